Background: an optimization exercise with open tools, aiming at small area. Do not read the settings as production practice. RTL that was checked went through simulation tests only; none was proved equivalent to the original. Order is by start time. A run may have started before the one above it ended, and the first run may already hold edits. The series may have gaps, and a smaller design here may also do less where the tests do not look. The RTL of runs 9 and 10 was laid out without a check of its function.

[design/flow/config.mk]
export PLATFORM = sky130hd
export DESIGN_NAME = speckle_core
export DESIGN_NICKNAME = speckle_core
export VERILOG_FILES = /design/flow/design.v
export SDC_FILE = /design/flow/constraint.sdc
export NUM_CORES = 4
export LEC_CHECK = 0
export CAP_MARGIN = 20
export CORE_MARGIN = 2
export CORE_UTILIZATION = 40
export PLACE_DENSITY = 0.6
export SLEW_MARGIN = 20
[design/flow/constraint.sdc]
create_clock -name core_clock -period 10.0 [get_ports {clk}]
set_input_delay 2.0000 -clock core_clock [delete_from_list [all_inputs] [get_ports {clk}]]
set_output_delay 2.0000 -clock core_clock [all_outputs]
set_load 0.01 [all_outputs]
[design/flow/design.v]
module speckle_core (
    input  wire        clk,
    input  wire        rst,
    input  wire        cmd_valid,
    input  wire [31:0] cmd,
    output reg         busy,
    input  wire        transport_present,
    input  wire        cfg_variant,           
    input  wire [1:0]  cfg_width,             
    input  wire [9:0]  cfg_npix,
    input  wire [7:0]  cfg_t_settle,
    input  wire [7:0]  cfg_t_exit,
    input  wire [15:0] cfg_t_frame,
    input  wire [7:0]  cfg_reg_burst_start,
    input  wire [7:0]  cfg_reg_reset,
    input  wire [7:0]  cfg_reg_laser_ctrl,
    input  wire [7:0]  cfg_reg_frame_capture,
    input  wire [7:0]  cfg_reg_pixel,
    input  wire [55:0] cfg_reg_other,         
    input  wire [7:0]  cfg_reset_sentinel,
    input  wire [7:0]  cfg_cap_cmd1,
    input  wire [7:0]  cfg_cap_cmd2,
    input  wire [7:0]  cfg_laser_fd_mask,
    input  wire        cfg_burst_pre_wait,
    input  wire        cfg_burst_byte_delay,
    input  wire [15:0] cfg_max_att,
    input  wire        cfg_max_att_inf,
    output reg         cs,
    output wire        xfer_req,
    output reg  [7:0]  xfer_out,
    input  wire        xfer_ack,
    input  wire [7:0]  xfer_in,
    output wire [7:0]  status,
    output reg  [3:0]  fault,
    output reg  [9:0]  finfo,
    output reg  [8:0]  flog,
    output reg  [1:0]  pstate,
    output reg  [2:0]  fstate,
    output reg  [7:0]  resb,
    output reg  [15:0] res0,
    output reg  [15:0] res1,
    output reg  [15:0] dx,
    output reg  [15:0] dy,
    output reg  [7:0]  sq,
    output reg  [15:0] shutter,
    output reg  [7:0]  pixmax,
    output reg  [7:0]  pixacc,
    output reg  [7:0]  motion,
    output reg  [7:0]  obs,
    output reg  [7:0]  pixsum,
    output reg  [7:0]  pixmin,
    output reg  [15:0] fperiod,
    output reg         pix_valid,
    output reg  [9:0]  pix_index,
    output reg  [6:0]  pix_data
);
    localparam [7:0] OP_INIT    = 8'h01;
    localparam [7:0] OP_SEL     = 8'h10;
    localparam [7:0] OP_DES     = 8'h11;
    localparam [7:0] OP_XFER    = 8'h12;
    localparam [7:0] OP_WRREG   = 8'h20;
    localparam [7:0] OP_RDREG   = 8'h21;
    localparam [7:0] OP_BBEGIN  = 8'h22;
    localparam [7:0] OP_BRDB    = 8'h23;
    localparam [7:0] OP_BEND    = 8'h24;
    localparam [7:0] OP_DEC8    = 8'h30;
    localparam [7:0] OP_DEC16   = 8'h31;
    localparam [7:0] OP_DEC12   = 8'h32;
    localparam [7:0] OP_RDBURST = 8'h40;
    localparam [7:0] OP_FCAP    = 8'h50;
    localparam [7:0] OP_FCEND   = 8'h51;
    localparam [3:0] F_NONE        = 4'd0;
    localparam [3:0] F_TRANSPORT   = 4'd1;
    localparam [3:0] F_PROFILE     = 4'd2;
    localparam [3:0] F_ILLEGAL     = 4'd3;
    localparam [3:0] F_ADDRESS     = 4'd4;
    localparam [3:0] F_NOTCONFIG   = 4'd5;
    localparam [3:0] F_ALREADY     = 4'd6;
    localparam [3:0] F_BUSSTATE    = 4'd7;
    localparam [3:0] F_TIMEOUT     = 4'd8;
    localparam [1:0] P_IDLE      = 2'd0;
    localparam [1:0] P_SELECTED  = 2'd1;
    localparam [1:0] P_STREAMING = 2'd2;
    localparam [2:0] FS_IDLE  = 3'd0;
    localparam [2:0] FS_RESET = 3'd1;
    localparam [2:0] FS_LASER = 3'd2;
    localparam [2:0] FS_ARM   = 3'd3;
    localparam [2:0] FS_WAIT  = 3'd4;
    localparam [2:0] FS_PIXEL = 3'd5;
    localparam [7:0] DUMMY = 8'h00;
    localparam [1:0] TK_WRITE = 2'd0;
    localparam [1:0] TK_READ  = 2'd1;
    localparam [1:0] TK_BURST = 2'd2;
    localparam [4:0] S_IDLE     = 5'd0;
    localparam [4:0] S_CHECK    = 5'd1;
    localparam [4:0] S_GUARD    = 5'd2;
    localparam [4:0] S_ADDR     = 5'd3;
    localparam [4:0] S_WDATA    = 5'd4;
    localparam [4:0] S_SETTLE   = 5'd5;
    localparam [4:0] S_RDATA    = 5'd6;
    localparam [4:0] S_TDES     = 5'd7;
    localparam [4:0] S_TDONE    = 5'd8;
    localparam [4:0] S_PREWAIT  = 5'd9;
    localparam [4:0] S_BDELAY   = 5'd10;
    localparam [4:0] S_BBYTE    = 5'd11;
    localparam [4:0] S_BDES     = 5'd12;
    localparam [4:0] S_DECODE   = 5'd13;
    localparam [4:0] S_FWAIT    = 5'd14;
    localparam [4:0] S_BRDLY    = 5'd15;
    localparam [4:0] S_BRBYTE   = 5'd16;
    localparam [4:0] S_XBYTE    = 5'd17;
    function [15:0] dec8;
        input [7:0] b;
        begin
            if (b[7] == 1'b0)
                dec8 = {8'd0, b};
            else
                dec8 = 16'd0 - ({8'd0, ~b} + 16'd1);
        end
    endfunction
    function [15:0] dec16;
        input [7:0] high;
        input [7:0] low;
        reg   [15:0] w;
        begin
            w = {high, low};
            if (w[15] == 1'b0)
                dec16 = w;
            else
                dec16 = 16'd0 - (~w + 16'd1);
        end
    endfunction
    function [15:0] dec12a;
        input [7:0] high;
        input [7:0] alow;
        reg   [11:0] f;
        begin
            if (high[7] == 1'b0)
                dec12a = {4'd0, high[7:4], alow};
            else begin
                f = {(~high) & 8'hF0, 4'd0} | {4'd0, ~alow};
                dec12a = 16'd0 - {4'd0, (f + 12'd1) & 12'hFFF};
            end
        end
    endfunction
    function [15:0] dec12b;
        input [7:0] high;
        input [7:0] blow;
        reg   [11:0] f;
        begin
            if (high[3] == 1'b0)
                dec12b = {4'd0, high[3:0], blow};
            else begin
                f = {(~high) & 8'h0F, 8'd0} | {4'd0, ~blow};
                dec12b = 16'd0 - {4'd0, (f + 12'd1) & 12'hFFF};
            end
        end
    endfunction
    reg  [4:0]  state;
    reg  [31:0] cmd_q;
    reg         configured;
    reg         haz_guard;
    reg         resb_valid, res_valid, sample_valid, frame_valid;
    reg  [7:0]  since_des;         
    reg         p_variant;
    reg  [1:0]  p_width;
    reg  [9:0]  p_npix;
    reg  [7:0]  p_t_settle;
    reg  [7:0]  p_t_exit;
    reg  [15:0] p_t_frame;
    reg  [6:0]  p_reg_burst_start;
    reg  [6:0]  p_reg_reset;
    reg  [6:0]  p_reg_laser_ctrl;
    reg  [6:0]  p_reg_frame_capture;
    reg  [6:0]  p_reg_pixel;
    reg  [7:0]  p_reset_sentinel;
    reg  [7:0]  p_cap_cmd1;
    reg  [7:0]  p_cap_cmd2;
    reg  [7:0]  p_laser_fd_mask;
    reg         p_burst_pre_wait;
    reg         p_burst_byte_delay;
    reg  [15:0] p_max_att;
    reg         p_max_att_inf;
    reg  [1:0]  tk;                
    reg  [7:0]  t_addr;            
    reg  [7:0]  t_wdata;           
    reg  [7:0]  t_rdata;           
    reg  [2:0]  step;              
    reg  [16:0] dly;               
    reg  [3:0]  fidx;
    reg  [9:0]  pidx;
    reg  [15:0] att;
    reg  [7:0]  raw [0:13];
    wire [7:0] op = cmd_q[31:24];
    wire [7:0] oa = cmd_q[23:16];
    wire [7:0] ob = cmd_q[15:8];
    wire [7:0] oc = cmd_q[7:0];
    assign status   = {haz_guard, frame_valid, sample_valid, res_valid,
                       resb_valid, configured, cs, busy};
    assign xfer_req = (state == S_ADDR)  || (state == S_WDATA) ||
                      (state == S_RDATA) || (state == S_BBYTE) ||
                      (state == S_BRBYTE) || (state == S_XBYTE);
    wire guard_ok = ({1'b0, since_des} + 9'd1) >= {1'b0, p_t_exit};
    wire [3:0] burst_nf = p_variant ? 4'd14 : (p_width == 2'd1 ? 4'd8 : 4'd7);
    reg        legal;
    reg        is_dec;
    reg        bus_ok;
    reg        is_addr_op;
    always @(*) begin
        legal = 1'b0;
        case (op)
            OP_INIT, OP_SEL, OP_DES, OP_BEND, OP_RDBURST, OP_FCAP, OP_FCEND:
                legal = (oa == 8'd0) && (ob == 8'd0) && (oc == 8'd0);
            OP_XFER, OP_RDREG, OP_BBEGIN, OP_DEC8:
                legal = (ob == 8'd0) && (oc == 8'd0);
            OP_BRDB:
                legal = (oa[7:1] == 7'd0) && (ob == 8'd0) && (oc == 8'd0);
            OP_WRREG, OP_DEC16:
                legal = (oc == 8'd0);
            OP_DEC12:
                legal = 1'b1;
            default:
                legal = 1'b0;
        endcase
        is_dec = (op == OP_DEC8) || (op == OP_DEC16) || (op == OP_DEC12);
        case (op)
            OP_SEL:              bus_ok = !cs;
            OP_DES, OP_XFER:     bus_ok = cs;
            OP_BRDB, OP_BEND:    bus_ok = (pstate != P_IDLE);
            default:             bus_ok = !cs;
        endcase
        is_addr_op = (op == OP_WRREG) || (op == OP_RDREG) || (op == OP_BBEGIN);
    end
    reg [9:0] prof_fail;
    always @(*) begin
        prof_fail = 10'd0;
        if (!(cfg_variant ? (cfg_width == 2'd2)
                          : (cfg_width == 2'd0 || cfg_width == 2'd1)))
            prof_fail = 10'd2;
        else if (!(cfg_npix == 10'd484 || cfg_npix == 10'd900))
            prof_fail = 10'd3;
        else if (cfg_reg_burst_start[7] || cfg_reg_reset[7] || cfg_reg_laser_ctrl[7] ||
                 cfg_reg_frame_capture[7] || cfg_reg_pixel[7] ||
                 cfg_reg_other[7]  || cfg_reg_other[15] || cfg_reg_other[23] ||
                 cfg_reg_other[31] || cfg_reg_other[39] || cfg_reg_other[47] ||
                 cfg_reg_other[55])
            prof_fail = 10'd4;
        else if (!(cfg_laser_fd_mask != 8'd0 &&
                   (cfg_laser_fd_mask & (cfg_laser_fd_mask - 8'd1)) == 8'd0))
            prof_fail = 10'd5;
        else if (!cfg_max_att_inf && cfg_max_att == 16'd0)
            prof_fail = 10'd6;
    end
    task finish_ok;
        begin
            fault <= F_NONE;
            finfo <= 10'd0;
            busy  <= 1'b0;
            state <= S_IDLE;
        end
    endtask
    task finish_fault;
        input [3:0] code;
        input [9:0] info;
        begin
            fault       <= code;
            finfo       <= info;
            flog[code]  <= 1'b1;
            busy        <= 1'b0;
            state       <= S_IDLE;
        end
    endtask
    task start_txn;
        input [1:0] k;
        input [6:0] addr;
        input [7:0] wdata;
        begin
            tk      <= k;
            t_addr  <= (k == TK_WRITE) ? {1'b1, addr} : {1'b0, addr};
            t_wdata <= wdata;
            state   <= S_GUARD;
        end
    endtask
    integer i;
    always @(posedge clk) begin
        pix_valid <= 1'b0;
        if (since_des != 8'hFF)
            since_des <= since_des + 8'd1;
        if (rst) begin
            state        <= S_IDLE;
            busy         <= 1'b0;
            configured   <= 1'b0;
            cs           <= 1'b0;
            pstate       <= P_IDLE;
            fstate       <= FS_IDLE;
            haz_guard    <= 1'b0;
            resb_valid   <= 1'b0;
            res_valid    <= 1'b0;
            sample_valid <= 1'b0;
            frame_valid  <= 1'b0;
            fault        <= F_NONE;
            finfo        <= 10'd0;
            flog         <= 9'd0;
            since_des    <= 8'd0;
            fidx         <= 4'd0;
            pidx         <= 10'd0;
            att          <= 16'd0;
            step         <= 3'd0;
            dly          <= 17'd0;
            pix_valid    <= 1'b0;
        end else begin
            case (state)
            S_IDLE: begin
                if (cmd_valid) begin
                    cmd_q <= cmd;
                    busy  <= 1'b1;
                    state <= S_CHECK;
                end
            end
            S_CHECK: begin
                if (!legal)
                    finish_fault(F_ILLEGAL, {2'b00, op});
                else if (op == OP_INIT && configured)
                    finish_fault(F_ALREADY, 10'd0);
                else if (op != OP_INIT && !is_dec && !configured)
                    finish_fault(F_NOTCONFIG, 10'd0);
                else if (op != OP_INIT && !is_dec && !bus_ok)
                    finish_fault(F_BUSSTATE, {7'd0, cs, pstate});
                else if (is_addr_op && oa[7])
                    finish_fault(F_ADDRESS, {2'b00, oa});
                else if (op == OP_INIT && !transport_present)
                    finish_fault(F_TRANSPORT, 10'd0);
                else if (op == OP_INIT && prof_fail != 10'd0)
                    finish_fault(F_PROFILE, prof_fail);
                else begin
                    case (op)
                    OP_INIT: begin
                        p_variant           <= cfg_variant;
                        p_width             <= cfg_width;
                        p_npix              <= cfg_npix;
                        p_t_settle          <= cfg_t_settle;
                        p_t_exit            <= cfg_t_exit;
                        p_t_frame           <= cfg_t_frame;
                        p_reg_burst_start   <= cfg_reg_burst_start[6:0];
                        p_reg_reset         <= cfg_reg_reset[6:0];
                        p_reg_laser_ctrl    <= cfg_reg_laser_ctrl[6:0];
                        p_reg_frame_capture <= cfg_reg_frame_capture[6:0];
                        p_reg_pixel         <= cfg_reg_pixel[6:0];
                        p_reset_sentinel    <= cfg_reset_sentinel;
                        p_cap_cmd1          <= cfg_cap_cmd1;
                        p_cap_cmd2          <= cfg_cap_cmd2;
                        p_laser_fd_mask     <= cfg_laser_fd_mask;
                        p_burst_pre_wait    <= cfg_burst_pre_wait;
                        p_burst_byte_delay  <= cfg_burst_byte_delay;
                        p_max_att           <= cfg_max_att;
                        p_max_att_inf       <= cfg_max_att_inf;
                        configured          <= 1'b1;
                        finish_ok;
                    end
                    OP_DEC8: begin
                        res0      <= dec8(oa);
                        res_valid <= 1'b1;
                        finish_ok;
                    end
                    OP_DEC16: begin
                        res0      <= dec16(oa, ob);
                        res_valid <= 1'b1;
                        finish_ok;
                    end
                    OP_DEC12: begin
                        res0      <= dec12a(oa, ob);
                        res1      <= dec12b(oa, oc);
                        res_valid <= 1'b1;
                        finish_ok;
                    end
                    OP_SEL: begin
                        if (!guard_ok)
                            haz_guard <= 1'b1;
                        cs <= 1'b1;
                        finish_ok;
                    end
                    OP_DES, OP_BEND: begin
                        cs        <= 1'b0;
                        since_des <= 8'd0;
                        pstate    <= P_IDLE;
                        finish_ok;
                    end
                    OP_XFER: begin
                        resb_valid <= 1'b0;
                        state      <= S_XBYTE;
                    end
                    OP_WRREG:  start_txn(TK_WRITE, oa[6:0], ob);
                    OP_RDREG: begin
                        resb_valid <= 1'b0;
                        start_txn(TK_READ, oa[6:0], 8'd0);
                    end
                    OP_BBEGIN: start_txn(TK_BURST, oa[6:0], 8'd0);
                    OP_BRDB: begin
                        resb_valid <= 1'b0;
                        dly        <= {9'd0, p_t_settle};
                        state      <= oa[0] ? S_BRDLY : S_BRBYTE;
                    end
                    OP_RDBURST: begin
                        sample_valid <= 1'b0;
                        start_txn(TK_BURST, p_reg_burst_start, 8'd0);
                    end
                    OP_FCAP: begin
                        frame_valid <= 1'b0;
                        fstate      <= FS_RESET;
                        step        <= 3'd0;
                        start_txn(TK_WRITE, p_reg_reset, p_reset_sentinel);
                    end
                    OP_FCEND: begin
                        step <= 3'd0;
                        start_txn(TK_WRITE, p_reg_reset, p_reset_sentinel);
                    end
                    default: finish_fault(F_ILLEGAL, {2'b00, op});
                    endcase
                end
            end
            S_GUARD: begin
                if (guard_ok) begin
                    cs    <= 1'b1;
                    state <= S_ADDR;
                end
            end
            S_ADDR: begin
                if (xfer_ack) begin
                    if (tk == TK_WRITE)
                        state <= S_WDATA;
                    else begin
                        dly   <= {9'd0, p_t_settle};
                        state <= S_SETTLE;
                    end
                end
            end
            S_WDATA: begin
                if (xfer_ack)
                    state <= S_TDES;
            end
            S_SETTLE: begin
                if (dly != 17'd0)
                    dly <= dly - 17'd1;
                else if (tk == TK_READ)
                    state <= S_RDATA;
                else begin
                    pstate <= P_SELECTED;
                    if (op == OP_BBEGIN)
                        finish_ok;
                    else if (p_burst_pre_wait) begin
                        dly   <= {1'b0, p_t_frame};
                        state <= S_PREWAIT;
                    end else begin
                        fidx  <= 4'd0;
                        dly   <= {9'd0, p_t_settle};
                        state <= p_burst_byte_delay ? S_BDELAY : S_BBYTE;
                    end
                end
            end
            S_RDATA: begin
                if (xfer_ack) begin
                    t_rdata <= xfer_in;
                    state   <= S_TDES;
                end
            end
            S_TDES: begin
                cs        <= 1'b0;
                since_des <= 8'd0;
                state     <= S_TDONE;
            end
            S_TDONE: begin
                case (op)
                OP_WRREG: finish_ok;
                OP_RDREG: begin
                    resb       <= t_rdata;
                    resb_valid <= 1'b1;
                    finish_ok;
                end
                OP_FCEND: begin
                    step <= step + 3'd1;
                    case (step)
                    3'd0: start_txn(TK_READ, p_reg_laser_ctrl, 8'd0);
                    3'd1: start_txn(TK_WRITE, p_reg_laser_ctrl, t_rdata | p_laser_fd_mask);
                    default: finish_ok;
                    endcase
                end
                OP_FCAP: begin
                    case (step)
                    3'd0: begin
                        fstate <= FS_LASER;
                        step   <= 3'd1;
                        start_txn(TK_READ, p_reg_laser_ctrl, 8'd0);
                    end
                    3'd1: begin
                        step <= 3'd2;
                        start_txn(TK_WRITE, p_reg_laser_ctrl, t_rdata & ~p_laser_fd_mask);
                    end
                    3'd2: begin
                        fstate <= FS_ARM;
                        step   <= 3'd3;
                        start_txn(TK_WRITE, p_reg_frame_capture, p_cap_cmd1);
                    end
                    3'd3: begin
                        step <= 3'd4;
                        start_txn(TK_WRITE, p_reg_frame_capture, p_cap_cmd2);
                    end
                    3'd4: begin
                        fstate <= FS_WAIT;
                        step   <= 3'd5;
                        dly    <= {p_t_frame, 1'b0};
                        state  <= S_FWAIT;
                    end
                    default: begin
                        if (t_rdata[7]) begin
                            pix_valid <= 1'b1;
                            pix_index <= pidx;
                            pix_data  <= t_rdata[6:0];
                            if (pidx == p_npix - 10'd1) begin
                                fstate      <= FS_IDLE;
                                frame_valid <= 1'b1;
                                finish_ok;
                            end else begin
                                pidx <= pidx + 10'd1;
                                att  <= 16'd0;
                                start_txn(TK_READ, p_reg_pixel, 8'd0);
                            end
                        end else if (!p_max_att_inf && (att + 16'd1 == p_max_att)) begin
                            fstate <= FS_IDLE;
                            finish_fault(F_TIMEOUT, pidx);
                        end else begin
                            att <= att + 16'd1;
                            start_txn(TK_READ, p_reg_pixel, 8'd0);
                        end
                    end
                    endcase
                end
                default: finish_ok;
                endcase
            end
            S_FWAIT: begin
                if (dly != 17'd0)
                    dly <= dly - 17'd1;
                else begin
                    fstate <= FS_PIXEL;
                    pidx   <= 10'd0;
                    att    <= 16'd0;
                    start_txn(TK_READ, p_reg_pixel, 8'd0);
                end
            end
            S_PREWAIT: begin
                if (dly != 17'd0)
                    dly <= dly - 17'd1;
                else begin
                    fidx  <= 4'd0;
                    dly   <= {9'd0, p_t_settle};
                    state <= p_burst_byte_delay ? S_BDELAY : S_BBYTE;
                end
            end
            S_BDELAY: begin
                if (dly != 17'd0)
                    dly <= dly - 17'd1;
                else
                    state <= S_BBYTE;
            end
            S_BBYTE: begin
                if (xfer_ack) begin
                    raw[fidx] <= xfer_in;
                    pstate    <= P_STREAMING;
                    fidx      <= fidx + 4'd1;
                    if (fidx + 4'd1 == burst_nf)
                        state <= S_BDES;
                    else begin
                        dly   <= {9'd0, p_t_settle};
                        state <= p_burst_byte_delay ? S_BDELAY : S_BBYTE;
                    end
                end
            end
            S_BDES: begin
                cs        <= 1'b0;
                since_des <= 8'd0;
                pstate    <= P_IDLE;
                state     <= S_DECODE;
            end
            S_DECODE: begin
                if (p_variant) begin
                    motion  <= raw[0];
                    obs     <= raw[1];
                    dx      <= dec16(raw[3], raw[2]);
                    dy      <= dec16(raw[5], raw[4]);
                    sq      <= raw[6];
                    pixsum  <= raw[7];
                    pixmax  <= raw[8];
                    pixmin  <= raw[9];
                    shutter <= {raw[10], raw[11]};
                    fperiod <= {raw[12], raw[13]};
                end else if (p_width == 2'd1) begin
                    dx      <= dec12a(raw[2], raw[0]);
                    dy      <= dec12b(raw[2], raw[1]);
                    sq      <= raw[3];
                    shutter <= {raw[4], raw[5]};
                    pixmax  <= raw[6];
                    pixacc  <= raw[7];
                end else begin
                    dx      <= dec8(raw[0]);
                    dy      <= dec8(raw[1]);
                    sq      <= raw[2];
                    shutter <= {raw[3], raw[4]};
                    pixmax  <= raw[5];
                    pixacc  <= raw[6];
                end
                sample_valid <= 1'b1;
                finish_ok;
            end
            S_BRDLY: begin
                if (dly != 17'd0)
                    dly <= dly - 17'd1;
                else
                    state <= S_BRBYTE;
            end
            S_BRBYTE: begin
                if (xfer_ack) begin
                    resb       <= xfer_in;
                    resb_valid <= 1'b1;
                    pstate     <= P_STREAMING;
                    finish_ok;
                end
            end
            S_XBYTE: begin
                if (xfer_ack) begin
                    resb       <= xfer_in;
                    resb_valid <= 1'b1;
                    finish_ok;
                end
            end
            default: state <= S_IDLE;
            endcase
        end
    end
    always @(*) begin
        case (state)
            S_ADDR:  xfer_out = t_addr;
            S_WDATA: xfer_out = t_wdata;
            S_XBYTE: xfer_out = oa;
            default: xfer_out = DUMMY;
        endcase
    end
endmodule
[design/flow/run.sh]
#!/bin/bash
# synth_recipe.tcl (not shown) runs the flow's synth.tcl, then flattens the netlist and writes it again
# the make line also repeats each setting of config.mk as NAME=value (left out here)
make -C /OpenROAD-flow-scripts/flow DESIGN_CONFIG=/design/flow/config.mk WORK_HOME=/design/flow/orfs CLKGATE_MAP_FILE= SYNTH_SCRIPT=/design/flow/synth_recipe.tcl finish
==> reports/results.txt, run 1 <==
GR Util All Layers - 24.1%
Max Cap Violations - 0
Synth async-reset ratio - 0%
Cell accounting for the most synthesized area - edfxtp_1
Routed via count - 21000
Crit-path cells - clkdlybuf4s50_1 -> nor4_1 -> nand4b_1 -> nand4_1 -> o21a_1 -> a31oi_1 -> or3_1 -> nor2_4 -> buf_12
Core ar. - 0.0670 mm2
Top_reg_cell synth - edfxtp_1
Seq/Total Area, Yosys - 60.2%
Postcts setup bufs - 0
Top cells by area, synth - edfxtp_1 53%, dfxtp_1 7.3%, nand2_1 3.1%, o21ai_0 2.8%, nor2_1 2.5%
Total iterations of the first detailed-routing run - 8
Max reg flops - 112
Slew @ Worst Pin - 1.13 ns
Max incr delay on CP - 0.76 ns
NumNets Final - 2985
Period utilization - 55.7%
DRC - 0
Unrepaired setup endpoints after global routing - no
First-pass GRT wire length - 128000 um
Ratio of cells with drive above 1 in the final layout - 6.92%
CTS Buf Count - 61
Worst setup SP type - primary input
Root buffer cell - clkbuf_16
Crit-path max FO - 97
WHS Path Cells - 0
Vias in the first global route - 20400
CTS tree - done
Initial antenna violation count - 5
Kind of critical path - primary input to register
Die Span Y - 264 um
Drt via density - 5.75
Clock sink count - 574
Die area - 0.0696 mm2
Clock skew - 0.0418 ns
EDFF count, synth - 475
Register clock-pin slew on the reported worst setup and hold paths - 0.06 ns
Critical path required time - 10.29 ns
Die width - 264 um
I/O Buffers - 411
Core Rows - 95
Final setup viols - 0
Worst setup EP type - register
Post-synthesis sequential element count - 574
Ys Warns - 1
Register with the most flip-flops - raw
CTS resizes - 0
CTS Buffer Depth - 3
Slew headroom - 24.7%
Remaining global-route overflow - 0
Yosys top cell area share - 52.8%
Gp weighted congestion - 0.923
Wire per inst - 23.6 um
WP data arrival - 5.86 ns
Area growth syn-to-layout - 25.8%
H-tree levels - 2
Synthesized area - 0.0270 mm2
Crit-path slowest cell - nor2_4
Hold Path Class - register to register
Antenna Nets Post-Route - 0
Skew-Pair Late Insertion Delay - 0.66 ns
# IOs - 462
Syn Area/Cell - 11.5 um2
Filler cells - 5857
List of most frequent post-synthesis cells - 475 x edfxtp_1, 220 x nand2_1, 178 x nor2_1
Hold Violations, Final - 0
Setup tns final - 0 ns
Iteration-0 DRC Markers - 2260
Synth Instances - 2355
Reg2Reg Depth - 11
Maximum clock frequency - 179 MHz
Most common cell in the synthesized netlist - edfxtp_1
Syn Nets - 2618
HPWL after DPL - 63300 um
Final max-slew violation count - 0
Largest net degree at the start of global routing - 98
Hold buffers post-CTS - 0
Status - finished clean
Top Registers - raw x112, cmd_q x32, dly x17
Yosys cell types - 95
Initial Util - 40.3%
WL final - 86000 um
Period minus WS final - 5.57 ns
[final timing paths]
kind | endpoint | slack, ns | start
worst min register to register | fperiod[13]$_DFFE_PP_ | 0.41 | raw[12][5]$_DFFE_PP_
worst max register to register | p_npix[4]$_DFFE_PP_ | 4.56 | cmd_q[8]$_DFFE_PP_
worst max-delay path | p_npix[4]$_DFFE_PP_ | 4.43 | cfg_laser_fd_mask[2]
worst min-delay path | fperiod[13]$_DFFE_PP_ | 0.41 | raw[12][5]$_DFFE_PP_
[cells by family after synthesis]
logic type / Yosys count / synth area share, %
simple gates: 795 / 15.0
compound gates: 598 / 15.2
flops: 574 / 60.2
buf+inv: 209 / 3.20
xor+xnor: 98 / 3.18
mux: 53 / 2.04
fa+ha+maj: 27 / 1.24
other cells: 1 / 0.0139
[worst max-delay path: cells and delay by family]
family	cells	cell delay [ns]
compound gates	2	0.41
buf+inv	2	0.94
simple gates	5	2.33
[cell type report]
type,count,area (um2),share of cell area (%)
inverters,64,240,0.707
repair buffers,449,4410,13.0
clock inverters,35,394,1.16
flip-flops and latches,574,16200,47.8
clock buffers,80,1660,4.88
diodes,2,5.00,0.0147
multi-input cells,1572,9930,29.2
well taps,873,1090,3.22
[metrics by stage]
step | area, um2 | hold slack [ns] | utilization, % | worst slack, ns | instances
floorplan | 27000 | 0.400 | - | 0.455 | 2355
global placement | 31900 | 0.404 | 47.6 | 3.91 | 3531
detailed placement | 31900 | 0.405 | 47.6 | 3.75 | 3531
CTS | 33900 | 0.414 | 50.6 | 4.45 | 3646
global route | 34000 | 0.419 | 50.7 | 4.10 | 3647
finish | 34000 | 0.412 | 50.7 | 4.43 | 3649
[routing by layer]
layer | part of all wire, % | vias up | GRT usage (%)
met1 | 41 | 10200 | 31.4
li1 | - | 9736 | -
met2 | 48 | 870 | 40.8
met4 | 2.9 | 2 | 7.09
met5 | 0.014 | - | 0
met3 | 7.4 | 159 | 4.82
[placed cells by master, fill, tap and decap left out, types with 19 or more instances in the layout]
cell	count
a211oi_1	25
a21oi_1	115
a221oi_1	21
a222oi_1	21
a31oi_1	20
and3_1	23
buf_4	36
clkbuf_16	62
clkdlybuf4s50_1	410
dfxtp_1	99
edfxtp_1	475
ha_1	26
inv_1	61
mux2i_1	37
nand2_1	220
nand2b_1	29
nand3_1	50
nand4_1	24
nor2_1	175
nor2b_1	22
nor3_1	67
nor4_1	28
o211ai_1	19
o21ai_0	151
o31ai_1	27
or3_1	28
or4_1	22
xnor2_1	62
xor2_1	36
Power of run 1 is not shown: the default activity estimate is doubtful for this run.
==> inputs of run 2 (changes only) <==
==> design/flow/design.v (replaced) <==
module speckle_core (
    input  wire        clk,
    input  wire        rst,
    input  wire        cmd_valid,
    input  wire [31:0] cmd,
    output wire        busy,
    input  wire        transport_present,
    input  wire        cfg_variant,           
    input  wire [1:0]  cfg_width,             
    input  wire [9:0]  cfg_npix,
    input  wire [7:0]  cfg_t_settle,
    input  wire [7:0]  cfg_t_exit,
    input  wire [15:0] cfg_t_frame,
    input  wire [7:0]  cfg_reg_burst_start,
    input  wire [7:0]  cfg_reg_reset,
    input  wire [7:0]  cfg_reg_laser_ctrl,
    input  wire [7:0]  cfg_reg_frame_capture,
    input  wire [7:0]  cfg_reg_pixel,
    input  wire [55:0] cfg_reg_other,         
    input  wire [7:0]  cfg_reset_sentinel,
    input  wire [7:0]  cfg_cap_cmd1,
    input  wire [7:0]  cfg_cap_cmd2,
    input  wire [7:0]  cfg_laser_fd_mask,
    input  wire        cfg_burst_pre_wait,
    input  wire        cfg_burst_byte_delay,
    input  wire [15:0] cfg_max_att,
    input  wire        cfg_max_att_inf,
    output reg         cs,
    output wire        xfer_req,
    output reg  [7:0]  xfer_out,
    input  wire        xfer_ack,
    input  wire [7:0]  xfer_in,
    output wire [7:0]  status,
    output reg  [3:0]  fault,
    output reg  [9:0]  finfo,
    output reg  [8:0]  flog,
    output reg  [1:0]  pstate,
    output wire [2:0]  fstate,
    output reg  [7:0]  resb,
    output reg  [15:0] res0,
    output wire [15:0] res1,
    output wire [15:0] dx,
    output wire [15:0] dy,
    output reg  [7:0]  sq,
    output wire [15:0] shutter,
    output reg  [7:0]  pixmax,
    output wire [7:0]  pixacc,
    output reg  [7:0]  motion,
    output reg  [7:0]  obs,
    output reg  [7:0]  pixsum,
    output reg  [7:0]  pixmin,
    output wire [15:0] fperiod,
    output reg         pix_valid,
    output wire [9:0]  pix_index,
    output reg  [6:0]  pix_data
);
    localparam [7:0] OP_INIT    = 8'h01;
    localparam [7:0] OP_SEL     = 8'h10;
    localparam [7:0] OP_DES     = 8'h11;
    localparam [7:0] OP_XFER    = 8'h12;
    localparam [7:0] OP_WRREG   = 8'h20;
    localparam [7:0] OP_RDREG   = 8'h21;
    localparam [7:0] OP_BBEGIN  = 8'h22;
    localparam [7:0] OP_BRDB    = 8'h23;
    localparam [7:0] OP_BEND    = 8'h24;
    localparam [7:0] OP_DEC8    = 8'h30;
    localparam [7:0] OP_DEC16   = 8'h31;
    localparam [7:0] OP_DEC12   = 8'h32;
    localparam [7:0] OP_RDBURST = 8'h40;
    localparam [7:0] OP_FCAP    = 8'h50;
    localparam [7:0] OP_FCEND   = 8'h51;
    localparam [3:0] F_TRANSPORT   = 4'd1;
    localparam [3:0] F_PROFILE     = 4'd2;
    localparam [3:0] F_ILLEGAL     = 4'd3;
    localparam [3:0] F_ADDRESS     = 4'd4;
    localparam [3:0] F_NOTCONFIG   = 4'd5;
    localparam [3:0] F_ALREADY     = 4'd6;
    localparam [3:0] F_BUSSTATE    = 4'd7;
    localparam [3:0] F_TIMEOUT     = 4'd8;
    localparam [2:0] K_WR = 3'd0;    
    localparam [2:0] K_RD = 3'd1;    
    localparam [2:0] K_BB = 3'd2;    
    localparam [2:0] K_RB = 3'd3;    
    localparam [2:0] K_FC = 3'd4;    
    localparam [2:0] K_FE = 3'd5;    
    localparam [2:0] K_X  = 3'd6;    
    localparam [2:0] K_BR = 3'd7;    
    localparam [3:0] S_IDLE   = 4'd0;
    localparam [3:0] S_GUARD  = 4'd1;    
    localparam [3:0] S_ADDR   = 4'd2;    
    localparam [3:0] S_WDATA  = 4'd3;    
    localparam [3:0] S_WAIT   = 4'd4;    
    localparam [3:0] S_RDATA  = 4'd5;    
    localparam [3:0] S_BYTE   = 4'd6;    
    localparam [3:0] S_DES    = 4'd7;    
    localparam [3:0] S_TDONE  = 4'd8;    
    localparam [3:0] S_CHECK  = 4'd9;    
    localparam [3:0] ST_RESET  = 4'd3;   
    localparam [3:0] ST_LRD    = 4'd4;   
    localparam [3:0] ST_LWR    = 4'd5;   
    localparam [3:0] ST_CMD1   = 4'd6;
    localparam [3:0] ST_CMD2   = 4'd7;
    localparam [3:0] ST_FW     = 4'd9;   
    localparam [3:0] ST_PIX    = 4'd10;  
    localparam [1:0] W_SETTLE = 2'd0;    
    localparam [1:0] W_PRE    = 2'd1;    
    localparam [1:0] W_BDLY   = 2'd2;    
    localparam [1:0] W_FRAME  = 2'd3;    
    reg  [3:0]  state;
    reg  [2:0]  ck;
    reg  [1:0]  wph;
    reg         configured;
    reg         haz_guard;
    reg         resb_valid, res_valid, sample_valid, frame_valid;
    reg  [15:0] cnt;               
    reg  [15:0] att;               
    reg         p_variant;
    reg         p_w12;
    reg         p_n900;
    reg  [7:0]  p_t_settle;
    reg  [7:0]  p_t_exit;
    reg  [15:0] p_t_frame;
    reg  [6:0]  p_reg_burst_start;
    reg  [6:0]  p_reg_reset;
    reg  [6:0]  p_reg_laser_ctrl;
    reg  [6:0]  p_reg_frame_capture;
    reg  [6:0]  p_reg_pixel;
    reg  [7:0]  p_reset_sentinel;
    reg  [7:0]  p_cap_cmd1;
    reg  [7:0]  p_cap_cmd2;
    reg  [2:0]  p_mask_bit;
    reg         p_burst_pre_wait;
    reg         p_burst_byte_delay;
    reg  [15:0] p_max_att;
    reg         p_max_att_inf;
    reg  [7:0]  dxl, dxh, dyl, dyh, shh, shl, fph, fpl;
    reg  [11:0] res1_q;
    assign dx      = {dxh, dxl};
    assign dy      = {dyh, dyl};
    assign shutter = {shh, shl};
    assign fperiod = {fph, fpl};
    assign pixacc  = pixsum;       
    assign res1    = {{4{res1_q[11]}}, res1_q};
    assign pix_index = finfo;
    assign busy     = (state != S_IDLE);
    assign status   = {haz_guard, frame_valid, sample_valid, res_valid,
                       resb_valid, configured, cs, busy};
    assign xfer_req = (state == S_ADDR) || (state == S_WDATA) ||
                      (state == S_RDATA) || (state == S_BYTE);
    assign fstate   = (busy && ck == K_FC) ? fault[3:1] : 3'd0;
    wire [3:0] step = fault;
    wire       fcx  = (ck == K_FC) || (ck == K_FE);
    wire [7:0] op = cmd[31:24];
    wire [7:0] oa = cmd[23:16];
    wire [7:0] ob = cmd[15:8];
    wire [7:0] oc = cmd[7:0];
    reg legal, bus_ok;
    always @(*) begin
        case (op)
            OP_INIT, OP_SEL, OP_DES, OP_BEND, OP_RDBURST, OP_FCAP, OP_FCEND:
                legal = (oa == 8'd0) && (ob == 8'd0) && (oc == 8'd0);
            OP_XFER, OP_RDREG, OP_BBEGIN, OP_DEC8:
                legal = (ob == 8'd0) && (oc == 8'd0);
            OP_BRDB:
                legal = (oa[7:1] == 7'd0) && (ob == 8'd0) && (oc == 8'd0);
            OP_WRREG, OP_DEC16:
                legal = (oc == 8'd0);
            OP_DEC12:
                legal = 1'b1;
            default:
                legal = 1'b0;
        endcase
        case (op)
            OP_DES, OP_XFER:     bus_ok = cs;
            OP_BRDB, OP_BEND:    bus_ok = (pstate != 2'd0);
            default:             bus_ok = !cs;
        endcase
    end
    wire is_init    = (op == OP_INIT);
    wire is_dec     = (op == OP_DEC8) || (op == OP_DEC16) || (op == OP_DEC12);
    wire is_addr_op = (op == OP_WRREG) || (op == OP_RDREG) || (op == OP_BBEGIN);
    reg [2:0] prof_fail;
    always @(*) begin
        prof_fail = 3'd0;
        if (!(cfg_variant ? (cfg_width == 2'd2) : !cfg_width[1]))
            prof_fail = 3'd2;
        else if (!(cfg_npix == 10'd484 || cfg_npix == 10'd900))
            prof_fail = 3'd3;
        else if (cfg_reg_burst_start[7] || cfg_reg_reset[7] || cfg_reg_laser_ctrl[7] ||
                 cfg_reg_frame_capture[7] || cfg_reg_pixel[7] ||
                 cfg_reg_other[7]  || cfg_reg_other[15] || cfg_reg_other[23] ||
                 cfg_reg_other[31] || cfg_reg_other[39] || cfg_reg_other[47] ||
                 cfg_reg_other[55])
            prof_fail = 3'd4;
        else if (!(cfg_laser_fd_mask != 8'd0 &&
                   (cfg_laser_fd_mask & (cfg_laser_fd_mask - 8'd1)) == 8'd0))
            prof_fail = 3'd5;
        else if (!cfg_max_att_inf && cfg_max_att == 16'd0)
            prof_fail = 3'd6;
    end
    reg        rej;
    reg [3:0]  rcode;
    reg [9:0]  rinfo;
    always @(*) begin
        rej   = 1'b1;
        rcode = 4'd0;
        rinfo = 10'd0;
        if (!legal) begin
            rcode = F_ILLEGAL;  rinfo = {2'b00, op};
        end else if (is_init && configured) begin
            rcode = F_ALREADY;
        end else if (!is_init && !is_dec && !configured) begin
            rcode = F_NOTCONFIG;
        end else if (!is_init && !is_dec && !bus_ok) begin
            rcode = F_BUSSTATE; rinfo = {7'd0, cs, pstate};
        end else if (is_addr_op && oa[7]) begin
            rcode = F_ADDRESS;  rinfo = {2'b00, oa};
        end else if (is_init && !transport_present) begin
            rcode = F_TRANSPORT;
        end else if (is_init && prof_fail != 3'd0) begin
            rcode = F_PROFILE;  rinfo = {7'd0, prof_fail};
        end else
            rej = 1'b0;
    end
    wire        guard_ok  = (cnt[15:8] != 8'd0) || ({1'b0, cnt[7:0]} + 9'd1 >= {1'b0, p_t_exit});
    wire        frame_w   = wph[0];    
    wire        wait_done = (cnt == (frame_w ? p_t_frame : {8'd0, p_t_settle}));
    wire is_write = (ck == K_WR) ||
                    (fcx && (step == ST_RESET || step == ST_LWR ||
                             step == ST_CMD1  || step == ST_CMD2));
    reg [6:0] addr7;
    always @(*) begin
        case (ck)
            K_RB:       addr7 = p_reg_burst_start;
            K_FC, K_FE: begin
                case (step)
                    ST_RESET:        addr7 = p_reg_reset;
                    ST_LRD, ST_LWR:  addr7 = p_reg_laser_ctrl;
                    ST_CMD1, ST_CMD2: addr7 = p_reg_frame_capture;
                    default:         addr7 = p_reg_pixel;
                endcase
            end
            default:    addr7 = pix_data;
        endcase
    end
    always @(*) begin
        case (state)
            S_ADDR:  xfer_out = {is_write, addr7};
            S_WDATA: begin
                if (ck == K_WR || step == ST_LWR)
                    xfer_out = finfo[7:0];
                else if (step == ST_RESET)
                    xfer_out = p_reset_sentinel;
                else if (step == ST_CMD1)
                    xfer_out = p_cap_cmd1;
                else
                    xfer_out = p_cap_cmd2;
            end
            S_BYTE:  xfer_out = (ck == K_X) ? finfo[7:0] : 8'h00;
            default: xfer_out = 8'h00;
        endcase
    end
    wire [7:0] mask_dec = 8'd1 << p_mask_bit;
    wire [7:0] laser_new;
    genvar gi;
    generate
        for (gi = 0; gi < 8; gi = gi + 1) begin : g_laser
            assign laser_new[gi] = mask_dec[gi] ? (ck == K_FE) : xfer_in[gi];
        end
    endgenerate
    wire       vb   = p_variant;
    wire       va12 = !p_variant && p_w12;
    wire       va8  = !p_variant && !p_w12;
    wire [3:0] fidx = fault;
    wire [3:0] nf_last = vb ? 4'd13 : (p_w12 ? 4'd7 : 4'd6);
    wire e_motion = vb && fidx == 4'd0;
    wire e_obs    = vb && fidx == 4'd1;
    wire e_dxl    = vb ? fidx == 4'd2 : fidx == 4'd0;
    wire e_dxh    = vb ? fidx == 4'd3 : (va8 ? fidx == 4'd0 : fidx == 4'd2);
    wire e_dyl    = vb ? fidx == 4'd4 : fidx == 4'd1;
    wire e_dyh    = vb ? fidx == 4'd5 : (va8 ? fidx == 4'd1 : fidx == 4'd2);
    wire e_sq     = vb ? fidx == 4'd6 : (va12 ? fidx == 4'd3 : fidx == 4'd2);
    wire e_pixsum = vb ? fidx == 4'd7 : (va12 ? fidx == 4'd7 : fidx == 4'd6);
    wire e_pixmax = vb ? fidx == 4'd8 : (va12 ? fidx == 4'd6 : fidx == 4'd5);
    wire e_pixmin = vb && fidx == 4'd9;
    wire e_shh    = vb ? fidx == 4'd10 : (va12 ? fidx == 4'd4 : fidx == 4'd3);
    wire e_shl    = vb ? fidx == 4'd11 : (va12 ? fidx == 4'd5 : fidx == 4'd4);
    wire e_fph    = vb && fidx == 4'd12;
    wire e_fpl    = vb && fidx == 4'd13;
    wire [7:0] dxh_in = vb ? xfer_in :
                        va8 ? {8{xfer_in[7]}} : {{4{xfer_in[7]}}, xfer_in[7:4]};
    wire [7:0] dyh_in = vb ? xfer_in :
                        va8 ? {8{xfer_in[7]}} : {{4{xfer_in[3]}}, xfer_in[3:0]};
    wire bbyte_ack = (state == S_BYTE) && xfer_ack && (ck == K_RB);
    always @(posedge clk) begin
        if (bbyte_ack) begin
            if (e_motion) motion <= xfer_in;
            if (e_obs)    obs    <= xfer_in;
            if (e_dxl)    dxl    <= xfer_in;
            if (e_dxh)    dxh    <= dxh_in;
            if (e_dyl)    dyl    <= xfer_in;
            if (e_dyh)    dyh    <= dyh_in;
            if (e_sq)     sq     <= xfer_in;
            if (e_pixsum) pixsum <= xfer_in;
            if (e_pixmax) pixmax <= xfer_in;
            if (e_pixmin) pixmin <= xfer_in;
            if (e_shh)    shh    <= xfer_in;
            if (e_shl)    shl    <= xfer_in;
            if (e_fph)    fph    <= xfer_in;
            if (e_fpl)    fpl    <= xfer_in;
        end
    end
    wire [9:0] last_pix = p_n900 ? 10'd899 : 10'd483;
    wire       multi    = (op == OP_XFER) || (op == OP_WRREG) || (op == OP_RDREG) ||
                          (op == OP_BBEGIN) || (op == OP_BRDB) || (op == OP_RDBURST) ||
                          (op == OP_FCAP) || (op == OP_FCEND);
    always @(posedge clk) begin
        pix_valid <= 1'b0;
        if (cnt != 16'hFFFF)
            cnt <= cnt + 16'd1;
        if (rst) begin
            state        <= S_IDLE;
            configured   <= 1'b0;
            cs           <= 1'b0;
            pstate       <= 2'd0;
            haz_guard    <= 1'b0;
            resb_valid   <= 1'b0;
            res_valid    <= 1'b0;
            sample_valid <= 1'b0;
            frame_valid  <= 1'b0;
            fault        <= 4'd0;
            finfo        <= 10'd0;
            flog         <= 9'd0;
            cnt          <= 16'd0;
            pix_valid    <= 1'b0;
        end else begin
            case (state)
            S_IDLE: begin
                if (cmd_valid) begin
                    fault <= rcode;
                    finfo <= rinfo;
                    ck    <= K_WR;
                    state <= (rej || !multi) ? S_TDONE : S_CHECK;
                    if (rej)
                        flog[rcode] <= 1'b1;
                    else begin
                        case (op)
                        OP_INIT: begin
                            p_variant           <= cfg_variant;
                            p_w12               <= cfg_width[0];
                            p_n900              <= cfg_npix[9];
                            p_t_settle          <= cfg_t_settle;
                            p_t_exit            <= cfg_t_exit;
                            p_t_frame           <= cfg_t_frame;
                            p_reg_burst_start   <= cfg_reg_burst_start[6:0];
                            p_reg_reset         <= cfg_reg_reset[6:0];
                            p_reg_laser_ctrl    <= cfg_reg_laser_ctrl[6:0];
                            p_reg_frame_capture <= cfg_reg_frame_capture[6:0];
                            p_reg_pixel         <= cfg_reg_pixel[6:0];
                            p_reset_sentinel    <= cfg_reset_sentinel;
                            p_cap_cmd1          <= cfg_cap_cmd1;
                            p_cap_cmd2          <= cfg_cap_cmd2;
                            p_mask_bit          <= {|cfg_laser_fd_mask[7:4],
                                                    |{cfg_laser_fd_mask[7:6], cfg_laser_fd_mask[3:2]},
                                                    |{cfg_laser_fd_mask[7], cfg_laser_fd_mask[5],
                                                      cfg_laser_fd_mask[3], cfg_laser_fd_mask[1]}};
                            p_burst_pre_wait    <= cfg_burst_pre_wait;
                            p_burst_byte_delay  <= cfg_burst_byte_delay;
                            p_max_att           <= cfg_max_att;
                            p_max_att_inf       <= cfg_max_att_inf;
                            configured          <= 1'b1;
                        end
                        OP_DEC8, OP_DEC16, OP_DEC12: begin
                            res0[7:0]   <= (op == OP_DEC8) ? oa : ob;
                            res0[11:8]  <= (op == OP_DEC16) ? oa[3:0] :
                                           (op == OP_DEC12) ? oa[7:4] : {4{oa[7]}};
                            res0[15:12] <= (op == OP_DEC16) ? oa[7:4] : {4{oa[7]}};
                            res1_q      <= {oa[3:0], oc};
                            res_valid   <= 1'b1;
                        end
                        OP_SEL: begin
                            if (!guard_ok)
                                haz_guard <= 1'b1;
                            cs <= 1'b1;
                        end
                        OP_DES, OP_BEND: begin
                            cs     <= 1'b0;
                            cnt    <= 16'd0;
                            pstate <= 2'd0;
                        end
                        OP_XFER: begin
                            resb_valid <= 1'b1;
                            finfo      <= {2'b00, oa};
                            ck         <= K_X;
                        end
                        OP_WRREG: begin
                            pix_data <= oa[6:0];
                            finfo    <= {2'b00, ob};
                            ck       <= K_WR;
                        end
                        OP_RDREG: begin
                            resb_valid <= 1'b1;
                            pix_data   <= oa[6:0];
                            ck         <= K_RD;
                        end
                        OP_BBEGIN: begin
                            pstate   <= 2'd1;
                            pix_data <= oa[6:0];
                            ck       <= K_BB;
                        end
                        OP_BRDB: begin
                            resb_valid <= 1'b1;
                            pstate     <= 2'd2;
                            wph        <= oa[0] ? W_BDLY : W_SETTLE;
                            ck         <= K_BR;
                        end
                        OP_RDBURST: begin
                            sample_valid <= 1'b1;
                            ck           <= K_RB;
                        end
                        OP_FCAP: begin
                            frame_valid <= 1'b0;
                            fault       <= ST_RESET;
                            ck          <= K_FC;
                        end
                        OP_FCEND: begin
                            fault       <= ST_RESET;
                            ck          <= K_FE;
                        end
                        default: ;
                        endcase
                    end
                end
            end
            S_CHECK: begin
                if (ck == K_X)
                    state <= S_BYTE;
                else if (ck == K_BR) begin
                    cnt   <= 16'd0;
                    state <= (wph == W_BDLY) ? S_WAIT : S_BYTE;
                end else
                    state <= S_GUARD;
            end
            S_GUARD: begin
                if (guard_ok) begin
                    cs    <= 1'b1;
                    state <= S_ADDR;
                end
            end
            S_ADDR: begin
                if (xfer_ack) begin
                    if (is_write)
                        state <= S_WDATA;
                    else begin
                        cnt   <= 16'd0;
                        wph   <= W_SETTLE;
                        state <= S_WAIT;
                    end
                end
            end
            S_WDATA: begin
                if (xfer_ack)
                    state <= S_DES;
            end
            S_WAIT: begin
                if (wait_done) begin
                    cnt <= 16'd0;
                    case (wph)
                    W_SETTLE: begin
                        if (ck == K_BB) begin
                            fault <= 4'd0;
                            finfo <= 10'd0;
                            state <= S_IDLE;
                        end else if (ck == K_RB) begin
                            fault <= 4'd0;
                            if (p_burst_pre_wait)
                                wph <= W_PRE;
                            else if (p_burst_byte_delay)
                                wph <= W_BDLY;
                            else
                                state <= S_BYTE;
                        end else
                            state <= S_RDATA;
                    end
                    W_PRE: begin
                        if (ck == K_FC) begin
                            fault <= ST_PIX;         
                            state <= S_GUARD;
                        end
                        else if (p_burst_byte_delay)
                            wph <= W_BDLY;
                        else
                            state <= S_BYTE;
                    end
                    W_BDLY:
                        state <= S_BYTE;
                    default:
                        wph <= W_PRE;                
                    endcase
                end
            end
            S_RDATA: begin
                if (xfer_ack) begin
                    if (ck == K_RD)
                        resb <= xfer_in;
                    if (step == ST_LRD)
                        finfo[7:0] <= laser_new;
                    if (step == ST_PIX) begin
                        pix_valid <= xfer_in[7];
                        pix_data  <= xfer_in[6:0];
                    end
                    state <= S_DES;
                end
            end
            S_BYTE: begin
                if (xfer_ack) begin
                    if (ck == K_RB) begin
                        fault <= fault + 4'd1;
                        cnt   <= 16'd0;
                        if (fidx == nf_last)
                            state <= S_DES;
                        else if (p_burst_byte_delay) begin
                            wph   <= W_BDLY;
                            state <= S_WAIT;
                        end
                    end else begin
                        resb  <= xfer_in;
                        fault <= 4'd0;
                        finfo <= 10'd0;
                        state <= S_IDLE;
                    end
                end
            end
            S_DES: begin
                cs    <= 1'b0;
                cnt   <= 16'd0;
                state <= S_TDONE;
                if (fcx && !(ck == K_FE && step == ST_LWR)) begin
                    if (step != ST_PIX) begin
                        fault <= (step == ST_CMD2) ? ST_FW : step + 4'd1;
                        if (step == ST_CMD2) begin
                            finfo <= 10'd0;
                            att   <= 16'd1;
                        end
                    end else if (pix_valid) begin
                        if (finfo == last_pix) begin
                            frame_valid <= 1'b1;
                            fault       <= 4'd0;
                            finfo       <= 10'd0;
                        end else begin
                            finfo <= finfo + 10'd1;
                            att   <= 16'd1;
                        end
                    end else if (!p_max_att_inf && att == p_max_att) begin
                        fault    <= F_TIMEOUT;
                        flog[8]  <= 1'b1;
                    end else
                        att   <= att + 16'd1;
                end else begin
                    fault <= 4'd0;
                    finfo <= 10'd0;
                end
            end
            S_TDONE: begin
                if (fcx && fault != 4'd0 && fault != F_TIMEOUT) begin
                    if (fault == ST_FW) begin
                        cnt   <= 16'd0;
                        wph   <= W_FRAME;
                        state <= S_WAIT;
                    end else
                        state <= S_GUARD;
                end else
                    state <= S_IDLE;
            end
            default: state <= S_IDLE;
            endcase
        end
    end
endmodule
==> reports/results.txt, run 2 <==
Gp weighted congestion - 0.938
Total iterations of the first detailed-routing run - 6
Vias in the first global route - 12700
WP data arrival - 6.66 ns
Yosys cell types - 84
Status - finished clean
CTS tree - done
Ys Warns - 1
Worst Path Buf+Inv - 2
CTS resizes - 0
Stages on worst setup path - 10
Postcts setup bufs - 0
CTS Buf Count - 39
Remaining global-route overflow - 0
Max Cap Violations - 0
Core Rows - 74
Most common cell in the synthesized netlist - edfxtp_1
Skew-Pair Late Insertion Delay - 0.54 ns
List of most frequent post-synthesis cells - 292 x edfxtp_1, 133 x nand2_1, 112 x nor2_1
Post-synthesis sequential element count - 345
Multi-input gate area - 0.00600 mm2
Register clock-pin slew on the reported worst setup and hold paths - 0.06 ns
Crit-path slowest cell - clkdlybuf4s50_1
Drt via density - 5.60
Synthesized area - 0.0164 mm2
WHS Path Cells - 2
Hold Path Class - register to register
Unrepaired setup endpoints after global routing - no
Cell accounting for the most synthesized area - edfxtp_1
CTS Buffer Depth - 3
Critical path required time - 10.18 ns
NumNets Final - 2045
DRC - 0
Clock sink count - 345
H-tree levels - 2
Seq/Total Area, Yosys - 60.0%
Final max-slew violation count - 0
Commonest non-fill, non-tap cell in the layout - clkdlybuf4s50_1
Syn Area/Cell - 11.6 um2
Crit path max-delay family - simple AND/OR/NAND/NOR gates
Worst setup SP type - primary input
CP most frequent cell - a211o_1
Die Span Y - 206 um
Reg2Reg Depth - 8
Top cells by area, synth - edfxtp_1 54%, dfxtp_1 6.5%, nand2_1 3.0%, nor2_1 2.6%, o21ai_0 1.9%
Setup tns final - 0 ns
Commonest cells after routing, fill and taps aside - 412 x clkdlybuf4s50_1, 292 x edfxtp_1, 133 x nand2_1, 111 x nor2_1, 62 x o21ai_0
Synth async-reset ratio - 0%
Slew @ Worst Pin - 1.14 ns
Antenna Nets Post-Route - 0
Hold buffers post-CTS - 0
Top_reg_cell synth - edfxtp_1
# IOs - 462
Wire per inst - 22.6 um
Yosys top cell area share - 53.5%
Ratio of cells with drive above 1 in the final layout - 7.10%
First-pass GRT wire length - 77400 um
HPWL after DPL - 38900 um
WL final - 53000 um
Die area - 0.0426 mm2
Syn Nets - 1668
GR Util All Layers - 24.2%
Crit-path max FO - 86
Period minus WS final - 6.48 ns
Synth Instances - 1411
Max incr delay on CP - 1.06 ns
Period utilization - 64.8%
Clock skew - 0.0111 ns
Routed via count - 13200
Crit-path cells - clkdlybuf4s50_1 -> or3b_2 -> a211o_1 -> mux2_2 -> a211o_1 -> a211o_1 -> nor2_2 -> nand2_1 -> nor2_4 -> buf_12
Register area - 0.00983 mm2
Core ar. - 0.0406 mm2
Filler cells - 3476
Worst setup EP type - register
I/O Buffers - 412
Die width - 206 um
Largest net degree at the start of global routing - 87
Final setup viols - 0
Iteration-0 DRC Markers - 1044
Root buffer cell - clkbuf_16
Kind of critical path - primary input to register
Hold Violations, Final - 0
Initial antenna violation count - 1
Maximum clock frequency - 154 MHz
Initial Util - 40.3%
EDFF count, synth - 292
Area growth syn-to-layout - 35.6%
Slew headroom - 23.6%
## run 2: kinds of logic after synthesis
| group | count (synthesis) | share of synthesized area [%] |
|---|---|---|
| AOI/OAI and AO/OA | 310 | 13.2 |
| DFF | 345 | 60.0 |
| adders and majority gates | 21 | 1.59 |
| xor gates and xnor gates | 53 | 2.83 |
| muxes | 45 | 2.89 |
| and+or+nand+nor | 496 | 15.6 |
| buffers and inverters | 141 | 3.96 |
## run 2: metrics by stage
stage          std cells  util [%]  hold WS [ns]  cell area [um2]  setup WS [ns]
2_1_floorplan       1411         -         0.433            16400          0.300
3_3_place_gp        2278      51.4         0.451            20900           2.54
3_5_place_dp        2278      51.5         0.451            20900           2.52
4_1_cts             2348      54.6         0.461            22200           3.12
5_1_grt             2350      54.7         0.492            22200           3.39
6_report            2350      54.7         0.459            22200           3.52
## run 2: worst paths after layout
kind / from / to / slack [ns]
max reg2reg: wph[0]$_DFFE_PP_ / finfo[6]$_SDFFE_PP0P_ / 5.84
min reg2reg: res_valid$_SDFFE_PP0P_ / res_valid$_SDFFE_PP0P_ / 0.46
max: cmd[24] / p_t_frame[7]$_DFFE_PP_ / 3.52
min: res_valid$_SDFFE_PP0P_ / res_valid$_SDFFE_PP0P_ / 0.46
## run 2: worst reg2reg max path, delay by kind of cell (launching register included)
| kind | cells | cell delay, ns |
|---|---|---|
| flip-flops | 1 | 0.75 |
| AO/OA/AOI/OAI | 4 | 1.74 |
| buffers and inverters | 1 | 0.29 |
| AND/OR/NAND/NOR | 3 | 1.25 |
## run 2: layout make-up
type | instances | area share [%]
diodes | 1 | 0.0113
clock buffers | 48 | 4.54
clock inverters | 22 | 1.10
inverters | 42 | 0.709
multi-input cells | 925 | 27.0
flip-flops and latches | 345 | 44.2
well taps | 532 | 2.99
repair buffers | 435 | 19.4
## run 2: metal layers
metal / GRT usage (%) / share of wire, %
met5: 0 / 0
met4: 7.19 / 2.1
met3: 5.08 / 8.7
met2: 37.2 / 46
met1: 34.4 / 43
Power of run 2 is not shown: the default activity estimate is doubtful for this run.
==> inputs of run 3 (changes only) <==
--- a/design/flow/design.v
+++ b/design/flow/design.v
@@ -114,3 +114,3 @@
     reg         resb_valid, res_valid, sample_valid, frame_valid;
-    reg  [15:0] cnt;               
+    reg  [7:0]  cnt;               
     reg  [15:0] att;               
@@ -224,5 +224,6 @@
     end
-    wire        guard_ok  = (cnt[15:8] != 8'd0) || ({1'b0, cnt[7:0]} + 9'd1 >= {1'b0, p_t_exit});
+    wire        guard_ok  = ({1'b0, cnt} + 9'd1 >= {1'b0, p_t_exit});
     wire        frame_w   = wph[0];    
-    wire        wait_done = (cnt == (frame_w ? p_t_frame : {8'd0, p_t_settle}));
+    wire        att_eq    = (att == (frame_w ? p_t_frame : p_max_att));
+    wire        wait_done = frame_w ? att_eq : (cnt == p_t_settle);
     wire is_write = (ck == K_WR) ||
@@ -318,4 +319,6 @@
         pix_valid <= 1'b0;
-        if (cnt != 16'hFFFF)
-            cnt <= cnt + 16'd1;
+        if (cnt != 8'hFF)
+            cnt <= cnt + 8'd1;
+        if (state == S_WAIT && frame_w)
+            att <= att + 16'd1;
         if (rst) begin
@@ -333,3 +336,3 @@
             flog         <= 9'd0;
-            cnt          <= 16'd0;
+            cnt          <= 8'd0;
             pix_valid    <= 1'b0;
@@ -387,3 +390,3 @@
                             cs     <= 1'b0;
-                            cnt    <= 16'd0;
+                            cnt    <= 8'd0;
                             pstate <= 2'd0;
@@ -438,3 +441,3 @@
                 else if (ck == K_BR) begin
-                    cnt   <= 16'd0;
+                    cnt   <= 8'd0;
                     state <= (wph == W_BDLY) ? S_WAIT : S_BYTE;
@@ -454,3 +457,3 @@
                     else begin
-                        cnt   <= 16'd0;
+                        cnt   <= 8'd0;
                         wph   <= W_SETTLE;
@@ -466,3 +469,3 @@
                 if (wait_done) begin
-                    cnt <= 16'd0;
+                    cnt <= 8'd0;
                     case (wph)
@@ -475,2 +478,3 @@
                             fault <= 4'd0;
+                            att <= 16'd0;
                             if (p_burst_pre_wait)
@@ -486,2 +490,3 @@
                         if (ck == K_FC) begin
+                            att   <= 16'd1;
                             fault <= ST_PIX;         
@@ -496,4 +501,6 @@
                         state <= S_BYTE;
-                    default:
+                    default: begin
+                        att <= 16'd0;
                         wph <= W_PRE;                
+                    end
                     endcase
@@ -518,3 +525,3 @@
                         fault <= fault + 4'd1;
-                        cnt   <= 16'd0;
+                        cnt   <= 8'd0;
                         if (fidx == nf_last)
@@ -535,3 +542,3 @@
                 cs    <= 1'b0;
-                cnt   <= 16'd0;
+                cnt   <= 8'd0;
                 state <= S_TDONE;
@@ -540,6 +547,4 @@
                         fault <= (step == ST_CMD2) ? ST_FW : step + 4'd1;
-                        if (step == ST_CMD2) begin
+                        if (step == ST_CMD2)
                             finfo <= 10'd0;
-                            att   <= 16'd1;
-                        end
                     end else if (pix_valid) begin
@@ -553,3 +558,3 @@
                         end
-                    end else if (!p_max_att_inf && att == p_max_att) begin
+                    end else if (!p_max_att_inf && att_eq) begin
                         fault    <= F_TIMEOUT;
@@ -566,3 +571,3 @@
                     if (fault == ST_FW) begin
-                        cnt   <= 16'd0;
+                        att   <= 16'd0;
                         wph   <= W_FRAME;
==> design/flow/flow/run.sh (new file) <==
#!/bin/bash
set -euo pipefail
export BUFFER_PORTS_ARGS="-buffer_cell sky130_fd_sc_hd__buf_1"
bash standard.sh > standard_make.log 2>&1
==> design/flow/standard.sh (new file) <==
#!/bin/bash
# synth_recipe.tcl (not shown) runs the flow's synth.tcl, then flattens the netlist and writes it again
# the make line also repeats each setting of config.mk as NAME=value (left out here)
make -C /OpenROAD-flow-scripts/flow DESIGN_CONFIG=/design/flow/config.mk WORK_HOME=/design/flow/orfs CLKGATE_MAP_FILE= SYNTH_SCRIPT=/design/flow/synth_recipe.tcl "${@:-finish}"
removed: design/flow/run.sh
==> reports/results.txt, run 3 <==
Crit-path cells - nor2b_1 -> nand2_1 -> nand2_1 -> nor3_1 -> nand2_1 -> a21oi_1 -> a221oi_1 -> o221ai_1 -> buf_1
Register area - 0.00951 mm2
Crit-path max FO - 17
Unrepaired setup endpoints after global routing - no
Postcts setup bufs - 0
Crit-path slowest cell - dfxtp_1
CTS tree - done
Cell accounting for the most synthesized area - edfxtp_1
Clock sink count - 337
Die area - 0.0417 mm2
Hold Path Class - register to register
Commonest non-fill, non-tap cell in the layout - buf_1
Hold buffers post-CTS - 0
Worst r2r dst - att[7]$_DFF_P_
Ys Warns - 1
Area growth syn-to-layout - 20.4%
Most common cell in the synthesized netlist - edfxtp_1
List of most frequent post-synthesis cells - 276 x edfxtp_1, 106 x nand2_1, 100 x nor2_1
WL final - 48500 um
Final setup viols - 0
Max Cap Violations - 0
CTS Buffer Depth - 3
Synthesized area - 0.0160 mm2
Wire per inst - 21.0 um
HPWL after DPL - 36000 um
Worst r2r src - ck[2]$_SDFFCE_PP0P_
Multi-input gate area - 0.00587 mm2
Antenna Nets Post-Route - 0
Setup tns final - 0 ns
CTS resizes - 0
Syn Nets - 1636
Period utilization - 58.4%
Core ar. - 0.0396 mm2
Commonest cells after routing, fill and taps aside - 411 x buf_1, 276 x edfxtp_1, 106 x nand2_1, 100 x nor2_1, 86 x a21oi_1
Initial Util - 40.4%
Die width - 204 um
Slew headroom - 25.0%
Remaining global-route overflow - 0
GR Util All Layers - 22.7%
Register clock-pin slew on the reported worst setup and hold paths - 0.06 ns
Yosys top cell area share - 51.7%
Reg2Reg Depth - 8
Dpl ws - 3.68 ns
Drt via density - 5.60
Final core utilization - 48.7%
Vias in the first global route - 12000
Final worst setup slack - 4.16 ns
Max incr delay on CP - 0.79 ns
Gp weighted congestion - 0.928
Synth async-reset ratio - 0%
Hold Violations, Final - 0
Iteration-0 DRC Markers - 1121
Critical path launch point - fault[3]$_SDFFE_PP0P_
Status - finished clean
Stages on worst setup path - 9
Slew @ Worst Pin - 1.11 ns
Largest net degree at the start of global routing - 66
Top_reg_cell synth - edfxtp_1
DRC - 0
WP data arrival - 3.84 ns
Total iterations of the first detailed-routing run - 7
# IOs - 462
WHS Path Cells - 1
Kind of critical path - register to primary output
Maximum clock frequency - 171 MHz
First-pass GRT wire length - 71400 um
Crit path max-delay family - simple AND/OR/NAND/NOR gates
Final max-slew violation count - 0
Top cells by area, synth - edfxtp_1 52%, dfxtp_1 7.6%, a21oi_1 2.7%, nand2_1 2.5%, nor2_1 2.3%
End of the critical path - xfer_out[0]
Initial antenna violation count - 2
Worst Path Buf+Inv - 1
Hold Startpoint - flog[4]$_SDFFE_PP0P_
Die Span Y - 204 um
Post-synthesis sequential element count - 337
H-tree levels - 2
I/O Buffers - 412
Seq/Total Area, Yosys - 59.3%
EDFF count, synth - 276
Clock skew - 0.0302 ns
CP most frequent cell - nand2_1
Critical path required time - 8.00 ns
Worst setup EP type - primary output
Skew-Pair Late Insertion Delay - 0.55 ns
NumNets Final - 2021
CTS Buf Count - 38
Syn Area/Cell - 11.7 um2
Filler cells - 3711
Synth Instances - 1375
Core Rows - 73
Routed via count - 12900
Period minus WS final - 5.84 ns
R2R Setup Slk - 6.14 ns
Yosys cell types - 92
Ratio of cells with drive above 1 in the final layout - 8.06%
Worst setup SP type - register
Root buffer cell - clkbuf_16
==> run 3: cell count changes after synthesis, moves of 8 or more <==
cell / delta
nor2_1: -12
inv_1: +11
nand2_1: -27
edfxtp_1: -16
a21oi_1: +25
nand4_1: -9
and3_1: +8
or3_1: -11
o221ai_1: +13
dfxtp_1: +8
xor2_1: -10
==> run 3: final cells by class <==
class                      count  area share (%)
timing repair buffer         442            9.19
tap                          525            3.40
clock inverter                26            1.65
inverter                      54            1.05
clock buffer                  40            5.02
antenna                        2          0.0259
sequential                   337            49.3
multi-input combinational    887            30.4
==> run 3: cells by family after synthesis <==
kind of cell,after synthesis,synth area share [%]
flops,337,59.3
xor+xnor,44,2.40
simple gates,429,14.1
mux,44,2.93
fa+ha+maj,25,1.94
compound gates,345,15.1
buf+inv,151,4.29
==> run 3: layer usage <==
metal,global-route usage (%),up-vias,wire (um)
met1,28.4,6110,19300
met5,0,-,0
met3,5.45,136,3860
met4,12.4,0,2620
li1,-,6046,-
met2,36.4,655,22700
==> run 3: worst min path at each step <==
| stage | end | slack (ns) |
|---|---|---|
| after floorplan | resb_valid$_SDFFE_PP0P_ | 0.44 |
| after global placement | flog[4]$_SDFFE_PP0P_ | 0.45 |
| after detailed placement | flog[4]$_SDFFE_PP0P_ | 0.46 |
| after CTS | flog[4]$_SDFFE_PP0P_ | 0.47 |
| after global routing | flog[4]$_SDFFE_PP0P_ | 0.48 |
| final | flog[4]$_SDFFE_PP0P_ | 0.47 |
==> run 3: worst register-to-register path: cells and delay by family, from the launching register on <==
family / cells / cell delay [ns]
AOI/OAI and AO/OA: 5 / 1.56
and+or+nand+nor: 3 / 1.48
DFF: 1 / 0.73
==> run 3: stage by stage <==
stage / hold WS [ns] / area [um2] / cells
after detailed placement: 0.460 / 18000 / 2245
after global placement: 0.451 / 18000 / 2245
final: 0.468 / 19300 / 2313
after global routing: 0.482 / 19300 / 2313
after CTS: 0.475 / 19300 / 2311
after floorplan: 0.438 / 16000 / 1375
Power of run 3 is not shown: the default activity estimate is doubtful for this run.
==> inputs of run 4 (changes only) <==
==> design/flow/flow/run.sh (replaced) <==
#!/bin/bash
set -euo pipefail
export BUFFER_PORTS_ARGS="-buffer_cell sky130_fd_sc_hd__buf_1"
export CTS_ARGS="-sink_clustering_enable -repair_clock_nets -dont_use_dummy_load -sink_clustering_size 24 -sink_clustering_max_diameter 70 -buf_list {sky130_fd_sc_hd__clkbuf_16}"
bash standard.sh > standard_make.log 2>&1
--- a/design/flow/config.mk
+++ b/design/flow/config.mk
@@ -9,4 +9,4 @@
 export CORE_MARGIN = 2
-export CORE_UTILIZATION = 40
-export PLACE_DENSITY = 0.6
+export CORE_UTILIZATION = 70
+export PLACE_DENSITY = 0.8
 export SLEW_MARGIN = 20
==> reports/results.txt, run 4 <==
WP data arrival - 6.05 ns
Gp weighted congestion - 0.958
Antenna Nets Post-Route - 0
Synthesized area - 0.0160 mm2
Commonest cells after routing, fill and taps aside - 411 x buf_1, 276 x edfxtp_1, 106 x nand2_1, 100 x nor2_1, 86 x a21oi_1
Worst setup EP type - register
Iteration-0 DRC Markers - 1579
Routed via count - 13400
Hold Violations, Final - 0
EDFF count, synth - 276
Register area - 0.00951 mm2
Period minus WS final - 5.96 ns
Core ar. - 0.0226 mm2
WL final - 46800 um
Syn Nets - 1636
Register clock-pin slew on the reported worst setup and hold paths - 0.08 ns
CTS tree - done
Synth Instances - 1375
DRC - 0
Final setup viols - 0
Vias in the first global route - 12400
Period utilization - 59.6%
Worst setup SP type - primary input
GR Util All Layers - 37.2%
Final max-slew violation count - 0
Slew @ Worst Pin - 1.04 ns
Syn Area/Cell - 11.7 um2
Status - finished clean
I/O Buffers - 412
Postcts setup bufs - 0
Maximum clock frequency - 168 MHz
Initial antenna violation count - 0
Area growth syn-to-layout - 13.1%
Filler cells - 1390
CTS resizes - 0
Die width - 155 um
H-tree levels - 1
Setup tns final - 0 ns
Max Cap Violations - 0
Diodes inserted - 0
Root buffer cell - clkbuf_16
Top cells by area, synth - edfxtp_1 52%, dfxtp_1 7.6%, a21oi_1 2.7%, nand2_1 2.5%, nor2_1 2.3%
Wire per inst - 23.2 um
Remaining global-route overflow - 0
Final worst setup slack - 4.04 ns
First-pass GRT wire length - 68900 um
Critical path required time - 10.09 ns
Post-synthesis sequential element count - 337
Die Span Y - 155 um
Hold buffers post-CTS - 0
Initial Util - 71.0%
Dpl ws - 3.68 ns
Yosys cell types - 92
Kind of critical path - primary input to register
Core Rows - 55
Clock sink count - 337
Final core utilization - 80.3%
HPWL after DPL - 33300 um
Unrepaired setup endpoints after global routing - no
Slew headroom - 30.7%
NumNets Final - 1993
Die area - 0.0241 mm2
Largest net degree at the start of global routing - 70
Skew-Pair Late Insertion Delay - 0.54 ns
Total iterations of the first detailed-routing run - 9
Hold slack final - 0.481 ns
Ratio of cells with drive above 1 in the final layout - 5.66%
Clock skew - 0.0713 ns
List of most frequent post-synthesis cells - 276 x edfxtp_1, 106 x nand2_1, 100 x nor2_1
CTS Buffer Depth - 3
Multi-input gate area - 0.00589 mm2
Commonest non-fill, non-tap cell in the layout - buf_1
Cell accounting for the most synthesized area - edfxtp_1
Hold Path Class - register to register
Crit-path max FO - 69
Yosys top cell area share - 51.7%
Seq/Total Area, Yosys - 59.3%
Most common cell in the synthesized netlist - edfxtp_1
Synth async-reset ratio - 0%
# IOs - 462
CTS Buf Count - 19
Top_reg_cell synth - edfxtp_1
Ys Warns - 1
Drt via density - 6.65
-- run 4: changes by cell type in the layout (fill, tap and decap cells not counted), sizes merged, moves of 6 or more --
cell      delta
clkbuf      -20
buf         -10
clkinv      -10
clkinvlp     -8
bufinv       -6
-- run 4: cell families after synthesis --
family	after synthesis	synth area share, %
and+or+nand+nor	429	14.1
AOI/OAI and AO/OA	345	15.1
DFF	337	59.3
buffers and inverters	151	4.29
xor gates and xnor gates	44	2.40
muxes	44	2.93
adders and majority gates	25	1.94
-- run 4: critical path, cell delays in order --
cell,delay [ns]
buf_1,0.45
or4b_1,0.65
nor2_1,0.72
a21oi_1,0.14
a21bo_2,0.25
o211ai_4,0.16
nor2_4,0.40
nand3_1,0.27
nor3_4,0.24
buf_4,0.75
-- run 4: area by class of cell --
cell class              instances  area share, %
clock buffers                  19           2.62
inverters                      54           1.12
multi-input cells             887           32.5
flip-flops and latches        337           52.4
well taps                     285           1.97
repair buffers                433           9.41
-- run 4: through the flow --
step / instance area [um2] / instances
after floorplan: 16000 / 1375
after global placement: 17600 / 1994
after detailed placement: 17600 / 1994
after CTS: 18100 / 2013
after global routing: 18100 / 2015
final: 18100 / 2015
-- run 4: final timing paths --
path | start | end | slack, ns | depth (start not counted)
setup / recovery | cmd[24] | p_mask_bit[2]$_DFFE_PP_ | 4.04 | 10
hold / removal | flog[0]$_SDFFE_PP0P_ | flog[0]$_SDFFE_PP0P_ | 0.48 | 1
setup reg to reg | state[2]$_SDFFE_PP0P_ | dyh[1]$_DFFE_PP_ | 5.81 | 8
hold reg to reg | flog[0]$_SDFFE_PP0P_ | flog[0]$_SDFFE_PP0P_ | 0.48 | 1
-- run 4: layer usage --
metal  track usage, %  up-vias  part of all wire [%]
met5                0        -                     0
met2             65.1      973                    50
met1             46.0     6302                    35
li1                 -     5943                     -
met3             6.18      177                    10
met4             16.3        0                   5.1
Power of run 4 is not shown: the default activity estimate is doubtful for this run.
==> inputs of run 5 (changes only) <==
==> design/flow/flow/run.sh (replaced) <==
#!/bin/bash
set -euo pipefail
export BUFFER_PORTS_ARGS="-buffer_cell sky130_fd_sc_hd__buf_1"
export CTS_ARGS="-sink_clustering_enable -repair_clock_nets -dont_use_dummy_load -sink_clustering_size 16 -sink_clustering_max_diameter 60 -buf_list {sky130_fd_sc_hd__clkbuf_8}"
bash standard.sh > standard_make.log 2>&1
==> reports/results.txt, run 5 <==
Root buffer cell - clkbuf_8
Worst setup EP type - register
Maximum clock frequency - 169 MHz
Busiest grt layer - met2
Ratio of cells with drive above 1 in the final layout - 6.15%
Routed via count - 13300
Top_reg_cell synth - edfxtp_1
Commonest non-fill, non-tap cell in the layout - buf_1
Crit-path max FO - 69
Crit-path cells - buf_1 -> or4b_1 -> nor2_1 -> a21oi_1 -> a21bo_2 -> o211ai_4 -> nor2_4 -> nand3_1 -> nor3_4 -> buf_4
Hold Violations, Final - 0
Skew-Pair Late Insertion Delay - 0.59 ns
Die width - 155 um
Register clock-pin slew on the reported worst setup and hold paths - 0.10 ns
Core Rows - 55
DRC - 0
Crit-path slowest cell - buf_4
GR Util met3 - 6.71%
Syn Nets - 1636
Synthesized area - 0.0160 mm2
Final setup viols - 0
Hold buffers post-CTS - 0
Synth async-reset ratio - 0%
Postcts setup bufs - 0
NumNets Final - 2002
List of most frequent post-synthesis cells - 276 x edfxtp_1, 106 x nand2_1, 100 x nor2_1
Vias in the first global route - 12400
Die Span Y - 155 um
CTS resizes - 0
Area growth syn-to-layout - 12.6%
First-pass GRT wire length - 68900 um
Synth Instances - 1375
Syn Area/Cell - 11.7 um2
Iteration-0 DRC Markers - 1426
WP data arrival - 6.06 ns
Final max-slew violation count - 0
Slew headroom - 24.9%
Drt via density - 6.58
Core ar. - 0.0226 mm2
Setup tns final - 0 ns
Period minus WS final - 5.91 ns
Unrepaired setup endpoints after global routing - no
Worst Path Buf+Inv - 2
Largest net degree at the start of global routing - 70
Worst setup SP type - primary input
Die area - 0.0241 mm2
Remaining global-route overflow - 0
HPWL after DPL - 33300 um
H-tree levels - 1
Kind of critical path - primary input to register
Max Cap Violations - 0
CTS tree - done
Total iterations of the first detailed-routing run - 6
Most common cell in the synthesized netlist - edfxtp_1
Gp weighted congestion - 0.958
CTS Buf Count - 28
Clock sink count - 337
Antenna Nets Post-Route - 0
Slew @ Worst Pin - 1.13 ns
Diodes inserted - 0
Period utilization - 59.1%
Crit path max-delay family - simple AND/OR/NAND/NOR gates
Yosys cell types - 92
# IOs - 462
Post-synthesis sequential element count - 337
WL final - 46600 um
Commonest cells after routing, fill and taps aside - 411 x buf_1, 276 x edfxtp_1, 106 x nand2_1, 100 x nor2_1, 86 x a21oi_1
CTS Buffer Depth - 3
Initial antenna violation count - 0
Clock skew - 0.0557 ns
Hold Path Class - register to register
I/O Buffers - 412
Grt met1 use - 45.6%
Seq/Total Area, Yosys - 59.3%
Yosys top cell area share - 51.7%
Status - finished clean
GR Util All Layers - 37.2%
Critical path required time - 10.16 ns
Top cells by area, synth - edfxtp_1 52%, dfxtp_1 7.6%, a21oi_1 2.7%, nand2_1 2.5%, nor2_1 2.3%
Max incr delay on CP - 0.74 ns
Wire per inst - 23.0 um
Initial Util - 71.0%
Cell accounting for the most synthesized area - edfxtp_1
EDFF count, synth - 276
Met2 usage - 64.1%
Ys Warns - 1
-- run 5: cell counts after synthesis --
No cell type changed its count.
-- run 5: tightest hold or removal path, delay by kind of cell, from the launching register on --
kind	cells	cell delay (ns)
and+or+nand+nor	1	0.07
AOI/OAI and AO/OA	1	0.04
DFF	1	0.34
-- run 5: final timing paths --
path	from	end	slack, ns	cells past startpoint
setup reg to reg	state[2]$_SDFFE_PP0P_	dyh[5]$_DFFE_PP_	5.85	8
hold / removal	res_valid$_SDFFE_PP0P_	res_valid$_SDFFE_PP0P_	0.49	2
hold reg to reg	res_valid$_SDFFE_PP0P_	res_valid$_SDFFE_PP0P_	0.49	2
setup / recovery	cmd[24]	p_mask_bit[1]$_DFFE_PP_	4.09	10
-- run 5: layer usage --
layer | share of wire, % | wire [um]
met5 | 0 | 0
met4 | 5.4 | 2500
met3 | 10 | 4720
met2 | 49 | 23100
met1 | 35 | 16300
-- run 5: kinds of logic after synthesis --
kind of cell,count (synthesis),synth area share (%)
simple gates,429,14.1
compound gates,345,15.1
flops,337,59.3
buf+inv,151,4.29
xor+xnor,44,2.40
mux,44,2.93
fa+ha+maj,25,1.94
-- run 5: layout make-up --
class                      count  area [um2]
timing repair buffer         433        1710
sequential                   337        9510
multi-input combinational    887        5890
tap                          285         357
inverter                      54         203
clock buffer                  28         385
fill                        1410        4530
-- run 5: metrics by stage --
| stage | std cells | hold slack, ns | instance area, um2 | utilization, % | setup slack [ns] |
|---|---|---|---|---|---|
| detailed placement | 1994 | 0.464 | 17600 | 78.1 | 3.68 |
| CTS | 2022 | 0.487 | 18000 | 79.8 | 4.26 |
| global placement | 1994 | 0.449 | 17600 | 78.0 | 3.78 |
| finish | 2024 | 0.485 | 18000 | 80.0 | 4.09 |
| global route | 2024 | 0.516 | 18000 | 80.0 | 3.88 |
| floorplan | 1375 | 0.438 | 16000 | - | 0.843 |
Power of run 5 is not shown: the default activity estimate is doubtful for this run.
==> inputs of run 6 (changes only) <==
==> design/flow/flow/run.sh (replaced) <==
#!/bin/bash
set -euo pipefail
export BUFFER_PORTS_ARGS="-buffer_cell sky130_fd_sc_hd__buf_1"
export CTS_ARGS="-sink_clustering_enable -repair_clock_nets -dont_use_dummy_load -sink_clustering_size 20 -sink_clustering_max_diameter 50 -buf_list {sky130_fd_sc_hd__clkbuf_8}"
bash standard.sh > standard_make.log 2>&1
--- a/design/flow/config.mk
+++ b/design/flow/config.mk
@@ -7,3 +7,3 @@
 export LEC_CHECK = 0
-export CAP_MARGIN = 20
+export CAP_MARGIN = 0
 export CORE_MARGIN = 2
@@ -11,2 +11,2 @@
 export PLACE_DENSITY = 0.8
-export SLEW_MARGIN = 20
+export SLEW_MARGIN = 0
==> reports/results.txt, run 6 <==
Die Span Y - 155 um
Crit-path max FO - 69
Critical path required time - 10.21 ns
WL final - 46000 um
CTS Buf Count - 29
Drt via density - 6.60
Unrepaired setup endpoints after global routing - no
Syn Nets - 1636
Synth async-reset ratio - 0%
Gp weighted congestion - 0.958
First-pass GRT wire length - 68400 um
Setup tns final - 0 ns
WP data arrival - 6.10 ns
Top cells by area, synth - edfxtp_1 52%, dfxtp_1 7.6%, a21oi_1 2.7%, nand2_1 2.5%, nor2_1 2.3%
CTS tree - done
Die area - 0.0241 mm2
Final max-slew violation count - 0
Yosys cell types - 92
Kind of critical path - primary input to register
Period minus WS final - 5.88 ns
HPWL after DPL - 33300 um
Yosys top cell area share - 51.7%
Largest net degree at the start of global routing - 70
Synth Instances - 1375
Initial antenna violation count - 0
Hold buffers post-CTS - 0
CTS resizes - 0
Hold Startpoint - haz_guard$_SDFFE_PP0P_
Slew headroom - 9.90%
Post-synthesis sequential element count - 337
DRC - 0
Cell accounting for the most synthesized area - edfxtp_1
Syn Area/Cell - 11.7 um2
Commonest cells after routing, fill and taps aside - 411 x buf_1, 276 x edfxtp_1, 106 x nand2_1, 100 x nor2_1, 86 x a21oi_1
Die width - 155 um
Busiest grt layer - met2
Total iterations of the first detailed-routing run - 7
Vias in the first global route - 12400
Core ar. - 0.0226 mm2
Skew-Pair Late Insertion Delay - 0.62 ns
Antenna Nets Post-Route - 0
Max Cap Violations - 0
Maximum clock frequency - 170 MHz
Wire per inst - 22.8 um
Met2 usage - 63.4%
Slew @ Worst Pin - 1.35 ns
GR Util met3 - 5.93%
Root buffer cell - clkbuf_8
Worst setup EP type - register
Initial Util - 71.0%
Commonest non-fill, non-tap cell in the layout - buf_1
Clock skew - 0.0885 ns
EDFF count, synth - 276
Clock sink count - 337
Synthesized area - 0.0160 mm2
Iteration-0 DRC Markers - 1524
Worst r2r src - state[2]$_SDFFE_PP0P_
Register clock-pin slew on the reported worst setup and hold paths - 0.07 ns
Ys Warns - 1
Status - finished clean
Area growth syn-to-layout - 12.4%
# IOs - 462
Hold Violations, Final - 0
Routed via count - 13300
H-tree levels - 1
Final setup viols - 0
Remaining global-route overflow - 0
CTS Buffer Depth - 3
Critical path launch point - cmd[24]
Seq/Total Area, Yosys - 59.3%
Grt met1 use - 45.8%
Most common cell in the synthesized netlist - edfxtp_1
NumNets Final - 2001
Core Rows - 55
Period utilization - 58.8%
Diodes inserted - 0
Top_reg_cell synth - edfxtp_1
Hold Path Class - register to register
Worst setup SP type - primary input
List of most frequent post-synthesis cells - 276 x edfxtp_1, 106 x nand2_1, 100 x nor2_1
Ratio of cells with drive above 1 in the final layout - 5.81%
I/O Buffers - 412
Postcts setup bufs - 0
GR Util All Layers - 36.8%
## run 6: cell counts after synthesis
No cell type changed its count.
## run 6: final timing paths
check,to,slack (ns),depth (start not counted)
setup / recovery,p_cap_cmd2[2]$_DFFE_PP_,4.12,10
hold / removal,haz_guard$_SDFFE_PP0P_,0.48,2
setup reg to reg,dxh[3]$_DFFE_PP_,5.69,7
hold reg to reg,haz_guard$_SDFFE_PP0P_,0.48,2
## run 6: critical path, stage by stage
cell and delay, ns:
buf_1 0.46, or4b_1 0.66, nor2_1 0.71, a21oi_1 0.14, a21bo_2 0.25, o211ai_4 0.16
nor2_4 0.40, nand3_1 0.27, nor3_4 0.24, buf_4 0.74
## run 6: metal layers
metal | vias up | wire (um)
li1 | 5960 | -
met1 | 6286 | 16200
met2 | 931 | 22700
met3 | 167 | 4510
met4 | 0 | 2620
met5 | - | 0
## run 6: logic make-up (layout without fill, tap and decap cells)
group,count (synthesis),after routing,synth area share (%)
adders and majority gates,25,25,1.94
DFF,337,337,59.3
and+or+nand+nor,429,429,14.1
xor gates and xnor gates,44,44,2.40
buffers and inverters,151,514,4.29
AOI/OAI and AO/OA,345,345,15.1
muxes,44,44,2.93
## run 6: area by class of cell
type | instances | area (um2)
fill | 1432 | 4560
timing repair buffer | 431 | 1690
sequential | 337 | 9510
multi-input combinational | 887 | 5860
tap | 285 | 357
clock buffer | 29 | 399
inverter | 54 | 203
## run 6: per-stage QoR
stage / util, % / hold slack, ns / cells / area, um2 / setup WS (ns)
finish: 79.8 / 0.478 / 2023 / 18000 / 4.12
global route: 79.8 / 0.496 / 2023 / 18000 / 3.86
CTS: 79.8 / 0.485 / 2023 / 18000 / 4.28
detailed placement: 78.0 / 0.466 / 1994 / 17600 / 3.69
global placement: 78.0 / 0.449 / 1994 / 17600 / 3.78
floorplan: - / 0.438 / 1375 / 16000 / 0.843
Power of run 6 is not shown: the default activity estimate is doubtful for this run.
==> inputs of run 7 (changes only) <==
--- a/design/flow/config.mk
+++ b/design/flow/config.mk
@@ -10,2 +10,3 @@
 export CORE_UTILIZATION = 70
+export GPL_TIMING_DRIVEN = 0
 export PLACE_DENSITY = 0.8
==> reports/results.txt, run 7 <==
Core ar. - 0.0226 mm2
CTS Buf Count - 29
List of most frequent post-synthesis cells - 276 x edfxtp_1, 106 x nand2_1, 100 x nor2_1
DRC - 0
Clock sink count - 337
HPWL after DPL - 35800 um
Initial Util - 71.0%
Slew @ Worst Pin - 1.32 ns
I/O Buffers - 410
Synth async-reset ratio - 0%
Period minus WS final - 5.83 ns
Root buffer cell - clkbuf_8
Ratio of cells with drive above 1 in the final layout - 7.07%
Antenna Nets Post-Route - 0
Clock skew - 0.0900 ns
Period utilization - 58.3%
Top_reg_cell synth - edfxtp_1
Unrepaired setup endpoints after global routing - no
Seq/Total Area, Yosys - 59.3%
Diodes inserted - 0
R2R Setup Slk - 5.87 ns
Core Rows - 55
Register clock-pin slew on the reported worst setup and hold paths - 0.12 ns
Iteration-0 DRC Markers - 1767
Most common cell in the synthesized netlist - edfxtp_1
Die width - 155 um
Area growth syn-to-layout - 15.6%
# IOs - 462
EDFF count, synth - 276
Skew-Pair Late Insertion Delay - 0.62 ns
Final max-slew violation count - 0
Ys Warns - 1
Yosys cell types - 92
Multi-input gate area - 0.00587 mm2
GR Util All Layers - 38.9%
Crit-path max FO - 10
CTS resizes - 0
WL final - 48200 um
Worst setup EP type - primary output
Die Span Y - 155 um
Syn Nets - 1636
Wire per inst - 22.9 um
H-tree levels - 1
Total iterations of the first detailed-routing run - 8
Gp weighted congestion - 0.996
Critical path required time - 8.00 ns
Final setup viols - 0
NumNets Final - 2088
CTS Buffer Depth - 3
Hold Violations, Final - 0
Post-synthesis sequential element count - 337
Die area - 0.0241 mm2
CTS tree - done
Kind of critical path - register to primary output
Drt via density - 6.66
Vias in the first global route - 13000
Worst setup SP type - register
Routed via count - 14100
First-pass GRT wire length - 72300 um
Synth Instances - 1375
Remaining global-route overflow - 0
Largest net degree at the start of global routing - 25
Filler cells - 1349
Status - finished clean
Commonest non-fill, non-tap cell in the layout - buf_1
Register area - 0.00951 mm2
Slew headroom - 11.3%
Top cells by area, synth - edfxtp_1 52%, dfxtp_1 7.6%, a21oi_1 2.7%, nand2_1 2.5%, nor2_1 2.3%
Hold buffers post-CTS - 0
Cell accounting for the most synthesized area - edfxtp_1
Synthesized area - 0.0160 mm2
Hold slack final - 0.476 ns
Postcts setup bufs - 0
Initial antenna violation count - 0
Max Cap Violations - 0
Commonest cells after routing, fill and taps aside - 414 x buf_1, 276 x edfxtp_1, 106 x nand2_1, 100 x nor2_1, 86 x a21oi_1
Hold Path Class - register to register
WP data arrival - 3.83 ns
Syn Area/Cell - 11.7 um2
WHS Path Cells - 2
Maximum clock frequency - 172 MHz
Yosys top cell area share - 51.7%
Reg2Reg Depth - 7
-- run 7: cell counts after synthesis --
Identical to the previous run, type by type.
-- run 7: stage by stage --
| stage | instance area, um2 | std cells | util, % | worst slack (ns) | setup TNS [ns] |
|---|---|---|---|---|---|
| finish | 18500 | 2110 | 82.1 | 4.17 | 0 |
| global route | 18500 | 2110 | 82.1 | 3.91 | 0 |
| CTS | 18500 | 2109 | 82.1 | 4.28 | 0 |
| detailed placement | 18100 | 2080 | 80.3 | 3.70 | 0 |
| global placement | 17900 | 2070 | 79.4 | -1.35 | -155.22 |
| floorplan | 16000 | 1375 | - | 0.843 | 0 |
-- run 7: final cells by class --
cell class / instances / share of cell area [%]
multi-input combinational: 887 / 31.7
sequential: 337 / 51.3
tap: 285 / 1.92
timing repair buffer: 421 / 9.25
clock buffer: 29 / 2.15
buffer: 97 / 2.62
inverter: 54 / 1.09
-- run 7: cell families (layout without fill, tap and decap cells) --
kind of cell	after synthesis	count (layout)	synth area share (%)
flip-flops	337	337	59.3
multiplexers	44	44	2.93
adder cells (fa/ha/maj)	25	25	1.94
XOR/XNOR	44	44	2.40
AO/OA/AOI/OAI	345	345	15.1
buffers and inverters	151	601	4.29
AND/OR/NAND/NOR	429	429	14.1
-- run 7: worst max-delay path, cell delays in order (launching register included) --
cell,delay (ns)
dfxtp_1,0.56
inv_1,0.12
ha_1,0.21
clkbuf_1,0.26
nand2_1,0.16
nand2_1,0.23
nor3_1,0.76
nand2_1,0.11
a21oi_1,0.26
a221oi_1,0.09
o221ai_1,0.21
buf_1,0.24
-- run 7: layer usage --
layer | track usage (%) | vias up | routed length (um)
li1 | - | 6133 | -
met1 | 47.8 | 6615 | 16600
met2 | 65.8 | 1072 | 23500
met3 | 7.19 | 233 | 5070
met4 | 20.8 | 0 | 3070
met5 | 0 | - | 0
-- run 7: worst paths after layout --
path / startpoint / endpoint
min reg2reg: resb_valid$_SDFFE_PP0P_ / resb_valid$_SDFFE_PP0P_
max: fault[0]$_SDFFE_PP0P_ / xfer_out[1]
max reg2reg: state[2]$_SDFFE_PP0P_ / dxh[6]$_DFFE_PP_
min: resb_valid$_SDFFE_PP0P_ / resb_valid$_SDFFE_PP0P_
Power of run 7 is not shown: the default activity estimate is doubtful for this run.
==> inputs of run 8 (changes only) <==
==> design/flow/flow/run.sh (replaced) <==
#!/bin/bash
set -euo pipefail
export BUFFER_PORTS_ARGS="-buffer_cell sky130_fd_sc_hd__buf_1"
export CTS_ARGS="-sink_clustering_enable -repair_clock_nets -dont_use_dummy_load -sink_clustering_size 18 -sink_clustering_max_diameter 80 -buf_list {sky130_fd_sc_hd__clkbuf_8}"
bash standard.sh > standard_make.log 2>&1
--- a/design/flow/config.mk
+++ b/design/flow/config.mk
@@ -7,7 +7,6 @@
 export LEC_CHECK = 0
-export CAP_MARGIN = 0
+export CAP_MARGIN = 20
 export CORE_MARGIN = 2
 export CORE_UTILIZATION = 70
-export GPL_TIMING_DRIVEN = 0
 export PLACE_DENSITY = 0.8
-export SLEW_MARGIN = 0
+export SLEW_MARGIN = 20
==> reports/results.txt, run 8 <==
Status - finished clean
Syn Nets - 1636
Root buffer cell - clkbuf_8
Hold Violations, Final - 0
Die area - 0.0241 mm2
Ratio of cells with drive above 1 in the final layout - 5.83%
Filler cells - 1416
Worst Hold End - flog[0]$_SDFFE_PP0P_
Period minus WS final - 5.89 ns
Drt via density - 6.63
Core Rows - 55
Worst r2r src - state[2]$_SDFFE_PP0P_
Remaining global-route overflow - 0
Die width - 155 um
CTS Buffer Depth - 3
Unrepaired setup endpoints after global routing - no
Slew @ Worst Pin - 1.03 ns
Syn Area/Cell - 11.7 um2
Worst setup EP type - register
Final core utilization - 79.6%
WP data arrival - 6.07 ns
EDFF count, synth - 276
Top_reg_cell synth - edfxtp_1
Worst r2r dst - dyh[3]$_DFFE_PP_
Top cells by area, synth - edfxtp_1 52%, dfxtp_1 7.6%, a21oi_1 2.7%, nand2_1 2.5%, nor2_1 2.3%
Initial Util - 71.0%
# IOs - 462
Worst setup SP type - primary input
Wire per inst - 23.1 um
R2R Setup Slk - 5.90 ns
Postcts setup bufs - 0
Final setup viols - 0
Critical path required time - 10.18 ns
Largest net degree at the start of global routing - 70
Kind of critical path - primary input to register
Commonest cells after routing, fill and taps aside - 411 x buf_1, 276 x edfxtp_1, 106 x nand2_1, 100 x nor2_1, 86 x a21oi_1
Hold Path Class - register to register
DRC - 0
Setup tns final - 0 ns
WHS Path Cells - 1
Crit-path max FO - 69
Most common cell in the synthesized netlist - edfxtp_1
Ys Warns - 1
First-pass GRT wire length - 68600 um
Core ar. - 0.0226 mm2
I/O Buffers - 412
GR Util All Layers - 37.0%
Seq/Total Area, Yosys - 59.3%
Yosys cell types - 92
WL final - 46600 um
Hold Startpoint - flog[0]$_SDFFE_PP0P_
Clock sink count - 337
Crit-path cells - buf_1 -> or4b_1 -> nor2_1 -> a21oi_1 -> a21bo_2 -> o211ai_4 -> nor2_4 -> nand3_1 -> nor3_4 -> buf_4
Area growth syn-to-layout - 12.1%
Commonest non-fill, non-tap cell in the layout - buf_1
Period utilization - 58.9%
H-tree levels - 1
Antenna Nets Post-Route - 0
Synth Instances - 1375
Iteration-0 DRC Markers - 1623
Yosys top cell area share - 51.7%
NumNets Final - 1996
CTS tree - done
Skew-Pair Late Insertion Delay - 0.58 ns
Vias in the first global route - 12400
Final max-slew violation count - 0
Register clock-pin slew on the reported worst setup and hold paths - 0.10 ns
Reg2Reg Depth - 8
Die Span Y - 155 um
Maximum clock frequency - 170 MHz
Synth async-reset ratio - 0%
Crit-path slowest cell - buf_4
Clock skew - 0.0349 ns
Gp weighted congestion - 0.958
Slew headroom - 31.2%
Initial antenna violation count - 0
Max Cap Violations - 0
CTS resizes - 0
Max incr delay on CP - 0.74 ns
Post-synthesis sequential element count - 337
HPWL after DPL - 33300 um
Cell accounting for the most synthesized area - edfxtp_1
List of most frequent post-synthesis cells - 276 x edfxtp_1, 106 x nand2_1, 100 x nor2_1
CTS Buf Count - 22
Routed via count - 13400
Synthesized area - 0.0160 mm2
Total iterations of the first detailed-routing run - 8
Hold buffers post-CTS - 0
-- run 8: cell type report --
cell class / instances / area [um2] / share of cell area [%]
Sequential cell: 337 / 9510 / 52.9
Inverter: 54 / 203 / 1.13
Antenna cell: 1 / 2.50 / 0.0139
Multi-Input combinational cell: 887 / 5890 / 32.8
Clock buffer: 22 / 303 / 1.69
Timing Repair Buffer: 433 / 1710 / 9.52
Tap cell: 285 / 357 / 1.98
-- run 8: how the worst max path moves through the flow --
stage | start | end | slack, ns | depth (start not counted)
after global placement | cmd[24] | p_max_att[5]$_DFFE_PP_ | 3.78 | 10
final | cmd[24] | p_reg_burst_start[5]$_DFFE_PP_ | 4.11 | 10
after CTS | cmd[24] | p_cap_cmd1[6]$_DFFE_PP_ | 4.28 | 10
after floorplan | cmd[30] | p_burst_byte_delay$_DFFE_PP_ | 0.84 | 11
after detailed placement | cmd[24] | p_cap_cmd2[5]$_DFFE_PP_ | 3.68 | 10
after global routing | cmd[24] | p_max_att[6]$_DFFE_PP_ | 3.90 | 10
-- run 8: kinds of logic after synthesis --
family | after synthesis | share of synthesized area, %
adders and majority gates | 25 | 1.94
DFF | 337 | 59.3
xor gates and xnor gates | 44 | 2.40
and+or+nand+nor | 429 | 14.1
muxes | 44 | 2.93
buffers and inverters | 151 | 4.29
AOI/OAI and AO/OA | 345 | 15.1
-- run 8: through the flow --
stage	cell area [um2]	std cells	setup slack [ns]	hold slack [ns]
final	18000	2019	4.11	0.482
after global routing	18000	2018	3.90	0.496
after CTS	17900	2016	4.28	0.483
after detailed placement	17600	1994	3.68	0.464
after global placement	17600	1994	3.78	0.449
after floorplan	16000	1375	0.843	0.438
-- run 8: metal layers --
layer	vias up	track usage (%)	share of wire (%)
met5	-	0	0
met1	6343	45.4	35
li1	5942	-	-
met2	918	64.5	50
met4	0	17.0	5.2
met3	174	6.32	9.8
-- run 8: worst max-delay path, delay by kind of cell --
family | cells | cell delay [ns]
compound gates | 3 | 0.55
buf+inv | 2 | 1.20
simple gates | 5 | 2.27
Power of run 8 is not shown: the default activity estimate is doubtful for this run.
==> inputs of run 9 (changes only) <==
--- a/design/flow/design.v
+++ b/design/flow/design.v
@@ -79,10 +79,11 @@
     localparam [3:0] F_TIMEOUT     = 4'd8;
-    localparam [2:0] K_WR = 3'd0;    
-    localparam [2:0] K_RD = 3'd1;    
-    localparam [2:0] K_BB = 3'd2;    
-    localparam [2:0] K_RB = 3'd3;    
-    localparam [2:0] K_FC = 3'd4;    
-    localparam [2:0] K_FE = 3'd5;    
-    localparam [2:0] K_X  = 3'd6;    
-    localparam [2:0] K_BR = 3'd7;    
+    localparam [3:0] K_WR   = 4'b0000;   
+    localparam [3:0] K_RD   = 4'b0001;   
+    localparam [3:0] K_BB   = 4'b0010;   
+    localparam [3:0] K_BR   = 4'b0011;   
+    localparam [3:0] K_X    = 4'b0110;   
+    localparam [3:0] K_RB   = 4'b1000;   
+    localparam [3:0] K_FC   = 4'b1100;   
+    localparam [3:0] K_FE   = 4'b1101;   
+    localparam [3:0] K_NONE = 4'b0111;
     localparam [3:0] S_IDLE   = 4'd0;
@@ -109,3 +110,3 @@
     reg  [3:0]  state;
-    reg  [2:0]  ck;
+    reg  [3:0]  ck;
     reg  [1:0]  wph;
@@ -151,3 +152,3 @@
     wire [3:0] step = fault;
-    wire       fcx  = (ck == K_FC) || (ck == K_FE);
+    wire       fcx  = ck[3] && ck[2];
     wire [7:0] op = cmd[31:24];
@@ -344,3 +345,3 @@
                     finfo <= rinfo;
-                    ck    <= K_WR;
+                    ck    <= (rej || !multi) ? K_NONE : {op[6], op[4], op[1], op[0]};
                     state <= (rej || !multi) ? S_TDONE : S_CHECK;
@@ -396,3 +397,2 @@
                             finfo      <= {2'b00, oa};
-                            ck         <= K_X;
                         end
@@ -401,3 +401,2 @@
                             finfo    <= {2'b00, ob};
-                            ck       <= K_WR;
                         end
@@ -406,3 +405,2 @@
                             pix_data   <= oa[6:0];
-                            ck         <= K_RD;
                         end
@@ -411,3 +409,2 @@
                             pix_data <= oa[6:0];
-                            ck       <= K_BB;
                         end
@@ -417,3 +414,2 @@
                             wph        <= oa[0] ? W_BDLY : W_SETTLE;
-                            ck         <= K_BR;
                         end
@@ -421,3 +417,2 @@
                             sample_valid <= 1'b1;
-                            ck           <= K_RB;
                         end
@@ -426,3 +421,2 @@
                             fault       <= ST_RESET;
-                            ck          <= K_FC;
                         end
@@ -430,3 +424,2 @@
                             fault       <= ST_RESET;
-                            ck          <= K_FE;
                         end
==> design/flow/flow/run.sh (replaced) <==
#!/bin/bash
set -euo pipefail
export BUFFER_PORTS_ARGS="-buffer_cell sky130_fd_sc_hd__buf_1"
export CTS_ARGS="-sink_clustering_enable -repair_clock_nets -dont_use_dummy_load -sink_clustering_size 16 -sink_clustering_max_diameter 60 -buf_list {sky130_fd_sc_hd__clkbuf_8}"
bash standard.sh > standard_make.log 2>&1
==> reports/results.txt, run 9 <==
M1 WL - 17200 um
Most common cell in the synthesized netlist - edfxtp_1
Worst setup EP type - register
Core ar. - 0.0226 mm2
Syn Nets - 1644
Post-synthesis sequential element count - 338
Top Layer Used - met4
Postcts setup bufs - 0
CTS Buffer Depth - 3
Area growth syn-to-layout - 12.6%
Root buffer cell - clkbuf_8
Vias in the first global route - 12600
DR WL met2 - 23000 um
Slew headroom - 28.1%
Antenna Nets Post-Route - 0
DRC - 0
Period minus WS final - 6.19 ns
I/O Buffers - 412
Setup tns final - 0 ns
Clock sink count - 338
Top_reg_cell synth - edfxtp_1
Reg2Reg Depth - 8
Syn Area/Cell - 11.6 um2
Total iterations of the first detailed-routing run - 6
WHS Path Cells - 2
Worst r2r dst - p_reg_pixel[5]$_DFFE_PP_
Hold buffers post-CTS - 0
Top cells by area, synth - edfxtp_1 52%, dfxtp_1 7.6%, nand2_1 2.6%, nor2_1 2.4%, a21oi_1 2.3%
Register clock-pin slew on the reported worst setup and hold paths - 0.10 ns
EDFF count, synth - 277
Unrepaired setup endpoints after global routing - no
List of most frequent post-synthesis cells - 277 x edfxtp_1, 112 x nand2_1, 104 x nor2_1
CTS tree - done
Remaining global-route overflow - 0
NumNets Final - 2005
Final max-slew violation count - 0
Initial antenna violation count - 1
Maximum clock frequency - 162 MHz
Status - finished clean
Wire per inst - 23.2 um
GR Util All Layers - 37.7%
R2R Setup Slk - 5.90 ns
Cell accounting for the most synthesized area - edfxtp_1
Synthesized area - 0.0160 mm2
Largest net degree at the start of global routing - 65
Final setup viols - 0
Iteration-0 DRC Markers - 1632
Gp weighted congestion - 0.976
Ys Warns - 1
Kind of critical path - primary input to register
Initial Util - 71.0%
Commonest cells after routing, fill and taps aside - 411 x buf_1, 277 x edfxtp_1, 112 x nand2_1, 104 x nor2_1, 75 x a21oi_1
Crit-path max FO - 64
Worst setup SP type - primary input
Ratio of cells with drive above 1 in the final layout - 5.79%
Hold Path Class - register to register
Final worst setup slack - 3.81 ns
Commonest non-fill, non-tap cell in the layout - buf_1
Slew @ Worst Pin - 1.07 ns
H-tree levels - 1
Critical path required time - 10.20 ns
Filler cells - 1418
Max Cap Violations - 0
Seq/Total Area, Yosys - 59.5%
DR WL met3 - 4670 um
Hold Startpoint - flog[6]$_SDFFE_PP0P_
Yosys cell types - 86
Core Rows - 55
HPWL after DPL - 34600 um
Die width - 155 um
# IOs - 462
Period utilization - 61.9%
CTS Buf Count - 27
Clock skew - 0.0711 ns
First-pass GRT wire length - 70100 um
Dpl ws - 3.41 ns
WP data arrival - 6.39 ns
Die Span Y - 155 um
Worst r2r src - pstate[1]$_SDFFE_PP0P_
Synth Instances - 1386
Skew-Pair Late Insertion Delay - 0.61 ns
Die area - 0.0241 mm2
Routed via count - 13400
Synth async-reset ratio - 0%
CTS resizes - 0
Hold slack final - 0.465 ns
Hold Violations, Final - 0
Drt via density - 6.60
Yosys top cell area share - 51.9%
WL final - 47100 um
Worst Hold End - flog[6]$_SDFFE_PP0P_
==> run 9: cell count changes after synthesis, moves of 9 or more <==
cell,change
o21ai_0,+19
or3_1,+17
a21oi_1,-11
inv_1,-11
o221ai_1,-10
a31oi_1,-9
==> run 9: layout make-up <==
type | instances | area (um2) | share of cell area, %
inverter | 41 | 154 | 0.853
antenna | 1 | 2.50 | 0.0139
clock buffer | 27 | 372 | 2.06
sequential | 338 | 9540 | 52.9
tap | 285 | 357 | 1.98
multi-input combinational | 902 | 5880 | 32.6
timing repair buffer | 437 | 1730 | 9.61
==> run 9: worst max-delay path, cell delays in order <==
cell and delay (ns):
buf_1 0.62, or3b_2 0.53, a211oi_1 0.54, o21ai_0 0.36, a2111oi_4 0.60, nand2b_1 0.58, nor4_4 0.38, buf_4 0.70
==> run 9: per-stage QoR <==
step           instances  util (%)  instance area (um2)
4_1_cts             2029      79.8                18000
5_1_grt             2031      79.9                18000
3_5_place_dp        2002      78.1                17600
6_report            2031      79.9                18000
2_1_floorplan       1386         -                16000
3_3_place_gp        2002      78.1                17600
==> run 9: worst max-delay path by stage <==
stage | start | endpoint | slack, ns | cells past startpoint
global route | fault[2]$_SDFFE_PP0P_ | xfer_out[3] | 3.50 | 8
finish | cmd[24] | p_reg_pixel[5]$_DFFE_PP_ | 3.81 | 8
detailed placement | cmd[24] | p_reg_reset[3]$_DFFE_PP_ | 3.41 | 8
CTS | fault[2]$_SDFFE_PP0P_ | xfer_out[3] | 3.94 | 8
global placement | cmd[24] | p_reg_reset[3]$_DFFE_PP_ | 3.53 | 8
floorplan | cmd[30] | p_burst_byte_delay$_DFFE_PP_ | 1.61 | 10
==> run 9: cells by family (layout without fill, tap and decap cells) <==
| logic type | after synthesis | after routing | share of synthesized area [%] |
|---|---|---|---|
| AO/OA/AOI/OAI | 337 | 337 | 14.5 |
| XOR/XNOR | 45 | 45 | 2.46 |
| adder cells (fa/ha/maj) | 21 | 21 | 1.64 |
| buffers and inverters | 146 | 505 | 4.24 |
| flip-flops | 338 | 338 | 59.5 |
| multiplexers | 46 | 46 | 3.01 |
| other | 0 | 1 | 0 |
| AND/OR/NAND/NOR | 453 | 453 | 14.6 |
==> run 9: routing by layer <==
metal	GRT usage (%)	vias up
met5	0	-
met4	16.0	0
met3	5.82	161
met2	65.2	988
met1	47.7	6279
li1	-	5967
Power of run 9 is not shown: the default activity estimate is doubtful for this run.
==> inputs of run 10 (changes only) <==
--- a/design/flow/design.v
+++ b/design/flow/design.v
@@ -225,3 +225,3 @@
     end
-    wire        guard_ok  = ({1'b0, cnt} + 9'd1 >= {1'b0, p_t_exit});
+    wire        guard_ok  = (cnt >= p_t_exit);
     wire        frame_w   = wph[0];    
@@ -337,3 +337,3 @@
             flog         <= 9'd0;
-            cnt          <= 8'd0;
+            cnt          <= 8'd1;
             pix_valid    <= 1'b0;
@@ -391,3 +391,3 @@
                             cs     <= 1'b0;
-                            cnt    <= 8'd0;
+                            cnt    <= 8'd1;
                             pstate <= 2'd0;
@@ -535,3 +535,3 @@
                 cs    <= 1'b0;
-                cnt   <= 8'd0;
+                cnt   <= 8'd1;
                 state <= S_TDONE;
==> reports/results.txt, run 10 <==
Status - finished clean
Clock sink count - 338
List of most frequent post-synthesis cells - 277 x edfxtp_1, 119 x nand2_1, 106 x nor2_1
H-tree levels - 1
Core ar. - 0.0225 mm2
Commonest cells after routing, fill and taps aside - 411 x buf_1, 277 x edfxtp_1, 119 x nand2_1, 106 x nor2_1, 79 x a21oi_1
CTS tree - done
HPWL after DPL - 35900 um
Setup tns final - 0 ns
Kind of critical path - primary input to register
Diodes inserted - 0
Top Layer Used - met4
Initial Util - 70.8%
CTS Buf Count - 27
Crit-path cells - buf_1 -> nand2_1 -> nor3_1 -> o211a_1 -> o221ai_1 -> nand2_1 -> and3_1 -> nand2_1 -> nor3_4 -> buf_4 -> buf_4
WL final - 49400 um
Worst setup EP type - register
Iteration-0 DRC Markers - 1764
Slew headroom - 23.9%
Die area - 0.0240 mm2
Worst r2r dst - dyh[0]$_DFFE_PP_
Worst Path Buf+Inv - 3
Worst r2r src - ck[0]$_SDFFCE_PP1P_
Hold Violations, Final - 0
Crit-path max FO - 65
Layout Cells excl Fill - 2017
R2R Setup Slk - 6.07 ns
Synthesized area - 0.0159 mm2
NumNets Final - 1992
DRC - 0
Die Span Y - 155 um
Hold buffers post-CTS - 0
Hold Path Class - register to register
Antenna Nets Post-Route - 0
M1 WL - 17000 um
Maximum clock frequency - 154 MHz
Routed via count - 13600
Worst Hold End - resb_valid$_SDFFE_PP0P_
Unrepaired setup endpoints after global routing - no
Dpl ws - 3.12 ns
Most common cell in the synthesized netlist - edfxtp_1
EDFF count, synth - 277
Max incr delay on CP - 0.74 ns
Critical path required time - 10.20 ns
First-pass GRT wire length - 73200 um
WHS Path Cells - 2
Post-synthesis sequential element count - 338
Drt via density - 6.74
Max Cap Violations - 0
Period utilization - 64.9%
Slew @ Worst Pin - 1.13 ns
Register clock-pin slew on the reported worst setup and hold paths - 0.09 ns
Yosys top cell area share - 52.2%
WP data arrival - 6.69 ns
Commonest non-fill, non-tap cell in the layout - buf_1
Skew-Pair Late Insertion Delay - 0.59 ns
Hold Startpoint - resb_valid$_SDFFE_PP0P_
Clock skew - 0.0662 ns
Crit path max-delay family - simple AND/OR/NAND/NOR gates
Synth Instances - 1362
Initial antenna violation count - 0
Ratio of cells with drive above 1 in the final layout - 5.66%
Total iterations of the first detailed-routing run - 8
Wire per inst - 24.5 um
Reg2Reg Depth - 6
DR WL met2 - 24200 um
Syn Nets - 1620
Final max-slew violation count - 0
Vias in the first global route - 12900
Synth async-reset ratio - 0%
Worst setup SP type - primary input
Placed instance count - 1989
Filler cells - 1312
Postcts setup bufs - 0
CP most frequent cell - nand2_1
Largest net degree at the start of global routing - 66
CTS resizes - 0
Cell accounting for the most synthesized area - edfxtp_1
Die width - 155 um
Root buffer cell - clkbuf_8
Register area - 0.00954 mm2
Multi-input gate area - 0.00582 mm2
Top cells by area, synth - edfxtp_1 52%, dfxtp_1 7.7%, nand2_1 2.8%, nor2_1 2.5%, a21oi_1 2.5%
# IOs - 462
Final setup viols - 0
Area growth syn-to-layout - 12.7%
GR Util All Layers - 39.9%
Remaining global-route overflow - 0
Crit-path slowest cell - buf_4
Core Rows - 55
Ys Warns - 1
Final worst setup slack - 3.51 ns
Seq/Total Area, Yosys - 59.9%
Gp weighted congestion - 1.01
DR WL met3 - 5800 um
CTS Buffer Depth - 3
Top_reg_cell synth - edfxtp_1
Yosys cell types - 92
Period minus WS final - 6.49 ns
Syn Area/Cell - 11.7 um2
I/O Buffers - 412
==> run 10: cell families (layout without fill, tap and decap cells) <==
logic type               count (synthesis)  in the layout  synth area share (%)
XOR/XNOR                                37             37                  2.03
AND/OR/NAND/NOR                        464            464                  15.2
buffers and inverters                  127            497                  3.88
flip-flops                             338            338                  59.9
AO/OA/AOI/OAI                          330            330                  14.4
adder cells (fa/ha/maj)                 22             22                  1.71
multiplexers                            44             44                  2.84
==> run 10: per-stage QoR <==
| stage | area [um2] | hold slack [ns] | utilization [%] |
|---|---|---|---|
| after floorplan | 15900 | 0.438 | - |
| after global placement | 17500 | 0.453 | 77.9 |
| after detailed placement | 17500 | 0.453 | 78.0 |
| after CTS | 17900 | 0.473 | 79.6 |
| after global routing | 18000 | 0.477 | 79.8 |
| final | 18000 | 0.473 | 79.8 |
==> run 10: routing by layer <==
layer	global-route usage, %	vias up
li1	-	5948
met1	49.6	6396
met2	67.9	1077
met3	7.86	174
met4	19.0	0
met5	0	-
==> run 10: worst min-delay path: cells and delay by family, from the launching register on <==
family	cells	cell delay [ns]
AND/OR/NAND/NOR	1	0.07
AO/OA/AOI/OAI	1	0.05
flip-flops	1	0.32
==> run 10: area by class of cell <==
type                       instances  area share [%]
clock buffer                      27            2.07
inverter                          37           0.774
multi-input combinational        897            32.4
sequential                       338            53.1
tap                              285            1.99
timing repair buffer             433            9.61
==> run 10: worst max path at each step <==
| stage | start | endpoint | slack, ns | cells past startpoint |
|---|---|---|---|---|
| 6_report | cmd[24] | p_t_frame[8]$_DFFE_PP_ | 3.51 | 11 |
| 5_1_grt | cmd[24] | p_cap_cmd2[0]$_DFFE_PP_ | 3.27 | 11 |
| 3_3_place_gp | cmd[24] | p_cap_cmd1[0]$_DFFE_PP_ | 3.16 | 11 |
| 4_1_cts | cmd[24] | p_t_frame[6]$_DFFE_PP_ | 3.68 | 11 |
| 2_1_floorplan | cmd[31] | p_burst_byte_delay$_DFFE_PP_ | 1.01 | 10 |
| 3_5_place_dp | cmd[24] | p_cap_cmd2[2]$_DFFE_PP_ | 3.12 | 11 |
Power of run 10 is not shown: the default activity estimate is doubtful for this run.
==> inputs of run 11 (changes only) <==
--- a/design/flow/design.v
+++ b/design/flow/design.v
@@ -35,3 +35,3 @@
     output reg  [9:0]  finfo,
-    output reg  [8:0]  flog,
+    output wire [8:0]  flog,
     output reg  [1:0]  pstate,
@@ -116,2 +116,3 @@
     reg  [7:0]  cnt;               
+    reg  [8:1]  flog_q;            
     reg  [15:0] att;               
@@ -145,2 +146,3 @@
     assign pix_index = finfo;
+    assign flog      = {flog_q, 1'b0};
     assign busy     = (state != S_IDLE);
@@ -225,3 +227,3 @@
     end
-    wire        guard_ok  = (cnt >= p_t_exit);
+    wire        guard_ok  = ({1'b0, cnt} + 9'd1 >= {1'b0, p_t_exit});
     wire        frame_w   = wph[0];    
@@ -247,18 +249,15 @@
     end
+    reg [7:0] dbyte;
     always @(*) begin
-        case (state)
-            S_ADDR:  xfer_out = {is_write, addr7};
-            S_WDATA: begin
-                if (ck == K_WR || step == ST_LWR)
-                    xfer_out = finfo[7:0];
-                else if (step == ST_RESET)
-                    xfer_out = p_reset_sentinel;
-                else if (step == ST_CMD1)
-                    xfer_out = p_cap_cmd1;
-                else
-                    xfer_out = p_cap_cmd2;
-            end
-            S_BYTE:  xfer_out = (ck == K_X) ? finfo[7:0] : 8'h00;
-            default: xfer_out = 8'h00;
-        endcase
+        if (ck == K_WR || ck == K_X || (fcx && step == ST_LWR))
+            dbyte = finfo[7:0];
+        else if (fcx && step == ST_RESET)
+            dbyte = p_reset_sentinel;
+        else if (fcx && step == ST_CMD1)
+            dbyte = p_cap_cmd1;
+        else if (fcx && step == ST_CMD2)
+            dbyte = p_cap_cmd2;
+        else
+            dbyte = 8'h00;
+        xfer_out = (state == S_ADDR) ? {is_write, addr7} : dbyte;
     end
@@ -336,4 +335,4 @@
             finfo        <= 10'd0;
-            flog         <= 9'd0;
-            cnt          <= 8'd1;
+            flog_q       <= 8'd0;
+            cnt          <= 8'd0;
             pix_valid    <= 1'b0;
@@ -348,3 +347,3 @@
                     if (rej)
-                        flog[rcode] <= 1'b1;
+                        flog_q[rcode] <= 1'b1;
                     else begin
@@ -391,3 +390,3 @@
                             cs     <= 1'b0;
-                            cnt    <= 8'd1;
+                            cnt    <= 8'd0;
                             pstate <= 2'd0;
@@ -535,3 +534,3 @@
                 cs    <= 1'b0;
-                cnt   <= 8'd1;
+                cnt   <= 8'd0;
                 state <= S_TDONE;
@@ -553,3 +552,3 @@
                         fault    <= F_TIMEOUT;
-                        flog[8]  <= 1'b1;
+                        flog_q[8] <= 1'b1;
                     end else
==> reports/results.txt, run 11 <==
Synthesized area - 0.0160 mm2
Iteration-0 DRC Markers - 1653
Crit-path cells - buf_1 -> or3b_1 -> a2111oi_2 -> a211oi_1 -> a21bo_2 -> o211a_4 -> nand3_4 -> inv_4 -> nand2_1 -> nor2_4 -> buf_4
Period minus WS final - 5.77 ns
Filler cells - 1416
CTS Buf Count - 27
Crit-path slowest cell - buf_1
Worst r2r src - state[2]$_SDFFE_PP0P_
Dpl cell area - 0.0175 mm2
Die Span Y - 155 um
Reg2Reg Depth - 10
Routed via count - 13400
Die area - 0.0240 mm2
R2R Setup Slk - 5.75 ns
Skew-Pair Late Insertion Delay - 0.60 ns
Synth Instances - 1388
Status - finished clean
List of most frequent post-synthesis cells - 277 x edfxtp_1, 121 x nand2_1, 100 x nor2_1
Commonest non-fill, non-tap cell in the layout - buf_1
Initial Util - 70.9%
Worst Path Buf+Inv - 3
Vias in the first global route - 12500
Hold Startpoint - res_valid$_SDFFE_PP0P_
Wire per inst - 22.8 um
I/O Buffers - 411
Gp weighted congestion - 0.999
NumNets Final - 2004
Drt via density - 6.59
WHS Path Cells - 1
Core ar. - 0.0225 mm2
Syn Nets - 1648
Total iterations of the first detailed-routing run - 10
HPWL after DPL - 33800 um
Hold buffers post-CTS - 0
Area growth syn-to-layout - 12.2%
WP data arrival - 5.94 ns
Top_reg_cell synth - edfxtp_1
Hold slack final - 0.473 ns
Clock skew - 0.0710 ns
Yosys cell types - 80
Slew @ Worst Pin - 1.07 ns
Clock sink count - 337
Remaining global-route overflow - 0
Syn Area/Cell - 11.5 um2
Register clock-pin slew on the reported worst setup and hold paths - 0.10 ns
GR Util All Layers - 36.9%
Yosys top cell area share - 52.1%
Core Rows - 55
Top cells by area, synth - edfxtp_1 52%, dfxtp_1 7.5%, nand2_1 2.8%, a21oi_1 2.5%, nor2_1 2.4%
Commonest cells after routing, fill and taps aside - 411 x buf_1, 277 x edfxtp_1, 121 x nand2_1, 98 x nor2_1, 80 x a21oi_1
Crit path max-delay family - buffers and inverters
Root buffer cell - clkbuf_8
Cell accounting for the most synthesized area - edfxtp_1
Unrepaired setup endpoints after global routing - no
First-pass GRT wire length - 68800 um
CTS tree - done
CTS resizes - 0
Synth async-reset ratio - 0%
Hold Path Class - register to register
CTS Buffer Depth - 3
Max Cap Violations - 0
Initial antenna violation count - 0
Die width - 155 um
Maximum clock frequency - 173 MHz
Final setup viols - 0
Setup tns final - 0 ns
# IOs - 462
Hold Violations, Final - 0
Largest net degree at the start of global routing - 63
Max incr delay on CP - 0.68 ns
Final Instance Area - 0.0179 mm2
Critical path required time - 10.16 ns
Period utilization - 57.7%
Most common cell in the synthesized netlist - edfxtp_1
Antenna Nets Post-Route - 0
H-tree levels - 1
EDFF count, synth - 277
Post-synthesis sequential element count - 337
Seq/Total Area, Yosys - 59.6%
Final core utilization - 79.6%
Worst setup EP type - register
Final max-slew violation count - 0
Diodes inserted - 0
Worst r2r dst - fault[1]$_SDFFE_PP0P_
Ratio of cells with drive above 1 in the final layout - 4.99%
Crit-path max FO - 62
Postcts setup bufs - 0
WL final - 46200 um
Worst Hold End - res_valid$_SDFFE_PP0P_
Ys Warns - 1
Worst setup SP type - primary input
DRC - 0
Kind of critical path - primary input to register
Slew headroom - 28.5%
[run 11: changes by cell type in the layout (fill, tap and decap cells not counted), sizes merged, moves of 8 or more]
cell,delta
nand3b,-8
a221o,-8
o221ai,-10
a222oi,+8
and3,+9
o211ai,+17
[run 11: logic make-up after synthesis]
| kind of cell | count (synthesis) | synth area share [%] |
|---|---|---|
| AO/OA/AOI/OAI | 341 | 14.7 |
| adder cells (fa/ha/maj) | 24 | 1.87 |
| flip-flops | 337 | 59.6 |
| buffers and inverters | 147 | 4.36 |
| multiplexers | 39 | 2.52 |
| AND/OR/NAND/NOR | 452 | 14.3 |
| other | 1 | 0.0235 |
| XOR/XNOR | 47 | 2.58 |
[run 11: final cells by class]
| class | instances | area [um2] | share of cell area [%] |
|---|---|---|---|
| Tap cell | 285 | 357 | 1.99 |
| Inverter | 42 | 160 | 0.894 |
| Timing Repair Buffer | 432 | 1700 | 9.49 |
| Clock buffer | 27 | 372 | 2.08 |
| Sequential cell | 337 | 9520 | 53.2 |
| Multi-Input combinational cell | 904 | 5800 | 32.4 |
[run 11: per-stage QoR]
stage | setup WS [ns] | cells
detailed placement | 3.81 | 2000
global placement | 3.80 | 2000
global route | 4.03 | 2027
floorplan | 0.832 | 1388
finish | 4.23 | 2027
CTS | 4.34 | 2027
[run 11: worst max-delay path by stage]
stage                                           to  slack (ns)                   from  cells past startpoint
floorplan             p_burst_byte_delay$_DFFE_PP_        0.83                cmd[24]                     10
global placement             pix_data[5]$_DFFE_PP_        3.80                cmd[24]                     10
detailed placement        p_reg_reset[4]$_DFFE_PP_        3.81                cmd[24]                     11
CTS                                p_w12$_DFFE_PP_        4.34                cmd[24]                     11
global route                           xfer_out[4]        4.03  fault[3]$_SDFFE_PP0P_                      8
finish              p_reg_burst_start[0]$_DFFE_PP_        4.23                cmd[24]                     11
[run 11: routing by layer]
metal  global-route usage [%]  vias up  wire, um
met3                     6.30      134      5490
li1                         -     5951         -
met2                     62.6     1037     22500
met5                        0        -         0
met1                     48.9     6239     16600
met4                     12.4        0      1530
Power of run 11 is not shown: the default activity estimate is doubtful for this run.
==> inputs of run 12 (changes only) <==
==> design/flow/flow/run.sh (replaced) <==
#!/bin/bash
set -euo pipefail
export BUFFER_PORTS_ARGS="-buffer_cell sky130_fd_sc_hd__buf_1"
export CTS_ARGS="-sink_clustering_enable -repair_clock_nets -dont_use_dummy_load -sink_clustering_size 17 -sink_clustering_max_diameter 70 -buf_list {sky130_fd_sc_hd__clkbuf_8}"
bash standard.sh > standard_make.log 2>&1
==> reports/results.txt, run 12 <==
Diodes inserted - 0
Crit-path max FO - 22
EDFF count, synth - 277
Cell accounting for the most synthesized area - edfxtp_1
GR Util All Layers - 36.9%
CTS Buf Count - 23
Seq/Total Area, Yosys - 59.6%
Slew @ Worst Pin - 1.01 ns
Yosys top cell area share - 52.1%
Final setup viols - 0
Ys Warns - 1
Initial Util - 70.9%
Skew-Pair Late Insertion Delay - 0.59 ns
Wire per inst - 22.6 um
# IOs - 462
Period utilization - 57.9%
Clock skew - 0.0596 ns
H-tree levels - 1
List of most frequent post-synthesis cells - 277 x edfxtp_1, 121 x nand2_1, 100 x nor2_1
Layout Cells excl Fill - 2023
Worst setup EP type - primary output
Core ar. - 0.0225 mm2
Area growth syn-to-layout - 11.8%
Final max-slew violation count - 0
Postcts setup bufs - 0
Top cells by area, synth - edfxtp_1 52%, dfxtp_1 7.5%, nand2_1 2.8%, a21oi_1 2.5%, nor2_1 2.4%
Max incr delay on CP - 0.90 ns
I/O Buffers - 411
Setup tns final - 0 ns
Crit-path slowest cell - dfxtp_1
Gp weighted congestion - 0.999
CTS resizes - 0
Clock sink count - 337
Filler cells - 1431
Multi-input gate area - 0.00580 mm2
Initial antenna violation count - 0
Die width - 155 um
Commonest cells after routing, fill and taps aside - 411 x buf_1, 277 x edfxtp_1, 121 x nand2_1, 98 x nor2_1, 80 x a21oi_1
Most common cell in the synthesized netlist - edfxtp_1
Register clock-pin slew on the reported worst setup and hold paths - 0.12 ns
Die area - 0.0240 mm2
Syn Nets - 1648
Status - finished clean
Remaining global-route overflow - 0
Synth Instances - 1388
Iteration-0 DRC Markers - 1581
Hold Violations, Final - 0
DRC - 0
HPWL after DPL - 33800 um
Max Cap Violations - 0
Commonest non-fill, non-tap cell in the layout - buf_1
NumNets Final - 2000
Antenna Nets Post-Route - 0
Placed instance count - 2000
CTS Buffer Depth - 3
Vias in the first global route - 12500
Period minus WS final - 5.79 ns
Slew headroom - 32.6%
Root buffer cell - clkbuf_8
First-pass GRT wire length - 68700 um
Drt via density - 6.57
Syn Area/Cell - 11.5 um2
Synthesized area - 0.0160 mm2
Yosys cell types - 80
Crit-path cells - nand2b_1 -> nor2_1 -> nor3_1 -> nand2_1 -> a21oi_1 -> a221oi_1 -> o21ai_0 -> buf_1
Critical path required time - 8.00 ns
Synth async-reset ratio - 0%
Top_reg_cell synth - edfxtp_1
Total iterations of the first detailed-routing run - 6
WP data arrival - 3.79 ns
Largest net degree at the start of global routing - 63
Maximum clock frequency - 173 MHz
Hold buffers post-CTS - 0
Hold Path Class - register to register
Unrepaired setup endpoints after global routing - no
Routed via count - 13300
Ratio of cells with drive above 1 in the final layout - 4.78%
Kind of critical path - register to primary output
Die Span Y - 155 um
WL final - 45800 um
Post-synthesis sequential element count - 337
Core Rows - 55
Register area - 0.00952 mm2
Worst setup SP type - register
CTS tree - done
## run 12: cell type report
type,count,area share (%)
flip-flops and latches,337,53.3
well taps,285,2.00
repair buffers,432,9.52
multi-input cells,904,32.5
clock buffers,23,1.77
inverters,42,0.897
## run 12: per-stage QoR
stage          util [%]  instance area (um2)  hold slack [ns]  setup slack, ns
2_1_floorplan         -                16000            0.428            0.832
3_3_place_gp       77.8                17500            0.435             3.80
3_5_place_dp       77.8                17500            0.444             3.81
4_1_cts            79.2                17800            0.481             4.29
5_1_grt            79.3                17900            0.496             3.88
6_report           79.3                17900            0.477             4.21
## run 12: final timing paths
path / from / endpoint / slack (ns) / cells past startpoint
worst max-delay path: fault[3]$_SDFFE_PP0P_ / xfer_out[6] / 4.21 / 8
worst min-delay path: res_valid$_SDFFE_PP0P_ / res_valid$_SDFFE_PP0P_ / 0.48 / 1
worst min register to register: res_valid$_SDFFE_PP0P_ / res_valid$_SDFFE_PP0P_ / 0.48 / 1
worst max register to register: state[2]$_SDFFE_PP0P_ / fault[1]$_SDFFE_PP0P_ / 5.77 / 10
## run 12: critical path: cells and delay by family (launching register included)
kind | cells | cell delay [ns]
buffers and inverters | 1 | 0.21
AO/OA/AOI/OAI | 3 | 0.71
AND/OR/NAND/NOR | 4 | 1.35
flip-flops | 1 | 0.90
## run 12: logic make-up (layout without fill, tap and decap cells)
family	count (synthesis)	in the layout	share of synthesized area, %
AO/OA/AOI/OAI	341	341	14.7
AND/OR/NAND/NOR	452	452	14.3
adder cells (fa/ha/maj)	24	24	1.87
multiplexers	39	39	2.52
buffers and inverters	147	497	4.36
other	1	1	0.0235
XOR/XNOR	47	47	2.58
flip-flops	337	337	59.6
## run 12: per-layer routing
layer	GRT usage (%)	vias up	part of all wire (%)
met3	7.05	146	12
met1	48.7	6235	36
li1	-	5947	-
met4	12.8	0	3.7
met5	0	-	0
met2	61.9	953	48
Power of run 12 is not shown: the default activity estimate is doubtful for this run.

[what the ideal ports hide]
How much do the figures lean on ideal ports? The routed layouts below were timed once more, with nothing changed but the port constraints. Step 1, drivers: a clkbuf_16 drives clk and a buf_2 each remaining input, both assumed. Step 2 adds t to the input delays and takes it off the output delays; t is the mean of the earliest and latest rising clock arrival at the registers after step 1. Input paths then give back, and output paths get back, about the clock's delay inside the block. Three values: ideal ports, drivers, drivers and shift; two values: the first two.
| run | t (ns) | slack for setup (ns) | worst setup path at the end |
|---|---|---|---|
| run 1 | 0.697 | 4.428 / 4.466 / 3.769 | input to register |
| run 2 | 0.598 | 3.518 / 3.528 / 2.930 | input to register |
| run 3 | 0.589 | 4.161 / 4.109 / 3.613 | input to register |
| run 4 | 0.551 | 4.043 / 4.067 / 3.516 | input to register |
| run 5 | 0.607 | 4.093 / 4.114 / 3.507 | input to register |
| run 6 | 0.620 | 4.117 / 4.135 / 3.515 | input to register |
| run 7 | 0.618 | 4.170 / 4.123 / 3.594 | input to register |
| run 8 | 0.606 | 4.111 / 4.132 / 3.526 | input to register |
| run 9 | 0.619 | 3.814 / 3.800 / 3.210 | input to register |
| run 10 | 0.622 | 3.513 / 3.526 / 2.904 | input to register |
| run 11 | 0.615 | 4.226 / 4.204 / 3.628 | input to register |
| run 12 | 0.610 | 4.208 / 4.162 / 3.705 | input to register |
After both steps every run listed still meets setup and hold. For run 1, which loses most, drivers alone change the setup slack by +0.038 ns; drivers and shift together by -0.659 ns.
